This design comes from an exercise in tuning for small area and few clock cycles per item on the open sky130 flow, not from production work.
Where RTL was checked, it was by simulation tests only, not by an equivalence proof against the original.
The runs stand in the order in which they began. Some may have run side by side, so a run need not build on the results above it, and the first need not be the original design.
The series may have gaps, and a smaller design here may also do less where the tests do not look.
Only the layout flow was run in runs 1 to 3; the RTL was not checked for function there.

$ cat flow/config.mk
export PLATFORM = sky130hd
export DESIGN_NAME = magenta_core
export DESIGN_NICKNAME = magenta_core
export VERILOG_FILES = /design/flow/design.v
export SDC_FILE = /design/flow/constraint.sdc
export NUM_CORES = 4
export LEC_CHECK = 0
export CAP_MARGIN = 20
export CELL_PAD_IN_SITES_DETAIL_PLACEMENT = 2
export CELL_PAD_IN_SITES_GLOBAL_PLACEMENT = 2
export CORE_MARGIN = 2
export CORE_UTILIZATION = 25
export SLEW_MARGIN = 20
$ cat flow/constraint.sdc
create_clock -name core_clock -period 20.0 [get_ports {clk}]
set_input_delay 4.0000 -clock core_clock [delete_from_list [all_inputs] [get_ports {clk}]]
set_output_delay 4.0000 -clock core_clock [all_outputs]
set_load 0.01 [all_outputs]
$ cat flow/design.v
module magenta_sbox (
    input  wire [7:0] x,
    output wire [7:0] y
);
    function [7:0] xtime;
        input [7:0] v;
        begin
            xtime = {v[6:0], 1'b0} ^ (v[7] ? 8'h65 : 8'h00);
        end
    endfunction
    reg [7:0] base;
    always @(*) begin
        case (x[7:4])
            4'h0: base = 8'h01;
            4'h1: base = 8'h8b;
            4'h2: base = 8'h8c;
            4'h3: base = 8'h92;
            4'h4: base = 8'h99;
            4'h5: base = 8'hc8;
            4'h6: base = 8'ha8;
            4'h7: base = 8'h1a;
            4'h8: base = 8'hed;
            4'h9: base = 8'hab;
            4'ha: base = 8'he2;
            4'hb: base = 8'h1c;
            4'hc: base = 8'h78;
            4'hd: base = 8'h2c;
            4'he: base = 8'h21;
            default: base = 8'he5;
        endcase
    end
    wire [7:0] m1 = x[0] ? xtime(base) : base;
    wire [7:0] m2 = x[1] ? xtime(xtime(m1)) : m1;
    wire [7:0] m4 = x[2] ? xtime(xtime(xtime(xtime(m2)))) : m2;
    wire [7:0] m8 = x[3] ? xtime(xtime(xtime(xtime(xtime(xtime(xtime(xtime(m4)))))))) : m4;
    assign y = (x == 8'hff) ? 8'h00 : m8;
endmodule
module magenta_pi (
    input  wire [127:0] x,
    output wire [127:0] y
);
    wire [127:0] sx;
    wire [127:0] ax;
    genvar j, i;
    generate
        for (j = 0; j < 16; j = j + 1) begin : g_s1
            magenta_sbox u_s1 (.x(x[127-8*j -: 8]), .y(sx[127-8*j -: 8]));
        end
        for (i = 0; i < 8; i = i + 1) begin : g_pair
            assign ax[127-16*i -: 8]     = x[127-8*i -: 8]     ^ sx[127-8*(i+8) -: 8];
            assign ax[127-16*i-8 -: 8]   = x[127-8*(i+8) -: 8] ^ sx[127-8*i -: 8];
        end
        for (j = 0; j < 16; j = j + 1) begin : g_s2
            magenta_sbox u_s2 (.x(ax[127-8*j -: 8]), .y(y[127-8*j -: 8]));
        end
    endgenerate
endmodule
module magenta_core (
    input  wire         clk,
    input  wire         rst,         
    input  wire         start,       
    input  wire         decrypt,     
    input  wire [1:0]   ksize,       
    input  wire [255:0] key,         
    input  wire [127:0] din,         
    output wire         ready,
    output wire         done,
    output wire [127:0] dout
);
    localparam [1:0] S_IDLE = 2'd0,
                     S_BUSY = 2'd1,
                     S_DONE = 2'd2;
    reg [1:0]   state;
    reg [2:0]   round;       
    reg [1:0]   citer;       
    reg [1:0]   piter;       
    reg         dec_r;
    reg [1:0]   ksize_r;
    reg [255:0] key_r;
    reg [127:0] x;           
    reg [127:0] c;           
    reg [1:0] sk_idx;
    always @(*) begin
        case (ksize_r)
            2'd0:    case (round)
                         3'd2, 3'd3: sk_idx = 2'd1;
                         default:    sk_idx = 2'd0;
                     endcase
            2'd1:    case (round)
                         3'd1, 3'd4: sk_idx = 2'd1;
                         3'd2, 3'd3: sk_idx = 2'd2;
                         default:    sk_idx = 2'd0;
                     endcase
            default: case (round)
                         3'd1, 3'd6: sk_idx = 2'd1;
                         3'd2, 3'd5: sk_idx = 2'd2;
                         3'd3, 3'd4: sk_idx = 2'd3;
                         default:    sk_idx = 2'd0;
                     endcase
        endcase
    end
    wire [2:0] last_round = (ksize_r == 2'd2) ? 3'd7 : 3'd5;
    reg [63:0] subkey;
    always @(*) begin
        case (sk_idx)
            2'd0: subkey = key_r[255:192];
            2'd1: subkey = key_r[191:128];
            2'd2: subkey = key_r[127:64];
            default: subkey = key_r[63:0];
        endcase
    end
    wire [127:0] w = {x[63:0], subkey};
    function [127:0] split;
        input [127:0] v;
        integer k;
        begin
            for (k = 0; k < 8; k = k + 1) begin
                split[127-8*k -: 8] = v[127-16*k -: 8];
                split[63-8*k -: 8]  = v[127-16*k-8 -: 8];
            end
        end
    endfunction
    wire [127:0] pi_in = (piter != 2'd0) ? c :
                         (citer == 2'd0) ? w : (w ^ split(c));
    wire [127:0] pi_out;
    magenta_pi u_pi (.x(pi_in), .y(pi_out));
    wire [127:0] pi_split = split(pi_out);
    wire [63:0]  f_out    = pi_split[127:64];
    wire last_step = (piter == 2'd3) && (citer == 2'd2);
    always @(posedge clk) begin
        if (rst) begin
            state <= S_IDLE;
            round <= 3'd0;
            citer <= 2'd0;
            piter <= 2'd0;
        end else begin
            case (state)
                S_IDLE: begin
                    if (start) begin
                        dec_r   <= decrypt;
                        ksize_r <= ksize;
                        key_r   <= key;
                        x       <= decrypt ? {din[63:0], din[127:64]} : din;
                        round   <= 3'd0;
                        citer   <= 2'd0;
                        piter   <= 2'd0;
                        state   <= S_BUSY;
                    end
                end
                S_BUSY: begin
                    c     <= pi_out;
                    piter <= piter + 2'd1;
                    if (piter == 2'd3) begin
                        if (citer == 2'd2)
                            citer <= 2'd0;
                        else
                            citer <= citer + 2'd1;
                    end
                    if (last_step) begin
                        x <= {x[63:0], x[127:64] ^ f_out};
                        round <= round + 3'd1;
                        if (round == last_round)
                            state <= S_DONE;
                    end
                end
                default: begin
                    state <= S_IDLE;
                end
            endcase
        end
    end
    assign ready = (state == S_IDLE);
    assign done  = (state == S_DONE);
    assign dout  = dec_r ? {x[63:0], x[127:64]} : x;
endmodule
$ cat flow/run.sh
#!/bin/bash
# synth_recipe.tcl (not shown) runs the flow's synth.tcl, then flattens the netlist and writes it again
# the make line also repeats each setting of config.mk as NAME=value (left out here)
make -C /OpenROAD-flow-scripts/flow DESIGN_CONFIG=/design/flow/config.mk WORK_HOME=/design/flow/orfs CLKGATE_MAP_FILE= SYNTH_SCRIPT=/design/flow/synth_recipe.tcl finish
==> out/results.ini, run 1 <==
[sta]
max_slew_margin_pct = 18.9
fin_crit_ns = 14.03
tightest_slew_ns = 1.21
grt_setup_unrepaired = false
min_period_over_period_pct = 70.2
tns_ns = 0
maxClockFrequency_mhz = 71.3
fin_skew_ns = 0.101
timing_hold_violations_final = 0
finalMaxSlewViolations = 0
setup_viol = 0

[synth]
synth_top_area_cell = edfxtp_1
synth_seq_cells = 524
synth-seq-area-share_pct = 20.7
synth_edf_count = 515
syn_area_per_cell_sq_um = 8.22
netlist.area_leader.share_pct = 20.5
synth.area.top_cells = edfxtp_1, xnor2_1, mux2i_1
yosysUniqueCellTypes = 137
syn_nets = 9769
synth_ff_type = edfxtp_1
synthArstFlopShare_pct = 0
synth_area_sq_mm = 0.0755
synth_cells = 9188
yosys_warnings = 2

[route]
vias = 73800
post_drt_via_cell_ratio = 5.48
ant_nets = 0
first_pass_iters = 7
wl_mm = 353
drc = 0
drtIter0Drc = 4358
wl_per_cell_um = 26.2

[worst_hold_path]
hp-class = reg2reg

[floorplanning]
placementRows = 201
start_util_pct = 25.2
coreArea_sq_mm = 0.300
die_w_um = 554
ios = 520
die_area_sq_mm = 0.306
die_h_um = 554

[setup_path]
worstPathMaxFanout = 33
worst_path_largest_cell_delay_ns = 0.88
path_class = reg2reg
cpMaxStageDelayCell = a31oi_1
startpoint_type = flip-flop
crit_path_end_kind = flip-flop
critPathArrivalTime_ns = 14.58
worst_ep_required_time_ns = 20.55

[clock_tree]
root_buffer = clkbuf_16
clk_latency_ns = 0.84
hold_buffers = 0
cts_max_path_buffers = 4
cts_tree = done
cts_resized = 0
htreeDepth = 3
cts.sinks = 524
clk_pin_slew_ns = 0.06
cts-buffers-inserted = 77
cts_setup_buffers = 0

[global_routing]
grt_pass1_vias = 77100
grt_pass1_wl_mm = 523
grt-ovfl-total = 0
antenna_found_initial = 37
grt_max_degree = 132
grt_use_total_pct = 22.1

[run]
maxCapViolCount = 0

[placed_design]
placedCellCount = 13300
place_hpwl_mm = 282
routabilityCongestion = 0.885
io_buffers = 519

[finish]
fin_util_pct = 29.2
area_growth_pct = 16.1
fin_nets = 10000
layout.cells.non_filler = 13500
drive_gt1_share_pct = 9.24

[status]
outcome = finished clean

[worst max-delay path, delay by kind of cell, from the launching register on]
family                     cells  cell delay (ns)
muxes                          1             0.35
buffers and inverters          3             0.99
xor gates and xnor gates       9             2.45
DFF                            1             0.44
and+or+nand+nor               11             3.27
adders and majority gates      3             0.99
AOI/OAI and AO/OA             16             5.25
[sequential cells by signal (all words and copies together) (netlist names)]
signal and flops:
key_r 256, c 128, x 128, round 3, citer 2, ksize_r 2, piter 2, state 2
dec_r 1
[synthesized netlist by cell type, types with 96 or more instances]
| cell type | n |
|---|---|
| inv_1 | 208 |
| a31oi_1 | 108 |
| edfxtp_1 | 515 |
| and3_1 | 111 |
| nor3_1 | 201 |
| xnor2_1 | 968 |
| a21oi_1 | 627 |
| a21o_1 | 119 |
| mux2_2 | 248 |
| buf_2 | 96 |
| mux2i_1 | 454 |
| a211oi_1 | 197 |
| o21ai_0 | 398 |
| clkbuf_1 | 345 |
| nand2_1 | 798 |
| nor2_1 | 828 |
| ha_1 | 191 |
| xor2_1 | 480 |
| o211ai_1 | 137 |
| nand3_1 | 264 |
[metrics by stage]
step | area (sq um) | setup slack, ns | hold WS [ns]
2_1_floorplan | 75500 | 4.16 | 0.458
3_3_place_gp | 85000 | 6.59 | 0.476
3_5_place_dp | 85100 | 6.11 | 0.488
4_1_cts | 87500 | 6.06 | 0.496
5_1_grt | 87600 | 4.80 | 0.521
6_report | 87600 | 5.97 | 0.496
[final cells by class]
type / instances / area, sq um
fillers: 34300 / 212000
multi-input cells: 7897 / 56900
flip-flops and latches: 524 / 15600
repair buffers: 727 / 6840
well taps: 3958 / 4950
clock buffers: 92 / 1990
inverters: 222 / 836
clock inverters: 41 / 459
diodes: 16 / 40.0
[cells in the final DEF (no fill, tap or decap), drive strengths merged, types with 191 or more instances in the layout]
master and n:
a211oi 202, a21oi 636, buf 208, clkdlybuf4s50 518, edfxtp 515, ha 191, inv 217, mux2 253
mux2i 468, nand2 801, nand3 266, nor2 832, nor3 214, o21ai 464, xnor2 979, xor2 484
[final timing paths]
kind	slack [ns]	depth (start not counted)	from	end
max	5.97	43	round[2]$_SDFFE_PP0P_	x[16]$_DFFE_PP_
min	0.50	2	piter[1]$_SDFFE_PP0P_	piter[1]$_SDFFE_PP0P_
max reg2reg	5.97	43	round[2]$_SDFFE_PP0P_	x[16]$_DFFE_PP_
min reg2reg	0.50	2	piter[1]$_SDFFE_PP0P_	piter[1]$_SDFFE_PP0P_
[routing by layer]
layer | vias to the layer above | GRT usage, % | wire length [um]
met5 | - | 0 | 204
met4 | 32 | 8.33 | 14200
met3 | 338 | 2.08 | 11300
met2 | 1261 | 36.3 | 163000
met1 | 37600 | 29.9 | 165000
li1 | 34500 | - | -
[logic make-up (layout without fill, tap and decap cells)]
group | count (synthesis) | after routing | share of synthesized area (%)
multiplexers | 737 | 737 | 10.6
flip-flops | 524 | 524 | 20.7
adder cells (fa/ha/maj) | 191 | 191 | 3.17
buffers and inverters | 767 | 1082 | 4.23
AND/OR/NAND/NOR | 2772 | 2772 | 17.3
other | 0 | 16 | 0
AO/OA/AOI/OAI | 2656 | 2656 | 24.6
XOR/XNOR | 1541 | 1541 | 19.5
Power of run 1 is left out: the tool's default activity adds up to more than one toggle a clock period on the data nets, which glitch-free logic cannot reach.
==> inputs of run 2 (changes only) <==
==> flow/design.v (replaced) <==
module magenta_sbox (
    input  wire [7:0] x,
    output wire [7:0] y
);
    function [7:0] xtime;
        input [7:0] v;
        begin
            xtime = {v[6:0], 1'b0} ^ (v[7] ? 8'h65 : 8'h00);
        end
    endfunction
    reg [7:0] base;
    always @(*) begin
        case (x[7:3])
            5'd0 : base = 8'h01;
            5'd1 : base = 8'h65;
            5'd2 : base = 8'h8b;
            5'd3 : base = 8'hdf;
            5'd4 : base = 8'h8c;
            5'd5 : base = 8'h81;
            5'd6 : base = 8'h92;
            5'd7 : base = 8'h56;
            5'd8 : base = 8'h99;
            5'd9 : base = 8'h7e;
            5'd10: base = 8'hc8;
            5'd11: base = 8'hb9;
            5'd12: base = 8'ha8;
            5'd13: base = 8'ha6;
            5'd14: base = 8'h1a;
            5'd15: base = 8'h26;
            5'd16: base = 8'hed;
            5'd17: base = 8'hfb;
            5'd18: base = 8'hab;
            5'd19: base = 8'h09;
            5'd20: base = 8'he2;
            5'd21: base = 8'h22;
            5'd22: base = 8'h1c;
            5'd23: base = 8'h1d;
            5'd24: base = 8'h78;
            5'd25: base = 8'hf3;
            5'd26: base = 8'h2c;
            5'd27: base = 8'ha0;
            5'd28: base = 8'h21;
            5'd29: base = 8'hb3;
            5'd30: base = 8'he5;
            5'd31: base = 8'h7c;
            default: base = 8'h00;
        endcase
    end
    wire [7:0] m4 = x[2] ? xtime(xtime(xtime(xtime(base)))) : base;
    wire [7:0] m2 = x[1] ? xtime(xtime(m4)) : m4;
    wire [7:0] m1 = x[0] ? xtime(m2) : m2;
    assign y = (x == 8'hff) ? 8'h00 : m1;
endmodule
module magenta_pi (
    input  wire [127:0] x,
    output wire [127:0] y
);
    wire [127:0] sx;
    wire [127:0] ax;
    genvar j, i;
    generate
        for (j = 0; j < 16; j = j + 1) begin : g_s1
            magenta_sbox u_s1 (.x(x[127-8*j -: 8]), .y(sx[127-8*j -: 8]));
        end
        for (i = 0; i < 8; i = i + 1) begin : g_pair
            assign ax[127-16*i -: 8]     = x[127-8*i -: 8]     ^ sx[127-8*(i+8) -: 8];
            assign ax[127-16*i-8 -: 8]   = x[127-8*(i+8) -: 8] ^ sx[127-8*i -: 8];
        end
        for (j = 0; j < 16; j = j + 1) begin : g_s2
            magenta_sbox u_s2 (.x(ax[127-8*j -: 8]), .y(y[127-8*j -: 8]));
        end
    endgenerate
endmodule
module magenta_core (
    input  wire         clk,
    input  wire         rst,         
    input  wire         start,       
    input  wire         decrypt,     
    input  wire [1:0]   ksize,       
    input  wire [255:0] key,         
    input  wire [127:0] din,         
    output wire         ready,
    output wire         done,
    output wire [127:0] dout
);
    reg         busy;
    reg         done_r;
    reg [2:0]   round;       
    reg [2:0]   step;        
    reg         tstart;      
    reg         first;       
    reg         swap;        
    reg [1:0]   ksize_r;
    reg [255:0] key_r;
    reg [63:0]  h0, h1;      
    reg [127:0] c;           
    reg [1:0]   sk_idx;      
    function [1:0] sched;
        input [1:0] ks;
        input [2:0] r;
        begin
            case (ks)
                2'd0:    sched = (r == 3'd2 || r == 3'd3) ? 2'd1 : 2'd0;
                2'd1:    case (r)
                             3'd1, 3'd4: sched = 2'd1;
                             3'd2, 3'd3: sched = 2'd2;
                             default:    sched = 2'd0;
                         endcase
                default: case (r)
                             3'd1, 3'd6: sched = 2'd1;
                             3'd2, 3'd5: sched = 2'd2;
                             3'd3, 3'd4: sched = 2'd3;
                             default:    sched = 2'd0;
                         endcase
            endcase
        end
    endfunction
    wire [2:0] last_round = (ksize_r == 2'd2) ? 3'd7 : 3'd5;
    reg [63:0] subkey;
    always @(*) begin
        case (sk_idx)
            2'd0: subkey = key_r[255:192];
            2'd1: subkey = key_r[191:128];
            2'd2: subkey = key_r[127:64];
            default: subkey = key_r[63:0];
        endcase
    end
    wire [63:0] x1 = swap ? h1 : h0;
    wire [63:0] x2 = swap ? h0 : h1;
    function [127:0] split;
        input [127:0] v;
        integer k;
        begin
            for (k = 0; k < 8; k = k + 1) begin
                split[127-8*k -: 8] = v[127-16*k -: 8];
                split[63-8*k -: 8]  = v[127-16*k-8 -: 8];
            end
        end
    endfunction
    wire [127:0] c_fb  = first ? 128'd0 : split(c);
    wire [127:0] pi_in = tstart ? ({x2, subkey} ^ c_fb) : c;
    wire [127:0] pi_mid, pi_out;
    magenta_pi u_pi0 (.x(pi_in),  .y(pi_mid));
    magenta_pi u_pi1 (.x(pi_mid), .y(pi_out));
    wire [127:0] pi_split = split(pi_out);
    wire [63:0]  f_out    = pi_split[127:64];
    wire accept    = start && !busy;
    wire last_step = busy && (step == 3'd5);
    wire last_blk  = last_step && (round == last_round);
    always @(posedge clk) begin
        c <= pi_out;
        if (accept) begin
            key_r   <= key;
            ksize_r <= ksize;
        end
        if (accept || (last_step && !swap))
            h0 <= accept ? din[127:64] : (h0 ^ f_out);
        if (accept || (last_step && swap))
            h1 <= accept ? din[63:0] : (h1 ^ f_out);
    end
    always @(posedge clk) begin
        if (rst) begin
            busy   <= 1'b0;
            done_r <= 1'b0;
        end else begin
            done_r <= last_blk;
            if (accept)
                busy <= 1'b1;
            else if (last_blk)
                busy <= 1'b0;
        end
    end
    always @(posedge clk) begin
        if (accept) begin
            round  <= 3'd0;
            step   <= 3'd0;
            tstart <= 1'b1;
            first  <= 1'b1;
            swap   <= decrypt;
            sk_idx <= 2'd0;
        end else if (busy) begin
            step   <= last_step ? 3'd0 : step + 3'd1;
            tstart <= step[0];
            first  <= last_step;
            if (last_step) begin
                round  <= round + 3'd1;
                swap   <= ~swap;
                sk_idx <= sched(ksize_r, round + 3'd1);
            end
        end
    end
    assign ready = !busy;
    assign done  = done_r;
    assign dout  = {h0, h1};
endmodule
==> flow/flow/run.sh (new file) <==
#!/bin/bash
# Layout flow: the standard flow, except that synthesis maps the logic with
# an area-oriented ABC script (flow/abc.script) and without Yosys's adder
# extraction. Everything after synthesis is the standard flow unchanged.
set -euo pipefail
W=$PWD
rm -rf "$W/scripts_mod"
cp -r "$FLOW_HOME/scripts" "$W/scripts_mod"
cp "$W/flow/abc.script" "$W/scripts_mod/abc_speed.script"
cp "$W/flow/abc.script" "$W/scripts_mod/abc_area.script"
SCRIPTS_DIR="$W/scripts_mod" ADDER_MAP_FILE= bash "$W/standard.sh" synth > "$W/flow_synth.log" 2>&1
bash "$W/standard.sh" > "$W/flow_layout.log" 2>&1
==> flow/flow/abc.script (new file) <==
strash
dch
amap
topo
stime -c
==> flow/standard.sh (new file) <==
#!/bin/bash
# synth_recipe.tcl (not shown) runs the flow's synth.tcl, then flattens the netlist and writes it again
# the make line also repeats each setting of config.mk as NAME=value (left out here)
make -C /OpenROAD-flow-scripts/flow DESIGN_CONFIG=/design/flow/config.mk WORK_HOME=/design/flow/orfs CLKGATE_MAP_FILE= SYNTH_SCRIPT=/design/flow/synth_recipe.tcl "${@:-finish}"
==> flow/config.mk (replaced) <==
export PLATFORM = sky130hd
export DESIGN_NAME = magenta_core
export DESIGN_NICKNAME = magenta_core
export VERILOG_FILES = /design/flow/design.v
export SDC_FILE = /design/flow/constraint.sdc
export NUM_CORES = 4
export LEC_CHECK = 0
export CAP_MARGIN = 20
export CELL_PAD_IN_SITES_DETAIL_PLACEMENT = 1
export CELL_PAD_IN_SITES_GLOBAL_PLACEMENT = 1
export CORE_MARGIN = 2
export CORE_UTILIZATION = 50
export SLEW_MARGIN = 20
removed: flow/run.sh
==> run 2 against run 1 <==
Net effect: the run now fails in global routing; synthesized area down 12%; synthesized cell count up 17%.
==> out/results.ini, run 2 <==
[status]
outcome = did not finish
failing_step = global routing
firstError = [ERROR GRT-0232] Routing congestion too high. Check the congestion heatmap in the GUI.

[global_routing]
grt_max_degree = 132
grt_use_total_pct = 64.2
antenna_found_initial = 57
grt-ovfl-total = 98

[floorplanning]
placementRows = 133  ; -34%
ios = 520  ; unchanged
start_util_pct = 50.3  ; +25 points
die_h_um = 368  ; -34%
die_w_um = 368  ; -34%

[synth]
yosysMostFrequentCell = nor2_1
synth_top_area_cell = edfxtp_1
syn_nets = 11100  ; +14%
synth_cells = 10700  ; +17%
synth_seq_cells = 527  ; +0.57%
synth_ff_type = edfxtp_1
syn_area_per_cell_sq_um = 6.16  ; -25%
synthTopCellsByCount = nor2_1, o22ai_1, clkinv_1
synth_area_sq_mm = 0.0662  ; -12%
yosys_warnings = 2  ; unchanged
synth_edf_count = 387  ; -25%
yosysUniqueCellTypes = 51  ; -63%
synth-seq-area-share_pct = 21.8  ; +1.1 points
synth.area.top_cells = edfxtp_1, o22ai_1, nor2_1
netlist.area_leader.share_pct = 17.6  ; -2.9 points
synthArstFlopShare_pct = 0  ; unchanged

[clock_tree]
cts-buffers-inserted = 67  ; -13%
cts.sinks = 527  ; +0.57%
hold_buffers = 0  ; unchanged
root_buffer = clkbuf_16
htreeDepth = 3  ; unchanged
cts_setup_buffers = 0  ; unchanged
cts_max_path_buffers = 3  ; -1

[placed_design]
io_buffers = 519  ; unchanged
dp_slack_ns = -0.0201  ; -6.13 ns
placedCellCount = 13200  ; -0.92%
place_hpwl_mm = 243  ; -14%
routabilityCongestion = 1.01  ; +15%

[sta]
grt-worst-endpoint = c[118]$_SDFF_PN0_/D
worstEpCategory = register input

run 2: cell count changes after synthesis, sizes merged, moves of 230 or more:
cell and change:
a21oi +602, clkbuf -347, clkinv +1486, mux2 -253, mux2i -468, nand3 -230, nor2 +1638, o21ai +461
o22ai +1539, o32ai +294, xnor2 -969, xor2 -476
run 2: cell families after synthesis:
logic type | Yosys count | synth area share (%)
AO/OA/AOI/OAI | 5072 | 47.9
XOR/XNOR | 18 | 0.238
flip-flops | 527 | 21.8
buffers and inverters | 1497 | 8.49
AND/OR/NAND/NOR | 3626 | 21.6
run 2: per-stage QoR:
stage               util (%)  TNS [ns]  hold WS, ns  cell area, sq um
floorplan                  -         0        0.426             66200
global placement        57.1         0        0.444             75100
detailed placement      57.1   -0.0325        0.456             75100
CTS                     58.9         0        0.473             77500
run 2: repair_timing:
action,CTS
pin swaps,1
endpoints found under the setup margin,51
resized for setup,24
cloned,1
run 2: how the worst min path moves through the flow:
| stage | startpoint | end | slack, ns | cells after the start |
|---|---|---|---|---|
| floorplan | step[2]$_SDFFE_PP0P_ | step[2]$_SDFFE_PP0P_ | 0.43 | 1 |
| global placement | step[2]$_SDFFE_PP0P_ | step[2]$_SDFFE_PP0P_ | 0.44 | 1 |
| detailed placement | step[2]$_SDFFE_PP0P_ | step[2]$_SDFFE_PP0P_ | 0.46 | 1 |
| CTS | step[2]$_SDFFE_PP0P_ | step[2]$_SDFFE_PP0P_ | 0.47 | 1 |
run 2: per-layer routing:
| metal | overflow | global-route usage (%) |
|---|---|---|
| met1 | 2 | 67.9 |
| met2 | 41 | 84.5 |
| met3 | 8 | 43.9 |
| met4 | 47 | 51.6 |
| met5 | 0 | 29.7 |
==> inputs of run 3 (changes only) <==
--- a/flow/design.v
+++ b/flow/design.v
@@ -87,14 +87,11 @@
     reg         done_r;
     reg [2:0]   round;       
     reg [2:0]   step;        
-    reg         tstart;      
-    reg         first;       
     reg         swap;        
     reg [1:0]   ksize_r;
     reg [255:0] key_r;
     reg [63:0]  h0, h1;      
     reg [127:0] c;           
-    reg [1:0]   sk_idx;      
     function [1:0] sched;
         input [1:0] ks;
         input [2:0] r;
@@ -115,18 +112,6 @@
             endcase
         end
     endfunction
-    wire [2:0] last_round = (ksize_r == 2'd2) ? 3'd7 : 3'd5;
-    reg [63:0] subkey;
-    always @(*) begin
-        case (sk_idx)
-            2'd0: subkey = key_r[255:192];
-            2'd1: subkey = key_r[191:128];
-            2'd2: subkey = key_r[127:64];
-            default: subkey = key_r[63:0];
-        endcase
-    end
-    wire [63:0] x1 = swap ? h1 : h0;
-    wire [63:0] x2 = swap ? h0 : h1;
     function [127:0] split;
         input [127:0] v;
         integer k;
@@ -137,26 +122,44 @@
             end
         end
     endfunction
-    wire [127:0] c_fb  = first ? 128'd0 : split(c);
-    wire [127:0] pi_in = tstart ? ({x2, subkey} ^ c_fb) : c;
+    wire [2:0] last_round = (ksize_r == 2'd2) ? 3'd7 : 3'd5;
+    wire last_step = (step == 3'd5);
+    wire next_t    = step[0];        
+    wire last_blk  = busy && last_step && (round == last_round);
+    wire [1:0] sk_sel = last_step ? sched(ksize_r, round + 3'd1)
+                                  : sched(ksize_r, round);
+    reg [63:0] subkey;
+    always @(*) begin
+        case (sk_sel)
+            2'd0: subkey = key_r[255:192];
+            2'd1: subkey = key_r[191:128];
+            2'd2: subkey = key_r[127:64];
+            default: subkey = key_r[63:0];
+        endcase
+    end
     wire [127:0] pi_mid, pi_out;
-    magenta_pi u_pi0 (.x(pi_in),  .y(pi_mid));
+    magenta_pi u_pi0 (.x(c),      .y(pi_mid));
     magenta_pi u_pi1 (.x(pi_mid), .y(pi_out));
-    wire [127:0] pi_split = split(pi_out);
-    wire [63:0]  f_out    = pi_split[127:64];
-    wire accept    = start && !busy;
-    wire last_step = busy && (step == 3'd5);
-    wire last_blk  = last_step && (round == last_round);
+    wire [127:0] ps = split(pi_out);
+    wire [63:0]  hsel   = (last_step ? swap : !swap) ? h1 : h0;
+    wire [63:0]  new_hi = hsel ^ ps[127:64];
+    wire [63:0]  new_lo = subkey ^ (last_step ? 64'd0 : ps[63:0]);
+    wire accept = start && !busy;
     always @(posedge clk) begin
-        c <= pi_out;
+        if (accept)
+            c <= {decrypt ? din[127:64] : din[63:0], key[255:192]};
+        else if (next_t)
+            c <= {new_hi, new_lo};
+        else
+            c <= pi_out;
         if (accept) begin
             key_r   <= key;
             ksize_r <= ksize;
         end
-        if (accept || (last_step && !swap))
-            h0 <= accept ? din[127:64] : (h0 ^ f_out);
-        if (accept || (last_step && swap))
-            h1 <= accept ? din[63:0] : (h1 ^ f_out);
+        if (accept || (busy && last_step && !swap))
+            h0 <= accept ? din[127:64] : new_hi;
+        if (accept || (busy && last_step && swap))
+            h1 <= accept ? din[63:0] : new_hi;
     end
     always @(posedge clk) begin
         if (rst) begin
@@ -172,20 +175,14 @@
     end
     always @(posedge clk) begin
         if (accept) begin
-            round  <= 3'd0;
-            step   <= 3'd0;
-            tstart <= 1'b1;
-            first  <= 1'b1;
-            swap   <= decrypt;
-            sk_idx <= 2'd0;
+            round <= 3'd0;
+            step  <= 3'd0;
+            swap  <= decrypt;
         end else if (busy) begin
-            step   <= last_step ? 3'd0 : step + 3'd1;
-            tstart <= step[0];
-            first  <= last_step;
+            step <= last_step ? 3'd0 : step + 3'd1;
             if (last_step) begin
-                round  <= round + 3'd1;
-                swap   <= ~swap;
-                sk_idx <= sched(ksize_r, round + 3'd1);
+                round <= round + 3'd1;
+                swap  <= ~swap;
             end
         end
     end
--- a/flow/flow/run.sh
+++ b/flow/flow/run.sh
@@ -9,4 +9,5 @@
 cp "$W/flow/abc.script" "$W/scripts_mod/abc_speed.script"
 cp "$W/flow/abc.script" "$W/scripts_mod/abc_area.script"
 SCRIPTS_DIR="$W/scripts_mod" ADDER_MAP_FILE= bash "$W/standard.sh" synth > "$W/flow_synth.log" 2>&1
-bash "$W/standard.sh" > "$W/flow_layout.log" 2>&1
+# Port buffers: the smallest buffer cell rather than the resizer's default pick.
+BUFFER_PORTS_ARGS="-buffer_cell sky130_fd_sc_hd__buf_1" bash "$W/standard.sh" > "$W/flow_layout.log" 2>&1
--- a/flow/config.mk
+++ b/flow/config.mk
@@ -9,5 +9,5 @@
 export CELL_PAD_IN_SITES_DETAIL_PLACEMENT = 1
 export CELL_PAD_IN_SITES_GLOBAL_PLACEMENT = 1
 export CORE_MARGIN = 2
-export CORE_UTILIZATION = 50
+export CORE_UTILIZATION = 35
 export SLEW_MARGIN = 20
==> run 3 against run 2 <==
Net effect: now clean on timing, DRC and antenna; synthesized area is 4.2% higher; synthesized cell count rose by 1.0%.
==> out/results.ini, run 3 <==
[status]
outcome = finished clean

[route]
wl_per_cell_um = 22.2
wl_mm = 318
drtIter0Drc = 6910
drc = 0
vias = 88500
first_pass_iters = 5
ant_nets = 0
post_drt_via_cell_ratio = 6.17

[clock_tree]
clk_pin_slew_ns = 0.06
cts_max_path_buffers = 3  ; unchanged
root_buffer = clkbuf_16
cts-buffers-inserted = 80  ; +19%
htreeDepth = 3  ; unchanged
cts.sinks = 651  ; +24%
cts_tree = done
cts_setup_buffers = 0  ; unchanged
clk_latency_ns = 0.77

[synth]
synth_area_sq_mm = 0.0689  ; +4.2%
syn_area_per_cell_sq_um = 6.35  ; +3.1%
synth_edf_count = 387  ; unchanged
synth_comb_area_leader = compound AO/OA/AOI/OAI gates
synthXorXnorAreaFrac_pct = 0.229  ; -0.0096 points
synth.area.mux_share_pct = 0  ; unchanged
synth_seq_cells = 651  ; +24%
yosysMostFrequentCell = nor2_1
yosysUniqueCellTypes = 52  ; +2.0%
synth-compound-area-share_pct = 46.4  ; -1.6 points
synth.area.top_cells = edfxtp_1, o22ai_1, nor2_1
synth_ff_type = edfxtp_1
synth_cells = 10800  ; +1.0%
netlist.area_leader.share_pct = 16.9  ; -0.70 points
yosys_warnings = 2  ; unchanged
synthArstFlopShare_pct = 0  ; unchanged
synth-simple-area-share_pct = 21.3  ; -0.22 points
synthTopCellsByCount = nor2_1, o22ai_1, clkinv_1
syn_nets = 11200  ; +0.97%
synth_top_area_cell = edfxtp_1
synth-seq-area-share_pct = 24.5  ; +2.7 points
synthAdderAreaFrac_pct = 0  ; unchanged

[floorplanning]
ios = 520  ; unchanged
coreArea_sq_mm = 0.195
die_h_um = 448  ; +22%
die_area_sq_mm = 0.201
start_util_pct = 35.3  ; -15 points
die_w_um = 448  ; +22%
placementRows = 162  ; +22%

[setup_path]
path_class = reg2reg
worstPathMaxFanout = 10
crit_path_end_kind = flip-flop
path_common_cell = nor2_1
cpMaxStageDelayCell = a22oi_1
worst_ep_required_time_ns = 20.65
critPathArrivalTime_ns = 18.72
startpoint_type = flip-flop
worst_path_largest_cell_delay_ns = 0.69

[sta]
fin_crit_ns = 18.07
tns_ns = 0
min_period_over_period_pct = 90.3
grt_setup_unrepaired = false
fin_skew_ns = 0.0465
max_slew_margin_pct = 18.9
setup_viol = 0
maxClockFrequency_mhz = 55.4
timing_hold_violations_final = 0
tightest_slew_ns = 1.22
finalMaxSlewViolations = 0

[finish]
area_growth_pct = 13.8
fin_nets = 12000
regMostFlops = key_r
largest_reg_flops = 256
final_cell_mix = nor2_1, o22ai_1, clkinv_1, a21oi_1, o21ai_0
drive_gt1_share_pct = 2.87
final_common_cell = nor2_1

[global_routing]
grt_pass1_wl_mm = 488
grt_pass1_vias = 84900
grt_use_total_pct = 30.2
grt-ovfl-total = 0
grt_max_degree = 127
antenna_found_initial = 23

[placed_design]
routabilityCongestion = 0.933  ; -8.0%
place_hpwl_mm = 251  ; +3.3%
io_buffers = 519  ; unchanged

[worst_hold_path]
hp-class = reg2reg

[run]
maxCapViolCount = 0

run 3: cell count changes after synthesis, sizes merged, moves of 73 or more:
cell	delta
nand2	-73
or2	+77
o22a	-83
o21ai	+83
o22ai	-92
dfxtp	+124
clkinv	-110
run 3: routing by layer:
| metal | GRT usage [%] | part of all wire, % |
|---|---|---|
| met4 | 12.0 | 3.8 |
| met3 | 2.65 | 4.2 |
| met1 | 38.9 | 44 |
| met5 | 0 | 0.014 |
| met2 | 51.9 | 48 |
run 3: path summary, 6_finish.rpt:
| path | startpoint | to | slack, ns | cells past startpoint |
|---|---|---|---|---|
| worst max-delay path | u_pi0.g_s1[5].u_s1.base[7]$_DFF_P_ | u_pi0.g_s1[3].u_s1.base[7]$_DFF_P_ | 1.93 | 72 |
| worst min-delay path | step[2]$_SDFFE_PP0P_ | step[2]$_SDFFE_PP0P_ | 0.48 | 2 |
| worst max register to register | u_pi0.g_s1[5].u_s1.base[7]$_DFF_P_ | u_pi0.g_s1[3].u_s1.base[7]$_DFF_P_ | 1.93 | 72 |
| worst min register to register | step[2]$_SDFFE_PP0P_ | step[2]$_SDFFE_PP0P_ | 0.48 | 2 |
run 3: cell families after synthesis:
kind of cell / count (synthesis)
compound gates: 5098
simple gates: 3694
buf+inv: 1387
flops: 651
xor+xnor: 18
run 3: what timing repair did:
action / 4_1_cts / 5_1_grt
gates resized for setup: 0 / 9
endpoints found under the setup margin: 0 / 37
hold buffers: 0 / 0
run 3: layout make-up:
type	count	area [sq um]
Fill cell	26100	117000
Multi-Input combinational cell	8810	47000
Sequential cell	651	16900
Inverter	1387	5220
Timing Repair Buffer	703	3370
Tap cell	2624	3280
Clock buffer	95	2090
Clock inverter	52	551
Antenna cell	16	40.0
run 3: per-stage QoR:
step                      cells  util (%)  cell area [sq um]  hold slack [ns]  setup slack (ns)
final                     14300      40.1              78400            0.479              1.93
after global routing      14300      40.1              78400            0.521            0.0650
after CTS                 14300      40.1              78300            0.481              1.84
after detailed placement  14200      38.7              75700            0.473              1.89
after global placement    14200      38.7              75700            0.460              2.14
after floorplan           10800         -              68900            0.434             0.890
run 3: worst max-delay path: cells and delay by family (launching register included):
| family | cells | cell delay [ns] |
|---|---|---|
| flip-flops | 1 | 0.43 |
| AO/OA/AOI/OAI | 40 | 11.54 |
| buffers and inverters | 10 | 2.78 |
| AND/OR/NAND/NOR | 22 | 3.18 |
Power of run 3 is left out for the same reason.
==> inputs of run 4 (changes only) <==
--- a/flow/design.v
+++ b/flow/design.v
@@ -8,44 +8,16 @@
             xtime = {v[6:0], 1'b0} ^ (v[7] ? 8'h65 : 8'h00);
         end
     endfunction
-    reg [7:0] base;
-    always @(*) begin
-        case (x[7:3])
-            5'd0 : base = 8'h01;
-            5'd1 : base = 8'h65;
-            5'd2 : base = 8'h8b;
-            5'd3 : base = 8'hdf;
-            5'd4 : base = 8'h8c;
-            5'd5 : base = 8'h81;
-            5'd6 : base = 8'h92;
-            5'd7 : base = 8'h56;
-            5'd8 : base = 8'h99;
-            5'd9 : base = 8'h7e;
-            5'd10: base = 8'hc8;
-            5'd11: base = 8'hb9;
-            5'd12: base = 8'ha8;
-            5'd13: base = 8'ha6;
-            5'd14: base = 8'h1a;
-            5'd15: base = 8'h26;
-            5'd16: base = 8'hed;
-            5'd17: base = 8'hfb;
-            5'd18: base = 8'hab;
-            5'd19: base = 8'h09;
-            5'd20: base = 8'he2;
-            5'd21: base = 8'h22;
-            5'd22: base = 8'h1c;
-            5'd23: base = 8'h1d;
-            5'd24: base = 8'h78;
-            5'd25: base = 8'hf3;
-            5'd26: base = 8'h2c;
-            5'd27: base = 8'ha0;
-            5'd28: base = 8'h21;
-            5'd29: base = 8'hb3;
-            5'd30: base = 8'he5;
-            5'd31: base = 8'h7c;
-            default: base = 8'h00;
-        endcase
-    end
+    wire [4:0] h = x[7:3];
+    wire [7:0] base;
+    assign base[0] = 32'h728f092f >> h;
+    assign base[1] = 32'h2236e2cc >> h;
+    assign base[2] = 32'hc4c1a29a >> h;
+    assign base[3] = 32'h85cf5f1c >> h;
+    assign base[4] = 32'ha3c24bc8 >> h;
+    assign base[5] = 32'hff37ba02 >> h;
+    assign base[6] = 32'hc313068a >> h;
+    assign base[7] = 32'h6a173d7c >> h;
     wire [7:0] m4 = x[2] ? xtime(xtime(xtime(xtime(base)))) : base;
     wire [7:0] m2 = x[1] ? xtime(xtime(m4)) : m4;
     wire [7:0] m1 = x[0] ? xtime(m2) : m2;
==> run 4 against run 3 <==
Net effect: clock skew is 0.015 ns lower; non-clock buffer count is 14 lower; first-iteration DRC count shrank 16%; register-to-register slack better by 0.02 ns; via count is 1.0% lower; utilization fell by 0.15 points; maximum frequency is 0.12% higher; final area fell by 4.0%; highest routed layer unchanged.
==> out/results.ini, run 4 <==
[status]
outcome = finished clean

[clock_tree]
cts_tree = done
cts_max_path_buffers = 3  ; unchanged
cts.sinks = 523  ; -20%
root_buffer = clkbuf_16
clk_pin_slew_ns = 0.06  ; about the same
cts_setup_buffers = 0  ; unchanged
htreeDepth = 3  ; unchanged
cts-buffers-inserted = 70  ; -13%
clk_latency_ns = 0.73  ; -0.04 ns

[route]
ant_nets = 0  ; unchanged
wl_mm = 315  ; -0.98%
drtIter0Drc = 5805  ; -16%
wl_per_cell_um = 22.3  ; +0.64%
vias = 87600  ; -1.0%
post_drt_via_cell_ratio = 6.21  ; +0.60%
first_pass_iters = 5  ; unchanged
drc = 0  ; unchanged

[synth]
synthTopCellsByCount = nor2_1, o22ai_1, clkinv_1
synth-seq-area-share_pct = 21.6  ; -2.9 points
synthAdderAreaFrac_pct = 0  ; unchanged
synth_edf_count = 387  ; unchanged
netlist.area_leader.share_pct = 17.5  ; +0.64 points
synthXorXnorAreaFrac_pct = 0.369  ; +0.14 points
synth-simple-area-share_pct = 22.6  ; +1.3 points
synth_comb_area_leader = compound AO/OA/AOI/OAI gates
synth_area_sq_mm = 0.0664  ; -3.7%
syn_area_per_cell_sq_um = 6.16  ; -3.1%
yosysMostFrequentCell = nor2_1
syn_nets = 11200  ; -0.58%
synth_ff_type = edfxtp_1
yosysUniqueCellTypes = 47  ; -9.6%
synth.area.mux_share_pct = 0  ; unchanged
yosys_warnings = 2  ; unchanged
synthArstFlopShare_pct = 0  ; unchanged
synth_seq_cells = 523  ; -20%
synth.area.top_cells = edfxtp_1, nor2_1, o22ai_1
synth-compound-area-share_pct = 47.7  ; +1.3 points
synth_cells = 10800  ; -0.60%
synth_top_area_cell = edfxtp_1

[sta]
finalMaxSlewViolations = 0  ; unchanged
setup_viol = 0  ; unchanged
timing_hold_violations_final = 0  ; unchanged
grt_setup_unrepaired = false
fin_skew_ns = 0.0316  ; -0.0148 ns
fin_crit_ns = 18.04  ; -0.0216 ns
tns_ns = 0  ; unchanged
maxClockFrequency_mhz = 55.4  ; +0.12%
tightest_slew_ns = 1.11  ; -0.104 ns
max_slew_margin_pct = 23.9  ; +5.0 points
min_period_over_period_pct = 90.2  ; -0.11 points

[setup_path]
r2r-start = c[51]$_DFF_P_
r2r-end = c[83]$_DFF_P_
crit_path_end_kind = flip-flop
worst_path_largest_cell_delay_ns = 0.85  ; +0.16 ns
rrSetupSlack_ns = 1.96  ; +0.02 ns
startpoint_type = flip-flop
worstRegToRegCells = 73  ; +1.4%
critPathArrivalTime_ns = 18.53  ; -0.19 ns
cpMaxStageDelayCell = o22ai_1
worst_ep_required_time_ns = 20.48  ; -0.17 ns
worstPathMaxFanout = 11  ; +1
path_class = reg2reg
path_common_cell = nor2_1

[placed_design]
placedCellCount = 14000  ; -1.5%
io_buffers = 519  ; unchanged
place_hpwl_mm = 248  ; -1.2%
routabilityCongestion = 0.950  ; +1.9%

[floorplanning]
die_w_um = 440  ; -1.8%
start_util_pct = 35.3  ; about the same
ios = 520  ; unchanged
placementRows = 159  ; -1.9%
die_area_sq_mm = 0.193  ; -3.6%
coreArea_sq_mm = 0.188  ; -3.7%
die_h_um = 440  ; -1.8%

[worst_hold_path]
hold_path_startpoint = step[2]$_SDFFE_PP0P_
hold_depth = 2  ; unchanged
min_to = step[2]$_SDFFE_PP0P_
hp-class = reg2reg

[finish]
fin_nets = 11900  ; -0.74%
largest_reg_flops = 256  ; unchanged
multiInputGateArea_sq_mm = 0.0471  ; +0.19%
area_growth_pct = 13.3
fin_util_pct = 40.0  ; -0.15 points
n_fill_cell = 25400  ; -2.8%
drive_gt1_share_pct = 2.66  ; -0.21 points
final_common_cell = nor2_1
final_cell_mix = nor2_1, o22ai_1, clkinv_1, a21oi_1, o21ai_0
regMostFlops = key_r
layout.cells.non_filler = 14100  ; -1.6%
layout.area.seq_sq_mm = 0.0143  ; -15%

[run]
maxCapViolCount = 0  ; unchanged

[global_routing]
grt_util_met1_pct = 37.3  ; -1.7 points
busiest_layer = met2
grtUsageMet2_pct = 54.1  ; +2.2 points
grt_pass1_vias = 84300  ; -0.74%
met3_usage_pct = 2.69  ; +0.048 points
grt-ovfl-total = 0  ; unchanged
antenna_found_initial = 9  ; -61%
grt_pass1_wl_mm = 481  ; -1.4%
grt_use_total_pct = 30.8  ; +0.61 points
grt_max_degree = 118  ; -7.1%

==> run 4: kinds of logic after synthesis <==
group | count (synthesis)
AO/OA/AOI/OAI | 5059
XOR/XNOR | 28
buffers and inverters | 1368
flip-flops | 523
AND/OR/NAND/NOR | 3805
==> run 4: area by class of cell <==
class                      count  share of cell area, %
antenna                       12                 0.0399
clock buffer                  78                   2.41
clock inverter                51                  0.668
inverter                    1368                   6.84
multi-input combinational   8892                   62.5
sequential                   523                   19.1
tap                         2495                   4.15
timing repair buffer         689                   4.30
==> run 4: per-layer routing <==
layer	routed length (um)	part of all wire, %
met1	132000	42
met2	152000	48
met3	12500	4.0
met5	13	0.0041
met4	18500	5.9
==> run 4: worst max path at each step <==
stage / start / endpoint / slack (ns) / cells after the start
global route: c[85]$_DFF_P_ / h0[37]$_DFFE_PP_ / 0.02 / 74
floorplan: start / h0[0]$_DFFE_PP_ / 1.18 / 4
CTS: c[22]$_DFF_P_ / h0[46]$_DFFE_PP_ / 1.90 / 75
finish: c[51]$_DFF_P_ / c[83]$_DFF_P_ / 1.96 / 73
detailed placement: c[22]$_DFF_P_ / h0[46]$_DFFE_PP_ / 2.03 / 75
global placement: c[77]$_DFF_P_ / c[83]$_DFF_P_ / 2.12 / 71
==> run 4: stage by stage <==
stage / instance area [sq um] / setup slack (ns) / hold WS (ns)
5_1_grt: 75300 / 0.0163 / 0.535
3_3_place_gp: 72900 / 2.12 / 0.457
2_1_floorplan: 66400 / 1.18 / 0.434
4_1_cts: 75200 / 1.90 / 0.500
3_5_place_dp: 72900 / 2.03 / 0.481
6_report: 75300 / 1.96 / 0.505
==> run 4: timing repair <==
action,4_1_cts,5_1_grt
resized for setup,0,2
hold buffers,0,0
endpoints found under the setup margin,0,14
==> run 4: worst max-delay path, delay by kind of cell, from the launching register on <==
kind	cells	cell delay, ns
AO/OA/AOI/OAI	37	11.15
XOR/XNOR	2	0.21
buffers and inverters	11	2.86
flip-flops	1	0.52
AND/OR/NAND/NOR	23	3.04
Testbench counts for the RTL of run 4, summed over its fixed seeds: cycles 20,924, items 512.
Power of run 4 is left out for the same reason.
==> inputs of run 5 (changes only) <==
==> flow/flow/abc.script (replaced) <==
strash
dch -f
amap
topo
stime -c
--- a/flow/config.mk
+++ b/flow/config.mk
@@ -10,4 +10,5 @@
 export CELL_PAD_IN_SITES_GLOBAL_PLACEMENT = 1
 export CORE_MARGIN = 2
 export CORE_UTILIZATION = 35
+export CTS_BUF_LIST = sky130_fd_sc_hd__clkbuf_4 sky130_fd_sc_hd__clkbuf_8
 export SLEW_MARGIN = 20
==> run 5 against run 4 <==
Net effect: maximum frequency fell by 1.2%; die area grew 0.62%; critical path type unchanged; non-clock buffer count increased by 7; still clean on timing, DRC and antenna.
==> out/results.ini, run 5 <==
[clock_tree]
cts-buffers-inserted = 104  ; +49%
htreeDepth = 3  ; unchanged
hold_buffers = 0  ; unchanged
cts_tree = done
root_buffer = clkbuf_8
cts_max_path_buffers = 3  ; unchanged
cts.sinks = 523  ; unchanged
clk_pin_slew_ns = 0.07  ; about the same
clk_latency_ns = 0.93  ; +0.20 ns

[status]
outcome = finished clean

[finish]
final_cell_mix = nor2_1, o22ai_1, clkinv_1, a21oi_1, o21ai_0
area_growth_pct = 13.6
fin_util_pct = 40.0  ; -0.050 points
design_area_sq_mm = 0.0759  ; +0.82%
final_common_cell = nor2_1
regMostFlops = key_r
fin_nets = 12100  ; +1.2%
drive_gt1_share_pct = 3.40  ; +0.73 points
n_fill_cell = 25700  ; +1.3%
largest_reg_flops = 256  ; unchanged

[sta]
grt_setup_unrepaired = true
finalMaxSlewViolations = 0  ; unchanged
timing_hold_violations_final = 0  ; unchanged
maxClockFrequency_mhz = 54.8  ; -1.2%
min_period_over_period_pct = 91.3  ; +1.1 points
max_slew_margin_pct = 16.0  ; -7.9 points
tightest_slew_ns = 1.26  ; +0.148 ns
fin_skew_ns = 0.0971  ; +0.0655 ns
fin_crit_ns = 18.26  ; +0.221 ns
setup_ws_ns = 1.74  ; -0.221 ns
setup_viol = 0  ; unchanged

[placed_design]
io_buffers = 519  ; unchanged
place_hpwl_mm = 253  ; +2.0%
dp_slack_ns = 1.33  ; -0.696 ns
routabilityCongestion = 0.977  ; +2.8%
placed_area_sq_mm = 0.0734  ; +0.67%

[floorplanning]
coreArea_sq_mm = 0.190  ; +0.95%
die_h_um = 441  ; +0.31%
placementRows = 160  ; +0.63%
die_w_um = 441  ; +0.31%
start_util_pct = 35.2  ; -0.11 points
ios = 520  ; unchanged
die_area_sq_mm = 0.194  ; +0.62%

[setup_path]
critical_path_buf_inv_count = 10  ; -1
path_class = reg2reg
cpMaxStageDelayCell = o22ai_1
startpoint_type = flip-flop
crit_family = compound AO/OA/AOI/OAI gates
worstRegToRegCells = 73  ; unchanged
worst_path_largest_cell_delay_ns = 0.97  ; +0.12 ns
crit_cells = 73  ; unchanged
worst_ep_required_time_ns = 20.73  ; +0.25 ns
crit_path_end_kind = flip-flop
worstPathMaxFanout = 14  ; +3
critPathArrivalTime_ns = 18.99  ; +0.46 ns
path_common_cell = nor2_1

[synth]
synthArstFlopShare_pct = 0  ; unchanged
synthTopCellsByCount = nor2_1, o22ai_1, clkinv_1
synth_cells = 10900  ; +0.96%
synth.area.top_cells = edfxtp_1, o22ai_1, nor2_1
yosys_warnings = 2  ; unchanged
syn_nets = 11300  ; +0.93%
synth_edf_count = 387  ; unchanged
synth_area_sq_mm = 0.0668  ; +0.63%
syn_area_per_cell_sq_um = 6.14  ; -0.33%
synth_seq_cells = 523  ; unchanged
synth-seq-area-share_pct = 21.5  ; -0.13 points
netlist.area_leader.share_pct = 17.4  ; -0.11 points
yosysUniqueCellTypes = 44  ; -6.4%
yosysMostFrequentCell = nor2_1
synth_ff_type = edfxtp_1
synth_top_area_cell = edfxtp_1

[worst_hold_path]
hold_depth = 2  ; unchanged
hp-class = reg2reg

[route]
vias = 88600  ; +1.2%
wl_per_cell_um = 22.5  ; +0.74%
drc = 0  ; unchanged
post_drt_via_cell_ratio = 6.19  ; -0.28%
drtIter0Drc = 6624  ; +14%
first_pass_iters = 7  ; +2
wl_mm = 322  ; +2.2%
ant_nets = 0  ; unchanged

[global_routing]
grt_pass1_vias = 84500  ; +0.28%
grt_use_total_pct = 31.2  ; +0.42 points
antenna_found_initial = 23  ; +14
grt_max_degree = 127  ; +7.6%
grt-ovfl-total = 0  ; unchanged
grt_pass1_wl_mm = 488  ; +1.5%

[run]
maxCapViolCount = 0  ; unchanged

## run 5: per-stage QoR
stage          TNS (ns)  hold slack (ns)  cells
2_1_floorplan         0            0.472  10900
3_3_place_gp          0            0.479  14100
3_5_place_dp          0            0.496  14100
4_1_cts               0            0.505  14300
5_1_grt         -0.0223            0.528  14300
6_report              0            0.499  14300
## run 5: area by class of cell
cell class	instances	area [sq um]	share of cell area (%)
Antenna cell	21	52.6	0.0692
Clock buffer	155	1910	2.51
Clock inverter	41	483	0.636
Inverter	1424	5370	7.07
Multi-Input combinational cell	8940	47300	62.3
Sequential cell	523	14300	18.9
Tap cell	2511	3140	4.14
Timing Repair Buffer	696	3280	4.32
## run 5: worst register-to-register path, delay by kind of cell (launching register included)
family | cells | cell delay [ns]
AOI/OAI and AO/OA | 40 | 10.97
and+or+nand+nor | 23 | 3.72
buffers and inverters | 10 | 2.80
DFF | 1 | 0.65
## run 5: logic make-up after synthesis
group           count (synthesis)  share of synthesized area [%]
buf+inv                      1424                           8.00
xor+xnor                       24                          0.315
flops                         523                           21.5
simple gates                 3859                           22.8
compound gates               5057                           47.5
## run 5: path summary, 6_finish.rpt
check / start / to / slack, ns
worst max-delay path: c[62]$_DFF_P_ / c[63]$_DFF_P_ / 1.74
worst min-delay path: busy$_SDFFE_PP0P_ / busy$_SDFFE_PP0P_ / 0.50
worst max register to register: c[62]$_DFF_P_ / c[63]$_DFF_P_ / 1.74
worst min register to register: busy$_SDFFE_PP0P_ / busy$_SDFFE_PP0P_ / 0.50
## run 5: layer usage
layer | up-vias | routed length (um) | track usage, %
li1 | 43100 | - | -
met3 | 412 | 15800 | 3.48
met1 | 42900 | 140000 | 39.7
met5 | - | 66 | 0
met4 | 10 | 13400 | 12.9
met2 | 2305 | 153000 | 53.5
## run 5: repair_timing
| item | CTS | global route |
|---|---|---|
| endpoints found under the setup margin | 0 | 53 |
| setup buffers | 0 | 0 |
| resized for setup | 0 | 10 |
Power of run 5 is left out for the same reason.
==> inputs of run 6 (changes only) <==
==> flow/flow/run.sh (replaced) <==
#!/bin/bash
# Layout flow: the standard flow, except for three settings.
#  - Synthesis maps the logic with an area-oriented ABC script
#    (flow/abc.script) and without Yosys's adder extraction.
#  - Port buffers use the smallest buffer cell.
#  - Clock tree: larger sink clusters and no dummy loads, for fewer buffers.
# Everything else is the standard flow unchanged.
set -euo pipefail
W=$PWD
rm -rf "$W/scripts_mod"
cp -r "$FLOW_HOME/scripts" "$W/scripts_mod"
cp "$W/flow/abc.script" "$W/scripts_mod/abc_speed.script"
cp "$W/flow/abc.script" "$W/scripts_mod/abc_area.script"
SCRIPTS_DIR="$W/scripts_mod" ADDER_MAP_FILE= bash "$W/standard.sh" synth > "$W/flow_synth.log" 2>&1
BUFFER_PORTS_ARGS="-buffer_cell sky130_fd_sc_hd__buf_1" \
CTS_ARGS="-sink_clustering_enable -repair_clock_nets -sink_clustering_size 30 -sink_clustering_max_diameter 70 -dont_use_dummy_load" \
  bash "$W/standard.sh" > "$W/flow_layout.log" 2>&1
==> flow/flow/abc.script (replaced) <==
strash
&get -n
&deepsyn -T 120
&put
dch -f
amap
topo
stime -c
--- a/flow/config.mk
+++ b/flow/config.mk
@@ -10,5 +10,4 @@
 export CELL_PAD_IN_SITES_GLOBAL_PLACEMENT = 1
 export CORE_MARGIN = 2
 export CORE_UTILIZATION = 35
-export CTS_BUF_LIST = sky130_fd_sc_hd__clkbuf_4 sky130_fd_sc_hd__clkbuf_8
 export SLEW_MARGIN = 20
==> run 6 against run 5 <==
Net effect: still clean; final area down 2.5%; sequential cell count did not move; sequential share of layout area increased by 0.50 points; maximum frequency is 0.64% lower; synthesized area down 2.9%; worst hold slack worse by 0.032 ns.
==> out/results.ini, run 6 <==
[finish]
fin_util_pct = 40.0  ; +0.069 points
layout.area.seq_sq_mm = 0.0144  ; about the same
n_fill_cell = 24900  ; -3.2%
final_cell_mix = nor2_1, clkinv_1, o22ai_1, o21ai_0, a21oi_1
final_common_cell = nor2_1
regMostFlops = key_r
largest_reg_flops = 256  ; unchanged
drive_gt1_share_pct = 3.45  ; +0.052 points
area_growth_pct = 14.0
fin_nets = 11700  ; -3.1%
multiInputGateArea_sq_mm = 0.0461  ; -2.6%

[sta]
min_period_over_period_pct = 91.9  ; +0.59 points
finalMaxSlewViolations = 0  ; unchanged
grt_setup_unrepaired = false
setup_viol = 0  ; unchanged
fin_skew_ns = 0.0988  ; +0.00175 ns
tightest_slew_ns = 1.24  ; -0.0206 ns
maxClockFrequency_mhz = 54.4  ; -0.64%
hold_ws_ns = 0.467  ; -0.0318 ns
tns_ns = 0  ; unchanged
fin_crit_ns = 18.38  ; +0.119 ns
max_slew_margin_pct = 17.1  ; +1.1 points
timing_hold_violations_final = 0  ; unchanged
setup_ws_ns = 1.62  ; -0.119 ns

[clock_tree]
cts_tree = done
htreeDepth = 3  ; unchanged
cts.sinks = 523  ; unchanged
root_buffer = clkbuf_16
clk_pin_slew_ns = 0.06  ; about the same
clk_latency_ns = 0.74  ; -0.19 ns
cts_max_path_buffers = 3  ; unchanged
cts-buffers-inserted = 70  ; -33%

[synth]
yosysUniqueCellTypes = 54  ; +23%
yosys_warnings = 2  ; unchanged
synth_area_sq_mm = 0.0649  ; -2.9%
synth_seq_cells = 523  ; unchanged
synth.area.top_cells = edfxtp_1, nor2_1, o22ai_1
synthTopCellsByCount = nor2_1, clkinv_1, o22ai_1
synth_edf_count = 387  ; unchanged
synthArstFlopShare_pct = 0  ; unchanged
yosysMostFrequentCell = nor2_1
synth_ff_type = edfxtp_1
syn_nets = 10900  ; -3.3%
netlist.area_leader.share_pct = 17.9  ; +0.52 points
synth-seq-area-share_pct = 22.1  ; +0.64 points
synth_cells = 10500  ; -3.4%
synth_top_area_cell = edfxtp_1
syn_area_per_cell_sq_um = 6.17  ; +0.53%

[route]
first_pass_iters = 8  ; +1
post_drt_via_cell_ratio = 6.15  ; -0.73%
vias = 84900  ; -4.2%
wl_per_cell_um = 23.1  ; +2.7%
drtIter0Drc = 6626  ; +0.030%
drc = 0  ; unchanged
wl_mm = 319  ; -0.90%
ant_nets = 0  ; unchanged

[setup_path]
worst_path_largest_cell_delay_ns = 0.94  ; -0.03 ns
rrSetupSlack_ns = 1.62  ; -0.12 ns
crit_path_end_kind = flip-flop
worstRegToRegCells = 74  ; +1.4%
worst_ep_required_time_ns = 20.46  ; -0.27 ns
r2r-start = c[54]$_DFF_P_
critPathArrivalTime_ns = 18.84  ; -0.15 ns
startpoint_type = flip-flop
worstPathMaxFanout = 12  ; -2
path_common_cell = nor2_1
path_class = reg2reg
r2r-end = c[45]$_DFF_P_
cpMaxStageDelayCell = o21ai_0

[worst_hold_path]
hp-class = reg2reg
hold_path_startpoint = step[2]$_SDFFE_PP0P_
min_to = step[2]$_SDFFE_PP0P_
hold_depth = 1  ; -1

[placed_design]
io_buffers = 519  ; unchanged
place_hpwl_mm = 255  ; +1.1%
routabilityCongestion = 0.972  ; -0.48%
dp_slack_ns = 0.300  ; -1.03 ns

[global_routing]
grt_max_degree = 147  ; +16%
grt-ovfl-total = 0  ; unchanged
grt_pass1_vias = 81600  ; -3.4%
grt_pass1_wl_mm = 480  ; -1.6%
antenna_found_initial = 26  ; +13%
grt_use_total_pct = 32.1  ; +0.86 points

[floorplanning]
die_w_um = 435  ; -1.5%
placementRows = 158  ; -1.3%
coreArea_sq_mm = 0.185  ; -2.7%
start_util_pct = 35.1  ; -0.076 points
die_h_um = 435  ; -1.5%
ios = 520  ; unchanged
die_area_sq_mm = 0.189  ; -2.9%

[status]
outcome = finished clean

[run]
maxCapViolCount = 0  ; unchanged

-- run 6: cell count changes after synthesis, sizes merged, moves of 106 or more --
cell | previous run | this run
nor2 | 2702 | 2374
o21ai | 947 | 1138
o22ai | 1707 | 1272
a31oi | 60 | 166
a32o | 130 | 3
o21a | 33 | 216
a21oi | 1193 | 1053
-- run 6: logic make-up after synthesis --
kind of cell           after synthesis  share of synthesized area, %
AO/OA/AOI/OAI                     4807                          45.9
AND/OR/NAND/NOR                   3816                          23.9
buffers and inverters             1347                          7.79
flip-flops                         523                          22.1
XOR/XNOR                            21                         0.283
-- run 6: worst max-delay path: cells and delay by family, from the launching register on --
family | cells | cell delay, ns
AOI/OAI and AO/OA | 36 | 11.24
buffers and inverters | 11 | 2.58
DFF | 1 | 0.59
and+or+nand+nor | 27 | 3.68
-- run 6: how the worst max path moves through the flow --
stage,startpoint,slack (ns),endpoint,cells after the start
after CTS,c[109]$_DFF_P_,0.15,c[22]$_DFF_P_,86
after global placement,c[109]$_DFF_P_,0.81,c[22]$_DFF_P_,91
after floorplan,start,2.46,h1[0]$_DFFE_PP_,4
after detailed placement,c[109]$_DFF_P_,0.30,c[22]$_DFF_P_,87
after global routing,c[22]$_DFF_P_,0.002,c[95]$_DFF_P_,86
final,c[54]$_DFF_P_,1.62,c[45]$_DFF_P_,74
-- run 6: final cells by class --
cell class / count / area share [%]
Multi-Input combinational cell: 8644 / 62.3
Sequential cell: 523 / 19.4
Inverter: 1347 / 6.88
Timing Repair Buffer: 728 / 4.82
Tap cell: 2480 / 4.19
Clock buffer: 70 / 2.37
Antenna cell: 18 / 0.0609
-- run 6: layer usage --
layer  routed length (um)  global-route usage (%)  part of all wire, %  vias to the layer above
li1                     -                       -                    -                    41100
met1               139000                    41.1                   44                    41200
met2               147000                    53.2                   46                     2094
met3                15400                    3.56                  4.8                      460
met4                18200                    16.3                  5.7                        8
met5                   56                       0                0.018                        -
-- run 6: repair_timing --
item / CTS / global route
gates resized for setup: 0 / 127
endpoints found under the setup margin: 0 / 190
hold buffers: 0 / 0
setup buffers: 0 / 2
-- run 6: per-stage QoR --
| stage | cells | instance area [sq um] |
|---|---|---|
| after detailed placement | 13700 | 71700 |
| after CTS | 13800 | 73400 |
| final | 13800 | 74000 |
| after global routing | 13800 | 73900 |
| after global placement | 13700 | 71700 |
| after floorplan | 10500 | 64900 |
Power of run 6 is left out for the same reason.
==> inputs of run 7 (changes only) <==
--- a/flow/flow/run.sh
+++ b/flow/flow/run.sh
@@ -13,5 +13,5 @@
 cp "$W/flow/abc.script" "$W/scripts_mod/abc_area.script"
 SCRIPTS_DIR="$W/scripts_mod" ADDER_MAP_FILE= bash "$W/standard.sh" synth > "$W/flow_synth.log" 2>&1
 BUFFER_PORTS_ARGS="-buffer_cell sky130_fd_sc_hd__buf_1" \
-CTS_ARGS="-sink_clustering_enable -repair_clock_nets -sink_clustering_size 30 -sink_clustering_max_diameter 70 -dont_use_dummy_load" \
+CTS_ARGS="-sink_clustering_enable -repair_clock_nets -sink_clustering_size 20 -sink_clustering_max_diameter 100 -dont_use_dummy_load" \
   bash "$W/standard.sh" > "$W/flow_layout.log" 2>&1
==> run 7 against run 6 <==
Net effect: first-iteration DRC count down 0.63%; maximum frequency is 0.27% higher; cell count fell by 0.20%; synthesized area did not move; non-clock buffer count shrank 2; worst hold slack improved by 0.0038 ns; count of clock-buffer cells in the layout decreased by 25; critical endpoint unchanged; largest cell class unchanged.
==> out/results.ini, run 7 <==
[status]
outcome = finished clean

[route]
ant_nets = 0  ; unchanged
drtIter0Drc = 6584  ; -0.63%
wl_per_cell_um = 23.1  ; about the same
drc = 0  ; unchanged
vias = 84800  ; -0.11%
post_drt_via_cell_ratio = 6.15  ; about the same
wl_mm = 319  ; -0.17%
first_pass_iters = 6  ; -2

[clock_tree]
root_buffer = clkbuf_16
cts_max_path_buffers = 3  ; unchanged
cts_setup_buffers = 0  ; unchanged
htreeDepth = 2  ; -1
cts.sinks = 523  ; unchanged
clk_latency_ns = 0.72  ; -0.02 ns
cts_tree = done
clk_pin_slew_ns = 0.09  ; +0.03 ns
cts-buffers-inserted = 45  ; -36%

[floorplanning]
ios = 520  ; unchanged
placementRows = 158  ; unchanged
die_h_um = 435  ; unchanged
die_w_um = 435  ; unchanged
die_area_sq_mm = 0.189  ; unchanged
start_util_pct = 35.1  ; unchanged
coreArea_sq_mm = 0.185  ; unchanged

[synth]
syn_nets = 10900  ; unchanged
yosys_warnings = 2  ; unchanged
synth_cells = 10500  ; unchanged
yosysUniqueCellTypes = 54  ; unchanged
synth_ff_type = edfxtp_1
synth_seq_cells = 523  ; unchanged
synthArstFlopShare_pct = 0  ; unchanged
synth_area_sq_mm = 0.0649  ; unchanged
synth.area.top_cells = edfxtp_1, nor2_1, o22ai_1
synth_edf_count = 387  ; unchanged
syn_area_per_cell_sq_um = 6.17  ; unchanged
yosysMostFrequentCell = nor2_1
synthTopCellsByCount = nor2_1, clkinv_1, o22ai_1
synth-seq-area-share_pct = 22.1  ; unchanged
netlist.area_leader.share_pct = 17.9  ; unchanged
synth_top_area_cell = edfxtp_1

[finish]
drive_gt1_share_pct = 3.21  ; -0.24 points
final_cell_mix = nor2_1, clkinv_1, o22ai_1, o21ai_0, a21oi_1
n_fill_cell = 24900  ; +0.21%
area_growth_pct = 13.0
regMostFlops = key_r
fin_nets = 11700  ; -0.23%
largest_reg_flops = 256  ; unchanged
final_common_cell = nor2_1
fin_util_pct = 39.7  ; -0.36 points
design_area_sq_mm = 0.0733  ; -0.91%
layout.cells.non_filler = 13800  ; -0.20%

[setup_path]
path_class = reg2reg
worst_ep_required_time_ns = 20.50  ; +0.04 ns
worst_path_largest_cell_delay_ns = 0.93  ; about the same
cpMaxStageDelayCell = o21ai_0
crit_path_end_kind = flip-flop
path_common_cell = nor2_1
startpoint_type = flip-flop
r2r-start = c[53]$_DFF_P_
worstPathMaxFanout = 10  ; -2
critPathArrivalTime_ns = 18.84  ; about the same
critPathLaunch = c[53]$_DFF_P_
rrSetupSlack_ns = 1.67  ; +0.05 ns

[placed_design]
routabilityCongestion = 0.972  ; unchanged
placedCellCount = 13700  ; unchanged
io_buffers = 519  ; unchanged
placed_area_sq_mm = 0.0717  ; unchanged
place_hpwl_mm = 255  ; unchanged

[sta]
tightest_slew_ns = 1.30  ; +0.0621 ns
fin_crit_ns = 18.33  ; -0.0494 ns
hold_ws_ns = 0.471  ; +0.00380 ns
timing_hold_violations_final = 0  ; unchanged
maxClockFrequency_mhz = 54.5  ; +0.27%
finalMaxSlewViolations = 0  ; unchanged
min_period_over_period_pct = 91.7  ; -0.25 points
setup_viol = 0  ; unchanged
fin_skew_ns = 0.0781  ; -0.0207 ns
max_slew_margin_pct = 13.0  ; -4.2 points

[global_routing]
grt_max_degree = 147  ; unchanged
grt_pass1_vias = 81500  ; -0.13%
grt_use_total_pct = 32.1  ; -0.048 points
antenna_found_initial = 26  ; unchanged
grt-ovfl-total = 0  ; unchanged
grt_pass1_wl_mm = 479  ; about the same

[worst_hold_path]
hp-class = reg2reg
hold_path_startpoint = step[2]$_SDFFE_PP0P_

[run]
maxCapViolCount = 0  ; unchanged

run 7: final cells by class:
| class | count | area (sq um) | area share, % |
|---|---|---|---|
| diodes | 18 | 45.0 | 0.0615 |
| clock buffers | 45 | 1130 | 1.54 |
| inverters | 1347 | 5090 | 6.94 |
| multi-input cells | 8644 | 46000 | 62.8 |
| flip-flops and latches | 523 | 14400 | 19.6 |
| well taps | 2480 | 3100 | 4.23 |
| repair buffers | 726 | 3540 | 4.83 |
run 7: cell families after synthesis:
kind of cell	count (synthesis)	synth area share [%]
buf+inv	1347	7.79
xor+xnor	21	0.283
compound gates	4807	45.9
flops	523	22.1
simple gates	3816	23.9
run 7: final timing paths:
path,cells after the start,end
min,1,step[2]$_SDFFE_PP0P_
max reg2reg,73,c[45]$_DFF_P_
max,73,c[45]$_DFF_P_
min reg2reg,1,step[2]$_SDFFE_PP0P_
run 7: metal layers:
metal,up-vias,track usage [%],part of all wire (%)
li1,41100,-,-
met1,41200,41.1,43
met2,2146,53.0,46
met3,437,3.29,4.9
met4,6,17.1,5.6
met5,-,0,0.010
run 7: through the flow:
step	setup slack, ns	TNS [ns]
floorplan	2.46	0
global route	-0.0151	-0.0210
global placement	0.811	0
detailed placement	0.300	0
finish	1.67	0
CTS	0.181	0
run 7: what timing repair did:
action / CTS / global route
hold buffers: 0 / 0
endpoints found under the setup margin: 0 / 196
endpoints found under the hold margin: 0 / 0
resized for setup: 0 / 124
run 7: critical path, delay by kind of cell (launching register included):
kind                   cells  cell delay (ns)
AND/OR/NAND/NOR           27             3.84
flip-flops                 1             0.41
buffers and inverters     10             2.66
AO/OA/AOI/OAI             36            11.13
Power of run 7 is left out for the same reason.
==> inputs of run 8 (changes only) <==
--- a/flow/config.mk
+++ b/flow/config.mk
@@ -5,9 +5,9 @@
 export SDC_FILE = /design/flow/constraint.sdc
 export NUM_CORES = 4
 export LEC_CHECK = 0
-export CAP_MARGIN = 20
+export CAP_MARGIN = 5
 export CELL_PAD_IN_SITES_DETAIL_PLACEMENT = 1
 export CELL_PAD_IN_SITES_GLOBAL_PLACEMENT = 1
 export CORE_MARGIN = 2
 export CORE_UTILIZATION = 35
-export SLEW_MARGIN = 20
+export SLEW_MARGIN = 5
==> run 8 against run 7 <==
Net effect: count of clock-buffer cells in the layout rose by 2; sequential cell count did not move; worst hold slack improved by 0.0019 ns; clock skew rose by 0.011 ns; final area barely moved; cell count barely moved; critical path depth rose by 20; register-to-register slack improved by 0.08 ns; critical path type unchanged; largest cell class unchanged.
==> out/results.ini, run 8 <==
[worst_hold_path]
hp-class = reg2reg
hold_path_startpoint = step[2]$_SDFFE_PP0P_

[global_routing]
grt-ovfl-total = 0  ; unchanged
grt_max_degree = 147  ; unchanged
grt_pass1_wl_mm = 479  ; -0.17%
grt_pass1_vias = 81500  ; -0.034%
grt_use_total_pct = 32.0  ; -0.088 points
antenna_found_initial = 27  ; +3.8%

[floorplanning]
die_w_um = 435  ; unchanged
ios = 520  ; unchanged
start_util_pct = 35.1  ; unchanged
die_area_sq_mm = 0.189  ; unchanged
die_h_um = 435  ; unchanged
coreArea_sq_mm = 0.185  ; unchanged
placementRows = 158  ; unchanged

[synth]
netlist.area_leader.share_pct = 17.9  ; unchanged
synth_edf_count = 387  ; unchanged
synth.area.top_cells = edfxtp_1, nor2_1, o22ai_1
yosysMostFrequentCell = nor2_1
yosys_warnings = 2  ; unchanged
syn_nets = 10900  ; unchanged
synthTopCellsByCount = nor2_1, clkinv_1, o22ai_1
synth_area_sq_mm = 0.0649  ; unchanged
synth_ff_type = edfxtp_1
synth_seq_cells = 523  ; unchanged
yosysUniqueCellTypes = 54  ; unchanged
synthArstFlopShare_pct = 0  ; unchanged
synth-seq-area-share_pct = 22.1  ; unchanged
syn_area_per_cell_sq_um = 6.17  ; unchanged
synth_top_area_cell = edfxtp_1
synth_cells = 10500  ; unchanged

[finish]
fin_nets = 11700  ; -0.0086%
drive_gt1_share_pct = 3.15  ; -0.053 points
regMostFlops = key_r
final_cell_mix = nor2_1, clkinv_1, o22ai_1, o21ai_0, a21oi_1
largest_reg_flops = 256  ; unchanged
final_common_cell = nor2_1
area_growth_pct = 12.9  ; about the same
design_area_sq_mm = 0.0733  ; about the same

[route]
first_pass_iters = 6  ; unchanged
vias = 84800  ; +0.0094%
wl_per_cell_um = 23.1  ; -0.18%
post_drt_via_cell_ratio = 6.15  ; about the same
wl_mm = 318  ; -0.16%
drtIter0Drc = 6645  ; +0.93%
drc = 0  ; unchanged
ant_nets = 0  ; unchanged

[setup_path]
cpMaxStageDelayCell = dfxtp_1
crit_path_end_kind = flip-flop
worst_ep_required_time_ns = 20.46  ; -0.04 ns
startpoint_type = flip-flop
worst_path_largest_cell_delay_ns = 0.58  ; -0.35 ns
path_common_cell = nor2_1
critPathLaunch = c[13]$_DFF_P_
worstPathMaxFanout = 9  ; -1
path_class = reg2reg
r2r-start = c[13]$_DFF_P_
critPathArrivalTime_ns = 18.72  ; -0.12 ns

[clock_tree]
clk_pin_slew_ns = 0.09  ; about the same
cts.sinks = 523  ; unchanged
cts_max_path_buffers = 3  ; unchanged
clk_latency_ns = 0.72  ; about the same
root_buffer = clkbuf_16
htreeDepth = 2  ; unchanged
cts_tree = done
cts-buffers-inserted = 47  ; +4.4%

[sta]
hold_ws_ns = 0.473  ; +0.00193 ns
min_period_over_period_pct = 91.3  ; -0.39 points
tightest_slew_ns = 1.36  ; +0.0567 ns
fin_skew_ns = 0.0894  ; +0.0112 ns
maxClockFrequency_mhz = 54.8  ; +0.43%
timing_hold_violations_final = 0  ; unchanged
fin_crit_ns = 18.26  ; -0.0780 ns
max_slew_margin_pct = 8.50  ; -4.5 points
tns_ns = 0  ; unchanged
setup_viol = 0  ; unchanged
finalMaxSlewViolations = 0  ; unchanged

[placed_design]
io_buffers = 519  ; unchanged
placed_area_sq_mm = 0.0717  ; about the same
place_hpwl_mm = 255  ; about the same
routabilityCongestion = 0.972  ; unchanged

[status]
outcome = finished clean

[run]
maxCapViolCount = 0  ; unchanged

## run 8: cell count changes in the layout (fill, tap and decap cells not counted), sizes merged
cell / previous run / this run
buf: 724 / 722
clkbuf: 47 / 48
clkinv: 1333 / 1334
clkinvlp: 4 / 1
diode: 18 / 22
inv: 10 / 12
## run 8: worst max-delay path: cells and delay by family, from the launching register on
family / cells / cell delay, ns
AO/OA/AOI/OAI: 51 / 10.17
flip-flops: 1 / 0.58
AND/OR/NAND/NOR: 27 / 4.17
buffers and inverters: 15 / 3.00
## run 8: area by class of cell
| cell class | count | area, sq um |
|---|---|---|
| Tap cell | 2480 | 3100 |
| Clock buffer | 47 | 1180 |
| Multi-Input combinational cell | 8644 | 46000 |
| Fill cell | 24800 | 112000 |
| Sequential cell | 523 | 14400 |
| Timing Repair Buffer | 723 | 3510 |
| Antenna cell | 22 | 55.1 |
| Inverter | 1347 | 5070 |
## run 8: worst paths after layout
check                              end  slack [ns]  cells past startpoint
setup reg to reg      h1[29]$_DFFE_PP_        1.74                     93
hold / removal    step[2]$_SDFFE_PP0P_        0.47                      1
hold reg to reg   step[2]$_SDFFE_PP0P_        0.47                      1
setup / recovery      h1[29]$_DFFE_PP_        1.74                     93
## run 8: through the flow
stage,std cells,setup slack (ns),util (%)
5_1_grt,13800,-0.0516,39.6
3_5_place_dp,13700,0.315,38.8
3_3_place_gp,13700,0.811,38.8
6_report,13800,1.74,39.6
2_1_floorplan,10500,2.46,-
4_1_cts,13800,0.295,39.4
## run 8: what timing repair did
item / 4_1_cts / 5_1_grt
setup buffers: 0 / 1
setup endpoints to repair: 0 / 191
hold buffers: 0 / 0
gates resized for setup: 0 / 126
## run 8: cells by family after synthesis
family          synth area share (%)
compound gates                  45.9
xor+xnor                       0.283
buf+inv                         7.79
flops                           22.1
simple gates                    23.9
## run 8: layer usage
layer / track usage, % / vias to the layer above / part of all wire, %
met2: 53.0 / 2179 / 46
met1: 41.0 / 41100 / 44
li1: - / 41100 / -
met5: 0 / - / 0.0041
met4: 16.7 / 2 / 5.5
met3: 3.12 / 445 / 4.6
Power of run 8 is left out for the same reason.
==> inputs of run 9 (changes only) <==
==> flow/config.mk (replaced) <==
export PLATFORM = sky130hd
export DESIGN_NAME = magenta_core
export DESIGN_NICKNAME = magenta_core
export VERILOG_FILES = /design/flow/design.v
export SDC_FILE = /design/flow/constraint.sdc
export NUM_CORES = 4
export LEC_CHECK = 0
export CAP_MARGIN = 20
export CELL_PAD_IN_SITES_DETAIL_PLACEMENT = 0
export CELL_PAD_IN_SITES_GLOBAL_PLACEMENT = 0
export CORE_MARGIN = 2
export CORE_UTILIZATION = 45
export SLEW_MARGIN = 20
==> run 9 against run 8 <==
Net effect: first-iteration DRC count increased by 44%; cell count decreased by 4.8%; die area down 22%; utilization is 10 points higher; final area is 2.0% lower; global-route usage up 1.9 points; critical path type unchanged; largest cell class unchanged.
==> out/results.ini, run 9 <==
[status]
outcome = finished clean

[synth]
synth_area_sq_mm = 0.0649  ; unchanged
synth-seq-area-share_pct = 22.1  ; unchanged
synth_top_area_cell = edfxtp_1
syn_area_per_cell_sq_um = 6.17  ; unchanged
synthTopCellsByCount = nor2_1, clkinv_1, o22ai_1
synth_cells = 10500  ; unchanged
yosysMostFrequentCell = nor2_1
yosysUniqueCellTypes = 54  ; unchanged
syn_nets = 10900  ; unchanged
synthArstFlopShare_pct = 0  ; unchanged
synth_edf_count = 387  ; unchanged
netlist.area_leader.share_pct = 17.9  ; unchanged
synth.area.top_cells = edfxtp_1, nor2_1, o22ai_1
yosys_warnings = 2  ; unchanged
synth_ff_type = edfxtp_1
synth_seq_cells = 523  ; unchanged

[clock_tree]
cts-buffers-inserted = 44  ; -6.4%
clk_latency_ns = 0.67  ; -0.05 ns
cts_max_path_buffers = 3  ; unchanged
cts_tree = done
root_buffer = clkbuf_16
cts.sinks = 523  ; unchanged
htreeDepth = 2  ; unchanged
hold_buffers = 0  ; unchanged
clk_pin_slew_ns = 0.09  ; about the same

[floorplanning]
start_util_pct = 45.3  ; +10 points
coreArea_sq_mm = 0.143  ; -22%
die_h_um = 384  ; -12%
ios = 520  ; unchanged
placementRows = 139  ; -12%
die_area_sq_mm = 0.147  ; -22%
die_w_um = 384  ; -12%

[sta]
timing_hold_violations_final = 0  ; unchanged
setup_viol = 0  ; unchanged
finalMaxSlewViolations = 0  ; unchanged
max_slew_margin_pct = 16.5  ; +8.0 points
tightest_slew_ns = 1.25  ; -0.106 ns
hold_ws_ns = 0.496  ; +0.0236 ns
min_period_over_period_pct = 91.2  ; -0.10 points
maxClockFrequency_mhz = 54.8  ; +0.11%
fin_crit_ns = 18.24  ; -0.0200 ns
fin_skew_ns = 0.0760  ; -0.0134 ns

[finish]
regMostFlops = key_r
n_fill_cell = 14700  ; -41%
largest_reg_flops = 256  ; unchanged
final_cell_mix = nor2_1, clkinv_1, o22ai_1, o21ai_0, a21oi_1
layout.area.seq_sq_mm = 0.0143  ; about the same
area_growth_pct = 10.7
layout.cells.non_filler = 13100  ; -4.8%
drive_gt1_share_pct = 2.25  ; -0.91 points
fin_nets = 11600  ; -0.64%
final_common_cell = nor2_1
multiInputGateArea_sq_mm = 0.0459  ; -0.24%

[global_routing]
grt-ovfl-total = 0  ; unchanged
grt_max_degree = 86  ; -41%
grt_pass1_wl_mm = 400  ; -16%
grt_use_total_pct = 33.8  ; +1.9 points
grt_pass1_vias = 70800  ; -13%
antenna_found_initial = 24  ; -11%

[route]
ant_nets = 0  ; unchanged
wl_per_cell_um = 20.3  ; -12%
wl_mm = 267  ; -16%
post_drt_via_cell_ratio = 6.36  ; +3.3%
drc = 0  ; unchanged
drtIter0Drc = 9550  ; +44%
first_pass_iters = 9  ; +3
vias = 83400  ; -1.6%

[setup_path]
critPathArrivalTime_ns = 18.69  ; -0.03 ns
worst_ep_required_time_ns = 20.46  ; about the same
cpMaxStageDelayCell = a21oi_1
startpoint_type = flip-flop
worstPathMaxFanout = 10  ; +1
worst_path_largest_cell_delay_ns = 0.64  ; +0.06 ns
path_common_cell = nor2_1
crit_path_end_kind = flip-flop
path_class = reg2reg

[placed_design]
io_buffers = 519  ; unchanged
placedCellCount = 13100  ; -4.7%
place_hpwl_mm = 211  ; -17%
routabilityCongestion = 1.01  ; +4.3%

[worst_hold_path]
hp-class = reg2reg

[run]
maxCapViolCount = 0  ; unchanged

## run 9: cell counts after synthesis
Identical to the previous run, type by type.
## run 9: cell type report
cell class / count / share of cell area, %
repair buffers: 651 / 4.13
clock buffers: 44 / 1.53
flip-flops and latches: 523 / 20.0
diodes: 13 / 0.0453
well taps: 1903 / 3.32
multi-input cells: 8644 / 63.9
inverters: 1347 / 7.06
## run 9: per-layer routing
| layer | share of wire [%] | track usage, % | up-vias |
|---|---|---|---|
| met5 | 0.034 | 0 | - |
| met4 | 4.8 | 14.1 | 14 |
| met3 | 11 | 5.66 | 548 |
| met1 | 42 | 46.7 | 37400 |
| li1 | - | - | 41100 |
| met2 | 42 | 52.0 | 4370 |
## run 9: stage by stage
step | util (%) | setup WS, ns | setup TNS [ns] | cell area [sq um]
6_report | 50.1 | 1.76 | 0 | 71800
5_1_grt | 50.1 | -0.0186 | -0.0275 | 71800
2_1_floorplan | - | 2.46 | 0 | 64900
3_5_place_dp | 49.1 | 0.864 | 0 | 70400
3_3_place_gp | 49.1 | 0.860 | 0 | 70300
4_1_cts | 49.9 | 0.800 | 0 | 71500
## run 9: worst max-delay path, delay by kind of cell (launching register included)
kind | cells | cell delay, ns
AOI/OAI and AO/OA | 40 | 10.66
xor gates and xnor gates | 1 | 0.09
buffers and inverters | 16 | 3.24
DFF | 1 | 0.46
and+or+nand+nor | 24 | 3.60
## run 9: what timing repair did
action | 4_1_cts | 5_1_grt
gates resized for setup | 0 | 83
setup buffers | 0 | 0
endpoints found under the setup margin | 0 | 135
endpoints found under the hold margin | 0 | 0
## run 9: final timing paths
kind,from,endpoint,slack [ns],cells past startpoint
min reg2reg,step[2]$_SDFFE_PP0P_,step[2]$_SDFFE_PP0P_,0.50,1
max reg2reg,c[4]$_DFF_P_,c[79]$_DFF_P_,1.76,81
min,step[2]$_SDFFE_PP0P_,step[2]$_SDFFE_PP0P_,0.50,1
max,c[4]$_DFF_P_,c[79]$_DFF_P_,1.76,81
## run 9: cell families (layout without fill, tap and decap cells)
kind of cell	Yosys count	in the layout	share of synthesized area, %
xor gates and xnor gates	21	21	0.283
and+or+nand+nor	3816	3816	23.9
AOI/OAI and AO/OA	4807	4807	45.9
buffers and inverters	1347	2042	7.79
DFF	523	523	22.1
other	0	13	0
Power of run 9 is left out for the same reason.
==> inputs of run 10 (changes only) <==
--- a/flow/design.v
+++ b/flow/design.v
@@ -21,7 +21,7 @@
     wire [7:0] m4 = x[2] ? xtime(xtime(xtime(xtime(base)))) : base;
     wire [7:0] m2 = x[1] ? xtime(xtime(m4)) : m4;
     wire [7:0] m1 = x[0] ? xtime(m2) : m2;
-    assign y = (x == 8'hff) ? 8'h00 : m1;
+    assign y = {m1[7:1], m1[0] & ~&x};
 endmodule
 module magenta_pi (
     input  wire [127:0] x,
--- a/flow/config.mk
+++ b/flow/config.mk
@@ -9,5 +9,5 @@
 export CELL_PAD_IN_SITES_DETAIL_PLACEMENT = 0
 export CELL_PAD_IN_SITES_GLOBAL_PLACEMENT = 0
 export CORE_MARGIN = 2
-export CORE_UTILIZATION = 45
+export CORE_UTILIZATION = 55
 export SLEW_MARGIN = 20
==> run 10 against run 9 <==
Net effect: routed wire length decreased by 5.3%; register-to-register slack got worse by 0.29 ns; non-clock buffer count increased by 1; still clean on timing, DRC and antenna; count of clock-buffer cells in the layout decreased by 1; clock skew increased by 0.057 ns; synthesized cell count decreased by 0.86%; sequential share of layout area increased by 0.14 points; critical endpoint is now c[102]$_DFF_P_; critical path depth increased by 4; sequential cell count unchanged.
==> out/results.ini, run 10 <==
[setup_path]
worst_path_largest_cell_delay_ns = 0.58  ; -0.06 ns
path_common_cell = clkinv_1
crit_path_end_kind = flip-flop
path_class = reg2reg
worst_ep_required_time_ns = 20.48  ; +0.02 ns
critPathArrivalTime_ns = 19.00  ; +0.31 ns
cpMaxStageDelayCell = dfxtp_1
worstRegToRegCells = 85  ; +4.9%
startpoint_type = flip-flop
worstPathMaxFanout = 11  ; +1

[global_routing]
grt_pass1_vias = 73000  ; +3.0%
antenna_found_initial = 11  ; -54%
grt_max_degree = 140  ; +63%
grt-ovfl-total = 0  ; unchanged
grt_use_total_pct = 39.1  ; +5.3 points
grt_pass1_wl_mm = 387  ; -3.5%

[sta]
min_period_over_period_pct = 92.6  ; +1.4 points
tightest_slew_ns = 1.22  ; -0.0337 ns
maxClockFrequency_mhz = 54.0  ; -1.6%
max_slew_margin_pct = 17.9  ; +1.4 points
fin_skew_ns = 0.133  ; +0.0573 ns
setup_viol = 0  ; unchanged
hold_ws_ns = 0.497  ; +0.000749 ns
fin_crit_ns = 18.52  ; +0.288 ns
timing_hold_violations_final = 0  ; unchanged
finalMaxSlewViolations = 0  ; unchanged

[floorplanning]
die_w_um = 347  ; -9.6%
die_area_sq_mm = 0.120  ; -18%
ios = 520  ; unchanged
die_h_um = 347  ; -9.6%
placementRows = 125  ; -10%
start_util_pct = 55.6  ; +10 points
coreArea_sq_mm = 0.116  ; -19%

[clock_tree]
cts_max_path_buffers = 3  ; unchanged
htreeDepth = 2  ; unchanged
cts-buffers-inserted = 43  ; -2.3%
cts_tree = done
root_buffer = clkbuf_16
clk_pin_slew_ns = 0.07  ; -0.02 ns
clk_latency_ns = 0.70  ; +0.03 ns
cts.sinks = 523  ; unchanged

[route]
drtIter0Drc = 11100  ; +17%
ant_nets = 0  ; unchanged
drc = 0  ; unchanged
wl_per_cell_um = 20.0  ; -1.8%
post_drt_via_cell_ratio = 6.65  ; +4.6%
vias = 84200  ; +0.84%
wl_mm = 253  ; -5.3%
first_pass_iters = 10  ; +1

[synth]
synth_area_sq_mm = 0.0647  ; -0.30%
synth_edf_count = 387  ; unchanged
synth_seq_cells = 523  ; unchanged
synth-seq-area-share_pct = 22.2  ; +0.067 points
synthTopCellsByCount = nor2_1, clkinv_1, o22ai_1
netlist.area_leader.share_pct = 18.0  ; +0.054 points
yosys_warnings = 2  ; unchanged
synth_top_area_cell = edfxtp_1
synth_cells = 10400  ; -0.86%
synthArstFlopShare_pct = 0  ; unchanged
synth_ff_type = edfxtp_1
synth.area.top_cells = edfxtp_1, nor2_1, o22ai_1
yosysMostFrequentCell = nor2_1
syn_nets = 10800  ; -0.83%
yosysUniqueCellTypes = 54  ; unchanged
syn_area_per_cell_sq_um = 6.21  ; +0.56%

[finish]
area_growth_pct = 10.2
regMostFlops = key_r
layout.area.seq_sq_mm = 0.0143  ; unchanged
final_common_cell = nor2_1
design_area_sq_mm = 0.0713  ; -0.70%
fin_nets = 11500  ; -0.78%
layout.cells.non_filler = 12700  ; -3.6%
drive_gt1_share_pct = 2.55  ; +0.30 points
final_cell_mix = nor2_1, clkinv_1, o22ai_1, o21ai_0, a21oi_1
n_fill_cell = 10900  ; -26%
largest_reg_flops = 256  ; unchanged
fin_util_pct = 61.3  ; +11 points
multiInputGateArea_sq_mm = 0.0458  ; -0.18%

[worst_hold_path]
hp-class = reg2reg
hold_depth = 1  ; unchanged

[placed_design]
io_buffers = 519  ; unchanged
routabilityCongestion = 1.08  ; +6.6%
placedCellCount = 12600  ; -3.6%
placed_area_sq_mm = 0.0696  ; -1.0%
place_hpwl_mm = 196  ; -6.9%

[run]
maxCapViolCount = 0  ; unchanged

[status]
outcome = finished clean

run 10: timing repair:
| item | 4_1_cts | 5_1_grt |
|---|---|---|
| endpoints found under the setup margin | 0 | 200 |
| setup buffers | 0 | 3 |
| hold buffers | 0 | 0 |
| gates resized for setup | 0 | 139 |
run 10: final timing paths:
path	endpoint	slack, ns	from
max	c[102]$_DFF_P_	1.48	c[83]$_DFF_P_
min	step[2]$_SDFFE_PP0P_	0.50	step[2]$_SDFFE_PP0P_
max reg2reg	c[102]$_DFF_P_	1.48	c[83]$_DFF_P_
min reg2reg	step[2]$_SDFFE_PP0P_	0.50	step[2]$_SDFFE_PP0P_
run 10: worst max-delay path, delay by kind of cell (launching register included):
kind	cells	cell delay (ns)
compound gates	47	11.30
buf+inv	21	3.69
simple gates	17	2.70
flops	1	0.58
run 10: routing by layer:
metal	vias to the layer above	share of wire [%]	GRT usage, %
met5	-	0.021	0
met4	8	6.0	20.6
met3	748	12	7.98
met2	4915	43	61.5
met1	37600	39	50.6
li1	40900	-	-
run 10: area by class of cell:
class,count,area share (%)
multi-input combinational,8541,64.3
sequential,523,20.1
inverter,1360,7.19
timing repair buffer,652,4.20
tap,1524,2.67
clock buffer,43,1.51
antenna,8,0.0281
run 10: cells by family (layout without fill, tap and decap cells):
family                 after synthesis  in the layout  synth area share [%]
flip-flops                         523            523                  22.2
AND/OR/NAND/NOR                   3689           3689                  23.1
XOR/XNOR                            35             35                 0.474
buffers and inverters             1360           2055                  7.89
other                                0              8                     0
AO/OA/AOI/OAI                     4817           4817                  46.4
run 10: per-stage QoR:
step / setup TNS [ns] / setup WS, ns
after floorplan: 0 / 2.42
after global placement: 0 / 0.730
after detailed placement: 0 / 0.584
final: 0 / 1.48
after global routing: -1.22 / -0.245
after CTS: 0 / 0.541
Testbench counts for the RTL of run 10, summed over its fixed seeds: cycles 20,924, items 512.
Power of run 10 is left out for the same reason.
==> inputs of run 11 (changes only) <==
--- a/flow/config.mk
+++ b/flow/config.mk
@@ -9,5 +9,5 @@
 export CELL_PAD_IN_SITES_DETAIL_PLACEMENT = 0
 export CELL_PAD_IN_SITES_GLOBAL_PLACEMENT = 0
 export CORE_MARGIN = 2
-export CORE_UTILIZATION = 55
+export CORE_UTILIZATION = 45
 export SLEW_MARGIN = 20
==> run 11 against run 10 <==
Net effect: still clean on timing, DRC and antenna; worst hold slack lost 0.026 ns; sequential cell count is the same; via count shrank 1.6%; cell count grew 3.2%; utilization shrank 11 points; count of clock-buffer cells in the layout grew 1; first-iteration DRC count shrank 22%; clock skew shrank 0.070 ns.
==> out/results.ini, run 11 <==
[synth]
synth_top_area_cell = edfxtp_1
yosys_warnings = 2  ; unchanged
synthTopCellsByCount = nor2_1, clkinv_1, o22ai_1
yosysMostFrequentCell = nor2_1
synth-seq-area-share_pct = 22.2  ; unchanged
synth_area_sq_mm = 0.0647  ; unchanged
yosysUniqueCellTypes = 54  ; unchanged
synth_ff_type = edfxtp_1
synth_edf_count = 387  ; unchanged
synth.area.top_cells = edfxtp_1, nor2_1, o22ai_1
syn_area_per_cell_sq_um = 6.21  ; unchanged
syn_nets = 10800  ; unchanged
netlist.area_leader.share_pct = 18.0  ; unchanged
synth_cells = 10400  ; unchanged
synth_seq_cells = 523  ; unchanged
synthArstFlopShare_pct = 0  ; unchanged

[status]
outcome = finished clean

[route]
first_pass_iters = 7  ; -3
drc = 0  ; unchanged
ant_nets = 0  ; unchanged
drtIter0Drc = 8680  ; -22%
wl_per_cell_um = 20.1  ; +0.67%
wl_mm = 262  ; +3.8%
vias = 82800  ; -1.6%
post_drt_via_cell_ratio = 6.35  ; -4.6%

[finish]
regMostFlops = key_r
n_fill_cell = 14600  ; +34%
layout.area.seq_sq_mm = 0.0144  ; about the same
multiInputGateArea_sq_mm = 0.0459  ; +0.12%
final_cell_mix = nor2_1, clkinv_1, o22ai_1, o21ai_0, a21oi_1
drive_gt1_share_pct = 2.84  ; +0.29 points
largest_reg_flops = 256  ; unchanged
fin_nets = 11500  ; +0.18%
area_growth_pct = 11.2
layout.cells.non_filler = 13100  ; +3.2%
final_common_cell = nor2_1

[clock_tree]
clk_latency_ns = 0.67  ; -0.03 ns
cts_tree = done
clk_pin_slew_ns = 0.07  ; about the same
cts-buffers-inserted = 44  ; +2.3%
hold_buffers = 0  ; unchanged
cts_setup_buffers = 0  ; unchanged
cts_resized = 0  ; unchanged
htreeDepth = 2  ; unchanged
root_buffer = clkbuf_16
cts.sinks = 523  ; unchanged
cts_max_path_buffers = 3  ; unchanged

[setup_path]
path_class = reg2reg
worstPathMaxFanout = 9  ; -2
crit_path_end_kind = flip-flop
worst_path_largest_cell_delay_ns = 0.61  ; +0.03 ns
r2r-end = c[22]$_DFF_P_
rrSetupSlack_ns = 1.79  ; +0.32 ns
cpMaxStageDelayCell = o21ai_0
worst_ep_required_time_ns = 20.50  ; +0.02 ns
worstRegToRegCells = 89  ; +4.7%
path_common_cell = nor2_1
r2r-start = c[110]$_DFF_P_
startpoint_type = flip-flop
critPathArrivalTime_ns = 18.71  ; -0.29 ns

[sta]
fin_skew_ns = 0.0636  ; -0.0697 ns
hold_ws_ns = 0.471  ; -0.0265 ns
timing_hold_violations_final = 0  ; unchanged
finalMaxSlewViolations = 0  ; unchanged
maxClockFrequency_mhz = 54.9  ; +1.7%
max_slew_margin_pct = 15.9  ; -2.0 points
fin_crit_ns = 18.21  ; -0.316 ns
setup_viol = 0  ; unchanged
tightest_slew_ns = 1.25  ; +0.0299 ns
min_period_over_period_pct = 91.0  ; -1.6 points

[global_routing]
grt-ovfl-total = 0  ; unchanged
grt_util_met1_pct = 45.1  ; -5.5 points
antenna_found_initial = 14  ; +3
grt_pass1_vias = 72100  ; -1.2%
grt_max_degree = 116  ; -17%
grt_pass1_wl_mm = 399  ; +3.1%
met3_usage_pct = 5.16  ; -2.8 points
grt_use_total_pct = 33.4  ; -5.7 points
grtUsageMet2_pct = 54.1  ; -7.4 points
busiest_layer = met2

[run]
maxCapViolCount = 0  ; unchanged

[placed_design]
io_buffers = 519  ; unchanged
routabilityCongestion = 0.998  ; -7.6%
place_hpwl_mm = 206  ; +4.9%
placedCellCount = 13000  ; +3.2%

[floorplanning]
start_util_pct = 45.2  ; -10 points
ios = 520  ; unchanged
die_h_um = 383  ; +10%
coreArea_sq_mm = 0.143  ; +23%
placementRows = 139  ; +11%
die_w_um = 383  ; +10%
die_area_sq_mm = 0.147  ; +22%

[worst_hold_path]
hold_path_startpoint = step[2]$_SDFFE_PP0P_
hp-class = reg2reg
hold_depth = 1  ; unchanged
min_to = step[2]$_SDFFE_PP0P_

==> run 11: changes by cell type in the layout (fill, tap and decap cells not counted), moves of 4 or more <==
cell | before | now
buf_4 | 124 | 153
o22ai_2 | 26 | 31
buf_12 | 4 | 0
a21oi_1 | 1005 | 1000
==> run 11: cell type report <==
type / count / area share (%)
Tap cell: 1903 / 3.31
Inverter: 1360 / 7.13
Timing Repair Buffer: 672 / 4.31
Clock buffer: 44 / 1.53
Sequential cell: 523 / 19.9
Multi-Input combinational cell: 8541 / 63.8
Antenna cell: 7 / 0.0243
==> run 11: how the worst max path moves through the flow <==
stage | from | end | cells after the start
after floorplan | start | h1[0]$_DFFE_PP_ | 4
after global placement | c[28]$_DFF_P_ | h0[62]$_DFFE_PP_ | 93
after detailed placement | c[28]$_DFF_P_ | h0[62]$_DFFE_PP_ | 93
after CTS | c[28]$_DFF_P_ | h0[62]$_DFFE_PP_ | 93
after global routing | c[29]$_DFF_P_ | h0[62]$_DFFE_PP_ | 94
final | c[110]$_DFF_P_ | c[22]$_DFF_P_ | 89
==> run 11: worst max-delay path: cells and delay by family (launching register included) <==
| family | cells | cell delay (ns) |
|---|---|---|
| AO/OA/AOI/OAI | 51 | 11.50 |
| buffers and inverters | 12 | 2.35 |
| flip-flops | 1 | 0.49 |
| AND/OR/NAND/NOR | 26 | 3.71 |
==> run 11: metrics by stage <==
| step | TNS [ns] | instance area (sq um) | worst slack [ns] | util (%) |
|---|---|---|---|---|
| 2_1_floorplan | 0 | 64700 | 2.42 | - |
| 3_3_place_gp | 0 | 70300 | 0.992 | 49.1 |
| 3_5_place_dp | 0 | 70300 | 0.636 | 49.1 |
| 4_1_cts | 0 | 71400 | 0.610 | 49.9 |
| 5_1_grt | -0.464 | 72000 | -0.0890 | 50.3 |
| 6_report | 0 | 72000 | 1.79 | 50.3 |
==> run 11: metal layers <==
metal  share of wire (%)  wire length, um
met1                  42           111000
met2                  44           116000
met3                 9.4            24600
met4                 4.0            10500
met5               0.027               72
==> run 11: kinds of logic (layout without fill, tap and decap cells) <==
group	Yosys count	count (layout)	synth area share (%)
AOI/OAI and AO/OA	4817	4817	46.4
and+or+nand+nor	3689	3689	23.1
buffers and inverters	1360	2076	7.89
DFF	523	523	22.2
xor gates and xnor gates	35	35	0.474
other	0	7	0
Power of run 11 is left out for the same reason.
==> inputs of run 12 (changes only) <==
==> flow/run.sh (new file) <==
#!/bin/bash
# synth_recipe.tcl (not shown) runs the flow's synth.tcl, then flattens the netlist and writes it again
# the make line also repeats each setting of config.mk as NAME=value (left out here)
make -C /OpenROAD-flow-scripts/flow DESIGN_CONFIG=/design/flow/config.mk WORK_HOME=/design/flow/orfs CLKGATE_MAP_FILE= SYNTH_SCRIPT=/design/flow/synth_recipe.tcl finish
==> flow/config.mk (replaced) <==
export PLATFORM = sky130hd
export DESIGN_NAME = magenta_core
export DESIGN_NICKNAME = magenta_core
export VERILOG_FILES = /design/flow/design.v
export SDC_FILE = /design/flow/constraint.sdc
export NUM_CORES = 4
export LEC_CHECK = 0
export CAP_MARGIN = 20
export CELL_PAD_IN_SITES_DETAIL_PLACEMENT = 1
export CELL_PAD_IN_SITES_GLOBAL_PLACEMENT = 1
export CORE_MARGIN = 2
export CORE_UTILIZATION = 35
export SLEW_MARGIN = 20
removed: flow/flow/run.sh
removed: flow/flow/abc.script
removed: flow/standard.sh
==> run 12 against run 11 <==
Net effect: still clean; utilization is 12 points lower; sequential share of layout area is 9.5 points lower; worst hold slack better by 0.094 ns; first-iteration DRC count is 21% higher; maximum frequency is 9.6% higher; via count is 60% higher; clock skew is 0.017 ns higher; sequential cell count stayed put; register-to-register slack better by 1.6 ns; setup slack better by 1.6 ns; critical path type unchanged; largest cell class unchanged.
==> out/results.ini, run 12 <==
[synth]
synth-seq-area-share_pct = 11.5  ; -11 points
synth_seq_cells = 523  ; unchanged
synth_cells = 16500  ; +58%
synthArstFlopShare_pct = 0  ; unchanged
synthTopCellsByCount = nor2_1, nand2_1, a21oi_1
yosysMostFrequentCell = nor2_1
syn_area_per_cell_sq_um = 7.56  ; +22%
synth_area_sq_mm = 0.125  ; +93%
synth_top_area_cell = edfxtp_1
yosysUniqueCellTypes = 184  ; +240%
synth.area.top_cells = edfxtp_1, mux2i_1, xnor2_1
synth_edf_count = 387  ; unchanged
syn_nets = 17400  ; +61%
netlist.area_leader.share_pct = 9.32  ; -8.6 points
yosys_warnings = 2  ; unchanged
synth_ff_type = edfxtp_1

[sta]
setup_viol = 0  ; unchanged
grt_setup_unrepaired = false
fin_crit_ns = 16.61  ; -1.60 ns
fin_skew_ns = 0.0809  ; +0.0173 ns
min_period_over_period_pct = 83.1  ; -8.0 points
timing_hold_violations_final = 0  ; unchanged
tightest_slew_ns = 1.26  ; +0.0142 ns
maxClockFrequency_mhz = 60.2  ; +9.6%
max_slew_margin_pct = 15.4  ; -0.44 points
finalMaxSlewViolations = 0  ; unchanged
tns_ns = 0  ; unchanged

[finish]
largest_reg_flops = 256  ; unchanged
n_fill_cell = 43400  ; +200%
final_common_cell = nor2_1
fin_nets = 17300  ; +50%
area_growth_pct = 9.82
drive_gt1_share_pct = 10.9  ; +8.0 points
layout.cells.non_filler = 21200  ; +63%
multiInputGateArea_sq_mm = 0.103  ; +120%
regMostFlops = key_r
final_cell_mix = nor2_1, nand2_1, a21oi_1, o21ai_0, xnor2_1
layout.area.seq_sq_mm = 0.0144  ; about the same

[placed_design]
placedCellCount = 21000  ; +62%
io_buffers = 519  ; unchanged
place_hpwl_mm = 426  ; +110%
routabilityCongestion = 0.927  ; -7.1%

[route]
drc = 0  ; unchanged
first_pass_iters = 6  ; -1
vias = 133000  ; +60%
wl_per_cell_um = 25.9  ; +29%
drtIter0Drc = 10500  ; +21%
ant_nets = 0  ; unchanged
wl_mm = 549  ; +110%
post_drt_via_cell_ratio = 6.26  ; -1.3%

[floorplanning]
placementRows = 219  ; +58%
die_w_um = 601  ; +57%
coreArea_sq_mm = 0.355  ; +150%
die_h_um = 601  ; +57%
start_util_pct = 35.1  ; -10 points
die_area_sq_mm = 0.361  ; +150%
ios = 520  ; unchanged

[setup_path]
worst_ep_required_time_ns = 20.58  ; +0.08 ns
worstPathMaxFanout = 31  ; +22
critical_path_buf_inv_count = 6  ; -6
crit_cells = 51  ; -43%
critPathArrivalTime_ns = 17.19  ; -1.52 ns
worst_path_largest_cell_delay_ns = 0.86  ; +0.25 ns
rrSetupSlack_ns = 3.39  ; +1.60 ns
critPathLaunch = c[76]$_DFF_P_
r2r-end = h1[22]$_DFFE_PP_
crit_family = compound AO/OA/AOI/OAI gates
worstRegToRegCells = 51  ; -43%
path_class = reg2reg
r2r-start = c[76]$_DFF_P_
cpMaxStageDelayCell = dfxtp_1
startpoint_type = flip-flop
critPathCapture = h1[22]$_DFFE_PP_
crit_path_end_kind = flip-flop

[global_routing]
grt_pass1_wl_mm = 829  ; +110%
grt_use_total_pct = 28.8  ; -4.6 points
grt_max_degree = 161  ; +39%
met3_usage_pct = 2.55  ; -2.6 points
antenna_found_initial = 38  ; +24
grt_pass1_vias = 128000  ; +78%
busiest_layer = met2
grt_util_met1_pct = 38.0  ; -7.1 points
grtUsageMet2_pct = 48.7  ; -5.4 points
grt-ovfl-total = 0  ; unchanged

[run]
maxCapViolCount = 0  ; unchanged

[clock_tree]
htreeDepth = 3  ; +1
clk_pin_slew_ns = 0.07  ; about the same
cts_max_path_buffers = 4  ; +1
cts.sinks = 523  ; unchanged
cts-buffers-inserted = 80  ; +82%
cts_resized = 0  ; unchanged
cts_tree = done
cts_setup_buffers = 0  ; unchanged
root_buffer = clkbuf_16
clk_latency_ns = 0.84  ; +0.17 ns
hold_buffers = 0  ; unchanged

[worst_hold_path]
hp-class = reg2reg

[status]
outcome = finished clean

run 12: logic make-up (layout without fill, tap and decap cells):
logic type / count (synthesis) / count (layout) / synth area share, %
and+or+nand+nor: 5651 / 5651 / 22.6
AOI/OAI and AO/OA: 5506 / 5506 / 31.8
buffers and inverters: 1704 / 1651 / 6.17
xor gates and xnor gates: 1316 / 1316 / 10.6
muxes: 1260 / 1260 / 12.0
adders and majority gates: 530 / 530 / 5.31
DFF: 523 / 523 / 11.5
other: 0 / 35 / 0
run 12: routing by layer:
layer / wire length [um] / part of all wire [%]
met1: 243000 / 44
met2: 260000 / 47
met3: 22800 / 4.2
met4: 23300 / 4.2
met5: 121 / 0.022
run 12: worst min-delay path by stage:
stage	slack [ns]	startpoint	endpoint	cells past startpoint
floorplan	0.48	busy$_SDFFE_PP0P_	step[2]$_SDFFE_PP0P_	2
global placement	0.54	round[0]$_SDFFE_PP0P_	round[0]$_SDFFE_PP0P_	1
detailed placement	0.55	round[0]$_SDFFE_PP0P_	round[0]$_SDFFE_PP0P_	1
CTS	0.57	round[0]$_SDFFE_PP0P_	round[0]$_SDFFE_PP0P_	1
global route	0.62	step[1]$_SDFFE_PP0P_	step[1]$_SDFFE_PP0P_	2
finish	0.56	round[0]$_SDFFE_PP0P_	round[0]$_SDFFE_PP0P_	1
run 12: layout make-up:
cell class,count,area share [%]
Multi-Input combinational cell,14300,75.4
Sequential cell,523,10.5
Timing Repair Buffer,971,6.30
Tap cell,4751,4.34
Clock buffer,95,1.56
Inverter,537,1.48
Clock inverter,48,0.380
Antenna cell,35,0.0640
run 12: stage by stage:
stage	cell area [sq um]	hold slack, ns	setup WS (ns)	utilization [%]
2_1_floorplan	125000	0.480	6.94	-
3_3_place_gp	134000	0.544	3.37	37.8
3_5_place_dp	134000	0.549	3.44	37.8
4_1_cts	137000	0.567	3.30	38.5
5_1_grt	137000	0.623	1.92	38.5
6_report	137000	0.565	3.39	38.6
Power of run 12 is left out for the same reason.
==> inputs of run 13 (changes only) <==
==> flow/flow/run.sh (new file) <==
#!/bin/bash
# Layout flow: the standard flow, except for three settings.
#  - Synthesis maps the logic with an area-oriented ABC script
#    (flow/abc.script) and without Yosys's adder extraction.
#  - Port buffers use the smallest buffer cell.
#  - Clock tree: larger sink clusters and no dummy loads, for fewer buffers.
# Everything else is the standard flow unchanged.
set -euo pipefail
W=$PWD
rm -rf "$W/scripts_mod"
cp -r "$FLOW_HOME/scripts" "$W/scripts_mod"
cp "$W/flow/abc.script" "$W/scripts_mod/abc_speed.script"
cp "$W/flow/abc.script" "$W/scripts_mod/abc_area.script"
SCRIPTS_DIR="$W/scripts_mod" ADDER_MAP_FILE= bash "$W/standard.sh" synth > "$W/flow_synth.log" 2>&1
BUFFER_PORTS_ARGS="-buffer_cell sky130_fd_sc_hd__buf_1" \
CTS_ARGS="-sink_clustering_enable -repair_clock_nets -sink_clustering_size 16 -sink_clustering_max_diameter 80 -dont_use_dummy_load -buf_list sky130_fd_sc_hd__clkbuf_8 -root_buf sky130_fd_sc_hd__clkbuf_16" \
  bash "$W/standard.sh" > "$W/flow_layout.log" 2>&1
==> flow/flow/abc.script (new file) <==
strash
&get -n
&deepsyn -T 120
&put
dch -f
amap
topo
stime -c
==> flow/standard.sh (new file) <==
#!/bin/bash
# synth_recipe.tcl (not shown) runs the flow's synth.tcl, then flattens the netlist and writes it again
# the make line also repeats each setting of config.mk as NAME=value (left out here)
make -C /OpenROAD-flow-scripts/flow DESIGN_CONFIG=/design/flow/config.mk WORK_HOME=/design/flow/orfs CLKGATE_MAP_FILE= SYNTH_SCRIPT=/design/flow/synth_recipe.tcl "${@:-finish}"
==> flow/config.mk (replaced) <==
export PLATFORM = sky130hd
export DESIGN_NAME = magenta_core
export DESIGN_NICKNAME = magenta_core
export VERILOG_FILES = /design/flow/design.v
export SDC_FILE = /design/flow/constraint.sdc
export NUM_CORES = 4
export LEC_CHECK = 0
export CAP_MARGIN = 20
export CELL_PAD_IN_SITES_DETAIL_PLACEMENT = 0
export CELL_PAD_IN_SITES_GLOBAL_PLACEMENT = 0
export CORE_MARGIN = 2
export CORE_UTILIZATION = 45
export SLEW_MARGIN = 20
removed: flow/run.sh
==> run 13 against run 12 <==
Net effect: still clean on timing, DRC and antenna; critical path depth grew 30; final area shrank 48%; via count shrank 38%; routed wire length shrank 52%; highest routed layer unchanged.
==> out/results.ini, run 13 <==
[floorplanning]
placementRows = 139  ; -37%
start_util_pct = 45.2  ; +10 points
die_w_um = 383  ; -36%
die_area_sq_mm = 0.147  ; -59%
ios = 520  ; unchanged
die_h_um = 383  ; -36%
coreArea_sq_mm = 0.143  ; -60%

[setup_path]
worstPathMaxFanout = 13  ; -58%
rrSetupSlack_ns = 1.70  ; -1.69 ns
path_common_cell = nor2_1
worst_ep_required_time_ns = 20.42  ; -0.16 ns
startpoint_type = flip-flop
path_class = reg2reg
worstRegToRegCells = 81  ; +59%
critPathLaunch = c[45]$_DFF_P_
crit_path_end_kind = flip-flop
cpMaxStageDelayCell = o32ai_1
critPathArrivalTime_ns = 18.72  ; +1.53 ns
r2r-start = c[45]$_DFF_P_
r2r-end = c[30]$_DFF_P_
worst_path_largest_cell_delay_ns = 0.67  ; -0.19 ns
critPathCapture = c[30]$_DFF_P_

[synth]
synthTopCellsByCount = nor2_1, clkinv_1, o22ai_1
synthAdderAreaFrac_pct = 0  ; -5.3 points
synth_edf_count = 387  ; unchanged
yosysMostFrequentCell = nor2_1
synth_seq_cells = 523  ; unchanged
synthArstFlopShare_pct = 0  ; unchanged
yosysUniqueCellTypes = 54  ; -71%
syn_nets = 10800  ; -38%
synth_area_sq_mm = 0.0647  ; -48%
synth_cells = 10400  ; -37%
synth.area.top_cells = edfxtp_1, nor2_1, o22ai_1
netlist.area_leader.share_pct = 18.0  ; +8.6 points
synth_top_area_cell = edfxtp_1
synth_ff_type = edfxtp_1
synth_comb_area_leader = compound AO/OA/AOI/OAI gates
synthXorXnorAreaFrac_pct = 0.474  ; -10 points
yosys_warnings = 2  ; unchanged
synth-simple-area-share_pct = 23.1  ; +0.50 points
syn_area_per_cell_sq_um = 6.21  ; -18%
synth-compound-area-share_pct = 46.4  ; +15 points
synth.area.mux_share_pct = 0  ; -12 points
synth-seq-area-share_pct = 22.2  ; +11 points

[route]
drc = 0  ; unchanged
vias = 83000  ; -38%
ant_nets = 0  ; unchanged
first_pass_iters = 6  ; unchanged
drtIter0Drc = 8857  ; -16%
post_drt_via_cell_ratio = 6.36  ; +1.5%
wl_per_cell_um = 20.1  ; -22%
wl_mm = 262  ; -52%

[finish]
final_cell_mix = nor2_1, clkinv_1, o22ai_1, o21ai_0, a21oi_1
regMostFlops = key_r
area_growth_pct = 10.7
layout.area.seq_sq_mm = 0.0144  ; about the same
largest_reg_flops = 256  ; unchanged
fin_nets = 11500  ; -33%
n_fill_cell = 14700  ; -66%
multiInputGateArea_sq_mm = 0.0459  ; -56%
design_area_sq_mm = 0.0716  ; -48%
final_common_cell = nor2_1
drive_gt1_share_pct = 2.89  ; -8.0 points

[status]
outcome = finished clean

[clock_tree]
cts.sinks = 523  ; unchanged
root_buffer = clkbuf_16
hold_buffers = 0  ; unchanged
cts_resized = 0  ; unchanged
htreeDepth = 2  ; -1
cts-buffers-inserted = 52  ; -35%
clk_latency_ns = 0.66  ; -0.18 ns
cts_setup_buffers = 0  ; unchanged
cts_tree = done
cts_max_path_buffers = 3  ; -1
clk_pin_slew_ns = 0.11  ; +0.04 ns

[sta]
setup_viol = 0  ; unchanged
timing_hold_violations_final = 0  ; unchanged
maxClockFrequency_mhz = 54.7  ; -9.2%
fin_skew_ns = 0.0793  ; -0.00157 ns
finalMaxSlewViolations = 0  ; unchanged
setup_ws_ns = 1.70  ; -1.69 ns
fin_crit_ns = 18.30  ; +1.69 ns
tns_ns = 0  ; unchanged
max_slew_margin_pct = 15.0  ; -0.41 points
tightest_slew_ns = 1.27  ; +0.00774 ns
min_period_over_period_pct = 91.5  ; +8.4 points

[placed_design]
place_hpwl_mm = 206  ; -52%
dp_slack_ns = 0.636  ; -2.80 ns
placed_area_sq_mm = 0.0703  ; -48%
io_buffers = 519  ; unchanged
routabilityCongestion = 0.998  ; +7.6%

[global_routing]
grt_pass1_wl_mm = 398  ; -52%
grt_max_degree = 116  ; -28%
antenna_found_initial = 17  ; -55%
grt_pass1_vias = 72100  ; -44%
grt-ovfl-total = 0  ; unchanged
grt_use_total_pct = 33.4  ; +4.6 points

[worst_hold_path]
hp-class = reg2reg
hold_depth = 1  ; unchanged

[run]
maxCapViolCount = 0  ; unchanged

run 13: changes by cell type in the layout (fill, tap and decap cells not counted), moves of 555 or more:
cell      before   now
clkinv_1      70  1346
o22ai_1      122  1241
nor2_1      1411  2316
xnor2_1      806    18
mux2i_1      784     0
nand2_1     1337   782
run 13: worst min-delay path by stage:
stage                              start                    to  slack (ns)
detailed placement  step[2]$_SDFFE_PP0P_  step[2]$_SDFFE_PP0P_        0.46
floorplan           step[2]$_SDFFE_PP0P_  step[2]$_SDFFE_PP0P_        0.44
global route        step[2]$_SDFFE_PP0P_  step[2]$_SDFFE_PP0P_        0.51
finish              step[2]$_SDFFE_PP0P_  step[2]$_SDFFE_PP0P_        0.47
CTS                 step[2]$_SDFFE_PP0P_  step[2]$_SDFFE_PP0P_        0.47
global placement    step[2]$_SDFFE_PP0P_  step[2]$_SDFFE_PP0P_        0.45
run 13: logic make-up (layout without fill, tap and decap cells):
group	count (synthesis)	in the layout
buf+inv	1360	2084
xor+xnor	35	35
compound gates	4817	4817
flops	523	523
simple gates	3689	3689
other cells	0	8
run 13: layout make-up:
cell class                 count  area share, %
antenna                        8         0.0279
clock buffer                  52           1.08
inverter                    1360           7.17
multi-input combinational   8541           64.0
sequential                   523           20.0
tap                         1903           3.32
timing repair buffer         672           4.33
run 13: worst max-delay path, delay by kind of cell (launching register included):
| kind | cells | cell delay (ns) |
|---|---|---|
| AO/OA/AOI/OAI | 45 | 11.70 |
| AND/OR/NAND/NOR | 25 | 3.65 |
| buffers and inverters | 10 | 1.89 |
| flip-flops | 1 | 0.43 |
| XOR/XNOR | 1 | 0.34 |
run 13: per-stage QoR:
| stage | hold WS [ns] | std cells | utilization, % |
|---|---|---|---|
| 3_5_place_dp | 0.456 | 13000 | 49.1 |
| 2_1_floorplan | 0.436 | 10400 | - |
| 5_1_grt | 0.507 | 13100 | 50.0 |
| 6_report | 0.468 | 13100 | 50.0 |
| 3_3_place_gp | 0.451 | 13000 | 49.1 |
| 4_1_cts | 0.465 | 13100 | 49.7 |
run 13: layer usage:
metal / part of all wire, % / GRT usage (%)
met2: 45 / 54.3
met5: 0.017 / 0
met3: 9.4 / 4.85
met4: 3.7 / 11.2
met1: 42 / 45.2
Power of run 13 is left out for the same reason.
==> inputs of run 14 (changes only) <==
--- a/flow/flow/run.sh
+++ b/flow/flow/run.sh
@@ -3,7 +3,8 @@
 #  - Synthesis maps the logic with an area-oriented ABC script
 #    (flow/abc.script) and without Yosys's adder extraction.
 #  - Port buffers use the smallest buffer cell.
-#  - Clock tree: larger sink clusters and no dummy loads, for fewer buffers.
+#  - Clock tree: larger sink clusters, clkbuf_8 buffers below the root and
+#    no dummy loads, for less buffer area.
 # Everything else is the standard flow unchanged.
 set -euo pipefail
 W=$PWD
==> run 14 against run 13 <==
Net effect: routed wire length stayed put; setup slack unchanged; via count did not move; first-iteration DRC count did not move; synthesized area stayed put; final area unchanged; count of clock-buffer cells in the layout did not move; cell count stayed put; highest routed layer unchanged.
==> out/results.ini, run 14 <==
[placed_design]
placed_area_sq_mm = 0.0703  ; unchanged
place_hpwl_mm = 206  ; unchanged
io_buffers = 519  ; unchanged
routabilityCongestion = 0.998  ; unchanged

[route]
routed.top_layer = met5
wl_per_cell_um = 20.1  ; unchanged
met3_length_mm = 24.6  ; unchanged
ant_nets = 0  ; unchanged
drc = 0  ; unchanged
post_drt_via_cell_ratio = 6.36  ; unchanged
drtIter0Drc = 8857  ; unchanged
wl_met2_mm = 117  ; unchanged
wl_met1_mm = 111  ; unchanged
wl_mm = 262  ; unchanged
vias = 83000  ; unchanged
first_pass_iters = 6  ; unchanged

[floorplanning]
die_area_sq_mm = 0.147  ; unchanged
coreArea_sq_mm = 0.143  ; unchanged
placementRows = 139  ; unchanged
die_w_um = 383  ; unchanged
die_h_um = 383  ; unchanged
ios = 520  ; unchanged
start_util_pct = 45.2  ; unchanged

[finish]
final_cell_mix = nor2_1, clkinv_1, o22ai_1, o21ai_0, a21oi_1
largest_reg_flops = 256  ; unchanged
final_common_cell = nor2_1
drive_gt1_share_pct = 2.89  ; unchanged
fin_nets = 11500  ; unchanged
design_area_sq_mm = 0.0716  ; unchanged
area_growth_pct = 10.7  ; unchanged
regMostFlops = key_r

[synth]
synth_area_sq_mm = 0.0647  ; unchanged
yosysMostFrequentCell = nor2_1
synth_edf_count = 387  ; unchanged
synthArstFlopShare_pct = 0  ; unchanged
synthTopCellsByCount = nor2_1, clkinv_1, o22ai_1
synth.area.top_cells = edfxtp_1, nor2_1, o22ai_1
synth_ff_type = edfxtp_1
yosysUniqueCellTypes = 54  ; unchanged
synth_cells = 10400  ; unchanged
netlist.area_leader.share_pct = 18.0  ; unchanged
synth_top_area_cell = edfxtp_1
synth-seq-area-share_pct = 22.2  ; unchanged
syn_nets = 10800  ; unchanged
yosys_warnings = 2  ; unchanged
synth_seq_cells = 523  ; unchanged
syn_area_per_cell_sq_um = 6.21  ; unchanged

[sta]
min_period_over_period_pct = 91.5  ; unchanged
max_slew_margin_pct = 15.0  ; unchanged
timing_hold_violations_final = 0  ; unchanged
tightest_slew_ns = 1.27  ; unchanged
finalMaxSlewViolations = 0  ; unchanged
fin_crit_ns = 18.30  ; unchanged
setup_viol = 0  ; unchanged
maxClockFrequency_mhz = 54.7  ; unchanged
fin_skew_ns = 0.0793  ; unchanged
tns_ns = 0  ; unchanged

[clock_tree]
hold_buffers = 0  ; unchanged
cts_max_path_buffers = 3  ; unchanged
cts_setup_buffers = 0  ; unchanged
clk_latency_ns = 0.66  ; about the same
root_buffer = clkbuf_16
cts-buffers-inserted = 52  ; unchanged
cts.sinks = 523  ; unchanged
htreeDepth = 2  ; unchanged
cts_tree = done
clk_pin_slew_ns = 0.11  ; about the same

[global_routing]
grt_pass1_vias = 72100  ; unchanged
grt-ovfl-total = 0  ; unchanged
grt_pass1_wl_mm = 398  ; unchanged
grt_use_total_pct = 33.4  ; unchanged
antenna_found_initial = 17  ; unchanged
grt_max_degree = 116  ; unchanged

[setup_path]
critPathArrivalTime_ns = 18.72  ; about the same
rrSetupSlack_ns = 1.70  ; about the same
path_common_cell = nor2_1
crit_path_end_kind = flip-flop
path_class = reg2reg
worst_path_largest_cell_delay_ns = 0.67  ; about the same
startpoint_type = flip-flop
cpMaxStageDelayCell = o32ai_1
worst_ep_required_time_ns = 20.42  ; about the same
worstPathMaxFanout = 13  ; unchanged

[status]
outcome = finished clean

[run]
maxCapViolCount = 0  ; unchanged

[worst_hold_path]
hp-class = reg2reg

[run 14: layout make-up]
class / count / area (sq um)
clock buffer: 52 / 772
multi-input combinational: 8541 / 45900
fill: 14700 / 71500
tap: 1903 / 2380
antenna: 8 / 20.0
timing repair buffer: 672 / 3100
sequential: 523 / 14400
inverter: 1360 / 5130
[run 14: cell families (layout without fill, tap and decap cells)]
group / count (synthesis) / count (layout) / share of synthesized area (%)
AOI/OAI and AO/OA: 4817 / 4817 / 46.4
and+or+nand+nor: 3689 / 3689 / 23.1
buffers and inverters: 1360 / 2084 / 7.89
DFF: 523 / 523 / 22.2
xor gates and xnor gates: 35 / 35 / 0.474
other: 0 / 8 / 0
[run 14: stage by stage]
stage | instances | setup slack (ns) | util [%] | hold slack, ns
2_1_floorplan | 10400 | 2.42 | - | 0.436
3_3_place_gp | 13000 | 0.992 | 49.1 | 0.451
3_5_place_dp | 13000 | 0.636 | 49.1 | 0.456
4_1_cts | 13100 | 0.620 | 49.7 | 0.465
5_1_grt | 13100 | -0.0799 | 50.0 | 0.507
6_report | 13100 | 1.70 | 50.0 | 0.468
[run 14: per-layer routing]
metal / GRT usage [%] / vias up
met5: 0 / -
met2: 54.3 / 3941
li1: - / 40900
met3: 4.85 / 455
met1: 45.2 / 37700
met4: 11.2 / 8
[run 14: path summary, 6_finish.rpt]
path	start	end	depth (start not counted)
min reg2reg	step[2]$_SDFFE_PP0P_	step[2]$_SDFFE_PP0P_	1
max reg2reg	c[45]$_DFF_P_	c[30]$_DFF_P_	81
max	c[45]$_DFF_P_	c[30]$_DFF_P_	81
min	step[2]$_SDFFE_PP0P_	step[2]$_SDFFE_PP0P_	1
[run 14: what timing repair did]
item / CTS / global route
setup endpoints to repair: 0 / 221
gates resized for setup: 0 / 155
endpoints found under the hold margin: 0 / 0
[run 14: critical path, delay by kind of cell, from the launching register on]
kind	cells	cell delay, ns
XOR/XNOR	1	0.34
buffers and inverters	10	1.89
AND/OR/NAND/NOR	25	3.65
AO/OA/AOI/OAI	45	11.70
flip-flops	1	0.43
Power of run 14 is left out for the same reason.

## what the ideal ports hide
Ports are ideal in the flow. The routed layouts listed here were re-timed in OpenROAD. Step 1 (the two cells are an assumption about what drives the block):
set clk [get_ports {clk}]
set_driving_cell -lib_cell sky130_fd_sc_hd__clkbuf_16 $clk
set_driving_cell -lib_cell sky130_fd_sc_hd__buf_2 [delete_from_list [all_inputs] $clk]
Step 2 moves the port delays by t, midway between the first and last clock arrival at a register: inputs arrive t later, outputs are due t later. That takes back most of the time a late clock gives input paths. Slacks: no drivers / after step 1 / after step 2; pairs: no drivers / after step 1.
run | t, ns | slack for setup (ns) | latest minus earliest clock arrival (ns) | slew at the worst register clock pin (ns)
run 1 | 0.884 | 5.966 / 5.966 / 5.966 | 0.101 / 0.102 | 0.07 / 0.07
run 3 | 0.829 | 1.935 / 1.935 / 1.935 | 0.048 / 0.048 | 0.07 / 0.07
run 4 | 0.797 | 1.956 / 1.956 / 1.956 | 0.035 / 0.036 | 0.08 / 0.08
run 5 | 0.967 | 1.736 / 1.736 / 1.736 | 0.097 / 0.098 | 0.08 / 0.08
run 6 | 0.770 | 1.617 / 1.617 / 1.617 | 0.104 / 0.104 | 0.10 / 0.10
run 7 | 0.764 | 1.667 / 1.667 / 1.667 | 0.079 / 0.078 | 0.10 / 0.10
run 8 | 0.764 | 1.745 / 1.745 / 1.745 | 0.093 / 0.093 | 0.10 / 0.10
run 9 | 0.722 | 1.765 / 1.765 / 1.765 | 0.077 / 0.076 | 0.10 / 0.10
run 10 | 0.704 | 1.476 / 1.476 / 1.476 | 0.134 / 0.135 | 0.10 / 0.10
run 11 | 0.724 | 1.792 / 1.792 / 1.792 | 0.066 / 0.067 | 0.09 / 0.09
run 12 | 0.922 | 3.389 / 3.389 / 3.389 | 0.083 / 0.083 | 0.07 / 0.07
run 13 | 0.702 | 1.703 / 1.703 / 1.703 | 0.080 / 0.079 | 0.11 / 0.11
run 14 | 0.702 | 1.703 / 1.703 / 1.703 | 0.080 / 0.079 | 0.11 / 0.11
After both steps setup and hold are still met in every run listed.
